What follows belongs to an exercise in optimizing a design on an open flow for small area, a short achievable clock period and few clock cycles; a production flow would make more cautious choices. Only simulation tests tie the RTL to the original design; equivalence was not proved. The runs stand in the order in which they began. Some may have run side by side, so a run need not build on the results above it, and the first need not be the original design. Some runs may be left out. An edit can pass the tests and still lose a function that they never use. Power figures rest on the tool's default switching activity, not on a simulated workload.

--- design/flow/design.v ---
module tr1_bitcodec (
    input  wire        clk,
    input  wire        rst,         
    input  wire        bus_en,      
    input  wire        bus_we,      
    input  wire [1:0]  bus_space,   
    input  wire [5:0]  bus_addr,    
    input  wire [31:0] bus_wdata,
    output reg  [31:0] bus_rdata,   
    output wire        busy         
);
    localparam MAX_BITS = 256;
    localparam SP_REG = 2'd0;
    localparam SP_IN  = 2'd1;
    localparam SP_OUT = 2'd2;
    localparam R_CMD     = 6'd0;
    localparam R_STATUS  = 6'd1;
    localparam R_IN_BLEN = 6'd2;
    localparam R_OUT_BLEN = 6'd4;
    localparam C_OK       = 4'd0;
    localparam C_ILLEGAL  = 4'd1;
    localparam C_IN_RANGE = 4'd3;
    localparam C_OVERFLOW = 4'd4;
    localparam OP_BST_ENC = 8'h30;
    localparam OP_BST_DEC = 8'h31;
    localparam OP_CRC_GEN = 8'h40;
    localparam OP_CRC_CHK = 8'h41;
    localparam OP_HAM_ENC = 8'h50;
    localparam OP_HAM_DEC = 8'h51;
    localparam [31:0] CRC_POLY = 32'h04C11DB7;
    localparam S_IDLE      = 4'd0;
    localparam S_DECODE    = 4'd1;
    localparam S_CRC_PAY   = 4'd2;
    localparam S_CRC_TRL   = 4'd3;
    localparam S_BST_COUNT = 4'd4;
    localparam S_BST_FLAG1 = 4'd5;
    localparam S_BST_PAY   = 4'd6;
    localparam S_BST_FLAG2 = 4'd7;
    localparam S_BST_DEC   = 4'd8;
    localparam S_HAM_RD    = 4'd9;
    localparam S_HAM_WR    = 4'd10;
    reg [MAX_BITS-1:0] in_bits;    
    reg [MAX_BITS-1:0] out_bits;
    reg [31:0] in_blen;
    reg [8:0]  out_blen;
    reg        busy_r;
    reg        err_r;
    reg [3:0]  code_r;
    assign busy = busy_r;
    reg [3:0]  state;
    reg [31:0] cmd_word;
    reg [8:0]  len;         
    reg [8:0]  plen;        
    reg [8:0]  i;           
    reg [8:0]  o;           
    reg [8:0]  cnt;         
    reg [2:0]  run;         
    reg        pend;        
    reg [31:0] crc;
    reg        mism;        
    reg [6:0]  blk;         
    wire host_wr = bus_en & bus_we & ~busy_r;
    wire host_rd = bus_en & ~bus_we;
    wire cur_in = (i < len) ? in_bits[i[7:0]] : 1'b0;
    wire hd1 = blk[0], hd2 = blk[1], hd3 = blk[2], hd4 = blk[3];
    wire [6:0] ham_code = { hd4, hd3, hd2, hd2 ^ hd3 ^ hd4, hd1, hd1 ^ hd3 ^ hd4, hd1 ^ hd2 ^ hd4 };
    wire hs1 = blk[0] ^ blk[2] ^ blk[4] ^ blk[6];
    wire hs2 = blk[1] ^ blk[2] ^ blk[5] ^ blk[6];
    wire hs3 = blk[3] ^ blk[4] ^ blk[5] ^ blk[6];
    wire [2:0] hpos = {hs3, hs2, hs1};
    reg  [6:0] blk_fix;
    always @(*) begin
        blk_fix = blk;
        if (hpos != 3'd0)
            blk_fix[hpos - 3'd1] = ~blk[hpos - 3'd1];
    end
    wire [3:0] ham_data = { blk_fix[6], blk_fix[5], blk_fix[4], blk_fix[2] };
    wire is_op_bits_legal = (cmd_word == {24'd0, OP_BST_ENC}) || (cmd_word == {24'd0, OP_BST_DEC}) ||
                            (cmd_word == {24'd0, OP_CRC_GEN}) || (cmd_word == {24'd0, OP_CRC_CHK}) ||
                            (cmd_word == {24'd0, OP_HAM_ENC}) || (cmd_word == {24'd0, OP_HAM_DEC});
    wire [7:0] op = cmd_word[7:0];
    integer t;
    always @(posedge clk) begin
        if (host_wr && bus_space == SP_IN && bus_addr < (MAX_BITS / 8)) begin
            for (t = 0; t < 8; t = t + 1)
                in_bits[{bus_addr[4:0], 3'b000} + t] <= bus_wdata[7 - t];
        end
    end
    reg [7:0] out_octet;
    reg [7:0] in_octet;
    always @(*) begin
        for (t = 0; t < 8; t = t + 1) begin
            out_octet[7 - t] = out_bits[{bus_addr[4:0], 3'b000} + t];
            in_octet[7 - t]  = in_bits[{bus_addr[4:0], 3'b000} + t];
        end
    end
    always @(posedge clk) begin
        if (host_rd) begin
            bus_rdata <= 32'd0;
            case (bus_space)
                SP_REG: begin
                    case (bus_addr)
                        R_STATUS:   bus_rdata <= {24'd0, code_r, 2'b00, err_r, busy_r};
                        R_IN_BLEN:  bus_rdata <= in_blen;
                        R_OUT_BLEN: bus_rdata <= {23'd0, out_blen};
                        default:    bus_rdata <= 32'd0;
                    endcase
                end
                SP_IN:  if (bus_addr < (MAX_BITS / 8)) bus_rdata <= {24'd0, in_octet};
                SP_OUT: if (bus_addr < (MAX_BITS / 8)) bus_rdata <= {24'd0, out_octet};
                default: bus_rdata <= 32'd0;
            endcase
        end
    end
    task finish_ok(input [8:0] olen, input e);
        begin
            out_blen <= olen;
            err_r    <= e;
            code_r   <= C_OK;
            busy_r   <= 1'b0;
            state    <= S_IDLE;
        end
    endtask
    task reject(input [3:0] c);
        begin
            code_r <= c;
            busy_r <= 1'b0;
            state  <= S_IDLE;
        end
    endtask
    always @(posedge clk) begin
        if (rst) begin
            in_blen  <= 32'd0;
            out_blen <= 9'd0;
            busy_r   <= 1'b0;
            err_r    <= 1'b0;
            code_r   <= C_OK;
            state    <= S_IDLE;
        end else begin
            case (state)
            S_IDLE: begin
                if (host_wr && bus_space == SP_REG) begin
                    if (bus_addr == R_IN_BLEN)
                        in_blen <= bus_wdata;
                    if (bus_addr == R_CMD) begin
                        cmd_word <= bus_wdata;
                        busy_r   <= 1'b1;
                        state    <= S_DECODE;
                    end
                end
            end
            S_DECODE: begin
                i    <= 9'd0;
                o    <= 9'd0;
                cnt  <= 9'd0;
                run  <= 3'd0;
                pend <= 1'b0;
                mism <= 1'b0;
                crc  <= 32'hFFFFFFFF;
                len  <= in_blen[8:0];
                if (!is_op_bits_legal)
                    reject(C_ILLEGAL);
                else if (in_blen > MAX_BITS)
                    reject(C_IN_RANGE);
                else begin
                    case (op)
                    OP_CRC_GEN: begin
                        if (in_blen + 32 > MAX_BITS)
                            reject(C_OVERFLOW);
                        else begin
                            plen  <= in_blen[8:0];
                            state <= S_CRC_PAY;
                        end
                    end
                    OP_CRC_CHK: begin
                        if (in_blen < 32)
                            finish_ok(9'd0, 1'b1);
                        else begin
                            plen  <= in_blen[8:0] - 9'd32;
                            state <= S_CRC_PAY;
                        end
                    end
                    OP_BST_ENC: state <= S_BST_COUNT;
                    OP_BST_DEC: begin
                        if (in_blen < 16)
                            finish_ok(9'd0, 1'b0);
                        else begin
                            i     <= 9'd8;
                            state <= S_BST_DEC;
                        end
                    end
                    OP_HAM_ENC: begin
                        if (7 * ((in_blen + 3) >> 2) > MAX_BITS)
                            reject(C_OVERFLOW);
                        else if (in_blen == 0)
                            finish_ok(9'd0, 1'b0);
                        else
                            state <= S_HAM_RD;
                    end
                    default: begin  
                        if (in_blen == 0)
                            finish_ok(9'd0, 1'b0);
                        else
                            state <= S_HAM_RD;
                    end
                    endcase
                end
            end
            S_CRC_PAY: begin
                if (i < plen) begin
                    out_bits[i[7:0]] <= cur_in;
                    crc <= {crc[30:0], 1'b0} ^ ((crc[31] ^ cur_in) ? CRC_POLY : 32'd0);
                    i   <= i + 9'd1;
                end else begin
                    crc   <= ~crc;
                    cnt   <= 9'd0;
                    state <= S_CRC_TRL;
                end
            end
            S_CRC_TRL: begin
                if (op == OP_CRC_GEN)
                    out_bits[i[7:0]] <= crc[31];
                else if (cur_in != crc[31])
                    mism <= 1'b1;
                crc <= {crc[30:0], 1'b0};
                i   <= i + 9'd1;
                cnt <= cnt + 9'd1;
                if (cnt == 9'd31) begin
                    if (op == OP_CRC_GEN)
                        finish_ok(plen + 9'd32, 1'b0);
                    else
                        finish_ok(plen, mism | (cur_in != crc[31]));
                end
            end
            S_BST_COUNT: begin
                if (i < len) begin
                    if (cur_in) begin
                        if (run == 3'd4) begin
                            run <= 3'd0;
                            cnt <= cnt + 9'd1;
                        end else
                            run <= run + 3'd1;
                    end else
                        run <= 3'd0;
                    i <= i + 9'd1;
                end else begin
                    if ({1'b0, len} + {1'b0, cnt} + 10'd16 > MAX_BITS)
                        reject(C_OVERFLOW);
                    else begin
                        i     <= 9'd0;
                        run   <= 3'd0;
                        cnt   <= 9'd0;
                        state <= S_BST_FLAG1;
                    end
                end
            end
            S_BST_FLAG1: begin
                out_bits[o[7:0]] <= (cnt != 9'd0) && (cnt != 9'd7);
                o   <= o + 9'd1;
                cnt <= cnt + 9'd1;
                if (cnt == 9'd7)
                    state <= S_BST_PAY;
            end
            S_BST_PAY: begin
                if (pend) begin
                    out_bits[o[7:0]] <= 1'b0;
                    o    <= o + 9'd1;
                    pend <= 1'b0;
                end else if (i < len) begin
                    out_bits[o[7:0]] <= cur_in;
                    o <= o + 9'd1;
                    i <= i + 9'd1;
                    if (cur_in) begin
                        if (run == 3'd4) begin
                            run  <= 3'd0;
                            pend <= 1'b1;
                        end else
                            run <= run + 3'd1;
                    end else
                        run <= 3'd0;
                end else begin
                    cnt   <= 9'd0;
                    state <= S_BST_FLAG2;
                end
            end
            S_BST_FLAG2: begin
                out_bits[o[7:0]] <= (cnt != 9'd0) && (cnt != 9'd7);
                o   <= o + 9'd1;
                cnt <= cnt + 9'd1;
                if (cnt == 9'd7)
                    finish_ok(o + 9'd1, 1'b0);
            end
            S_BST_DEC: begin
                if (i < len - 9'd8) begin
                    i <= i + 9'd1;
                    if (pend && !cur_in) begin
                        pend <= 1'b0;           
                    end else begin
                        pend <= 1'b0;
                        out_bits[o[7:0]] <= cur_in;
                        o <= o + 9'd1;
                        if (cur_in) begin
                            if (run == 3'd4) begin
                                run  <= 3'd0;
                                pend <= 1'b1;
                            end else
                                run <= run + 3'd1;
                        end else
                            run <= 3'd0;
                    end
                end else
                    finish_ok(o, 1'b0);
            end
            S_HAM_RD: begin
                blk[cnt[2:0]] <= cur_in;
                i   <= i + 9'd1;
                cnt <= cnt + 9'd1;
                if (op == OP_HAM_ENC ? (cnt == 9'd3) : (cnt == 9'd6)) begin
                    cnt   <= 9'd0;
                    state <= S_HAM_WR;
                end
            end
            S_HAM_WR: begin
                if (op == OP_HAM_ENC)
                    out_bits[o[7:0]] <= ham_code[cnt[2:0]];
                else
                    out_bits[o[7:0]] <= ham_data[cnt[1:0]];
                o   <= o + 9'd1;
                cnt <= cnt + 9'd1;
                if (op == OP_HAM_ENC ? (cnt == 9'd6) : (cnt == 9'd3)) begin
                    cnt <= 9'd0;
                    if (i >= len)
                        finish_ok(o + 9'd1, 1'b0);
                    else
                        state <= S_HAM_RD;
                end
            end
            default: state <= S_IDLE;
            endcase
        end
    end
endmodule
--- design/flow/run.sh ---
#!/bin/bash
# synth_recipe.tcl (not shown) runs the flow's synth.tcl, then flattens the netlist and writes it again
# the make line also repeats each setting of config.mk as NAME=value (left out here)
make -C /OpenROAD-flow-scripts/flow DESIGN_CONFIG=/design/flow/config.mk WORK_HOME=/design/flow/orfs CLKGATE_MAP_FILE= SYNTH_SCRIPT=/design/flow/synth_recipe.tcl finish
--- design/flow/config.mk ---
export PLATFORM = sky130hd
export DESIGN_NAME = tr1_bitcodec
export DESIGN_NICKNAME = tr1_bitcodec
export VERILOG_FILES = /design/flow/design.v
export SDC_FILE = /design/flow/constraint.sdc
export NUM_CORES = 4
export LEC_CHECK = 0
export CAP_MARGIN = 20
export CORE_MARGIN = 2
export CORE_UTILIZATION = 40
export SLEW_MARGIN = 20
--- design/flow/constraint.sdc ---
create_clock -name core_clock -period 8.0 [get_ports {clk}]
set_input_delay 1.6000 -clock core_clock [delete_from_list [all_inputs] [get_ports {clk}]]
set_output_delay 1.6000 -clock core_clock [all_outputs]
set_load 0.01 [all_outputs]
==> results of run 1 <==
==> where the power goes <==
group / switching [mW] / internal, mW / total (mW)
Combinational: 0.608 / 0.267 / 0.875
Clock: 1.78 / 2.37 / 4.15
Sequential: 0.0414 / 4.09 / 4.14
==> routing by layer <==
metal  part of all wire  wire (um)
met5            0.00024         47
met4              0.066      12700
met3               0.13      24900
met2               0.42      80900
met1               0.39      74500
==> cells in the final DEF, fill, tap and decap left out, types with 19 or more instances in the layout <==
cell type / synthesis / layout
a21oi_1: 225 / 224
dfxtp_1: 51 / 51
a211oi_1: 34 / 34
nor2_1: 272 / 267
o21ai_0: 402 / 401
o21ai_1: 24 / 24
a22oi_1: 77 / 77
nand2b_1: 20 / 20
o31ai_1: 19 / 19
nor3_1: 59 / 55
or3_1: 20 / 20
and3_1: 32 / 31
mux4_2: 209 / 209
o21a_1: 23 / 23
buf_4: 14 / 73
and2_1: 56 / 56
clkdlybuf4s50_1: 0 / 70
clkbuf_16: 0 / 85
o221ai_1: 223 / 223
a21o_1: 32 / 32
xor2_1: 42 / 41
edfxtp_1: 665 / 665
mux2i_1: 49 / 49
nand2_1: 728 / 728
a31oi_1: 24 / 24
nand4_1: 39 / 39
nor2b_1: 36 / 35
nor4_1: 40 / 39
o211ai_1: 132 / 132
nand3_1: 135 / 135
xnor2_1: 80 / 79
mux2_2: 49 / 49
a311o_1: 25 / 25
ha_1: 118 / 118
o22ai_1: 36 / 35
fa_1: 19 / 19
inv_1: 132 / 132
==> layout make-up <==
| type | count | area [sq um] |
|---|---|---|
| Clock buffer | 94 | 2170 |
| Tap cell | 1612 | 2020 |
| Inverter | 135 | 507 |
| Antenna cell | 7 | 17.5 |
| Fill cell | 11335 | 66300 |
| Timing Repair Buffer | 160 | 1520 |
| Clock inverter | 61 | 717 |
| Sequential cell | 716 | 21000 |
| Multi-Input combinational cell | 3508 | 25300 |
==> worst max-delay path, cell delays in order, from the launching register on <==
cell	delay, ns
dfxtp_1	0.64
ha_1	0.32
nand4_1	0.21
nor2_1	0.61
and3_1	0.31
and2_1	0.15
xor2_1	0.24
inv_1	0.16
fa_1	0.51
inv_1	0.04
ha_1	0.41
o21ai_0	0.21
or4b_2	0.63
o311ai_0	0.21
nand4_1	0.20
nor4_1	0.34
o211ai_1	0.15
nor4_1	0.22
nand3_1	0.31
and3_1	0.28
a2111oi_0	0.46
a221oi_1	0.14
==> state kept, by name (all words and copies together) (netlist names), 3 cells and up <==
| name | cells |
|---|---|
| run | 3 |
| in_blen | 32 |
| state | 4 |
| cmd_word | 32 |
| blk | 7 |
| o | 9 |
| bus_rdata | 32 |
| plen | 9 |
| crc | 32 |
| i | 9 |
| len | 9 |
| out_blen | 9 |
| code_r | 4 |
| out_bits | 256 |
| cnt | 9 |
| in_bits | 256 |
==> how the worst min path moves through the flow <==
stage	from	endpoint	slack, ns	depth (start not counted)
after floorplan	in_blen[4]	len[4]	0.42	0
after global placement	code_r[3]	code_r[3]	0.47	2
after detailed placement	code_r[3]	code_r[3]	0.48	2
after CTS	code_r[3]	code_r[3]	0.49	2
after global routing	out_blen[2]	out_blen[2]	0.53	2
final	code_r[3]	code_r[3]	0.50	2
==> logic make-up (layout without fill, tap and decap cells) <==
kind of cell | after synthesis | after routing | synth area share
simple gates | 1508 | 1508 | 0.142
compound gates | 1431 | 1431 | 0.200
fa+ha+maj | 137 | 137 | 0.0386
mux | 307 | 307 | 0.120
other cells | 0 | 7 | 0
buf+inv | 457 | 450 | 0.0397
flops | 716 | 716 | 0.437
xor+xnor | 125 | 125 | 0.0234
==> flow_metrics.env, run 1 <==
export IMPL_drt_initial_drc_count=6330
export IMPL_relSlewSlack=0.138
export IMPL_antenna_found_initial=11
export IMPL_synthesis_area_sq_um=48100
export IMPL_clock_root_buffer="clkbuf_16"
export IMPL_ctsHoldBuffers=0
export IMPL_final_cells=6293
export IMPL_tritoncts="built"
export IMPL_critPathMaxFanout=15
export IMPL_die_area_sq_um=123000
export IMPL_critical_path_class="register to register"
export IMPL_p_per_area_nw_per_um2=172
export IMPL_area_growth_pct=10.7
export IMPL_worst_hold_slack_ns=0.499
export IMPL_max_cap_viol_count=0
export IMPL_yosysMostFrequentCell="nand2_1"
export IMPL_r2r_end="code_r[2]"
export IMPL_synth_area_top_cells="edfxtp_1, mux4_2, nand2_1, o21ai_0, o221ai_1"
export IMPL_rsz0062_at_grt="no"
export IMPL_grt_max_degree=158
export IMPL_grt_use_met1=0.409
export IMPL_max_freq_ghz=0.144
export IMPL_num_nets_final=4786
export IMPL_yosysWarnings=1
export IMPL_grt_pass1_wl_mm=279
export IMPL_finalCritPeriodShare=0.867
export IMPL_h_tree_depth=3
export IMPL_fin_worst_skew_ns=0.0351
export IMPL_critPathRequiredTime_ns=8.53
export IMPL_fin_ws_ns=1.07
export IMPL_dp_cells=6131
export IMPL_setup_violations=0
export IMPL_placed_cell_area_sq_um=50300
export IMPL_coreArea_sq_um=119000
export IMPL_startpoint_type="register"
export IMPL_first_pass_iters=10
export IMPL_r2r_slack_ns=1.07
export IMPL_clock_sinks=716
export IMPL_status="complete, no violations"
export IMPL_portBuffers=76
export IMPL_pre_cts_ws_ns=1.09
export IMPL_drtAntennaViolNets=0
export IMPL_min_path_type="register to register"
export IMPL_overflow=0
export IMPL_start_util=0.402
export IMPL_first_global_vias=39784
export IMPL_power_mw=9.16
export IMPL_synthFlopType="edfxtp_1"
export IMPL_finalSetupTns_ns=0
export IMPL_cts_buffers=84
export IMPL_grt_busiest_layer="met2"
export IMPL_seq_area_frac_synth=0.437
export IMPL_hpwl_mm=133
export IMPL_reg2regPathDepth=21
export IMPL_utilization=0.445
export IMPL_grt_use_met3=0.0935
export IMPL_worst_pin_slew_ns=1.29
export IMPL_final_layout_size_suffix_gt1_frac=0.119
export IMPL_synth_nets=4862
export IMPL_clock_latency_ns=0.72
export IMPL_r2r_start="in_blen[5]"
export IMPL_viasPerCell=6.86
export IMPL_ctsResizeCount=0
export IMPL_synth_top_area_frac=0.415
export IMPL_crit_start="in_blen[5]"
export IMPL_vias=43161
export IMPL_vdd_ir_drop_max_mv=0.146
export IMPL_routedWlPerCell_um=30.7
export IMPL_slew_viol_final=0
export IMPL_die_x_um=351
export IMPL_io_pin_count=77
export IMPL_finalHoldViolations=0
export IMPL_syn_inst=4681
export IMPL_met2_usage=0.443
export IMPL_synth_distinct_cells=94
export IMPL_synth_seq_cells=716
export IMPL_final_cell_area_sq_um=53200
export IMPL_routed_wl_mm=193
export IMPL_yosys_top_cells_count="nand2_1, edfxtp_1, o21ai_0"
export IMPL_syn_mean_instance_area_sq_um=10.3
export IMPL_post_cts_buffers=0
export IMPL_grtUsageTotal=0.306
export IMPL_cp_end_kind="register"
export IMPL_clk_pin_slew_worst_paths_ns=0.06
export IMPL_gp_congestion=1.01
export IMPL_drc=0
export IMPL_synth_top_area_cell="edfxtp_1"
export IMPL_cts_path_max_buffers=3
export IMPL_fp_row_count=127
export IMPL_ys_async_sr_fraction=0
export IMPL_fp_dieH_um=351
export IMPL_p_leak_nw=17.4
export IMPL_arrival_ns=7.46
export IMPL_synth_edf_count=665
export IMPL_endpoint="code_r[2]"
export IMPL_period_needed_ns=6.93
Testbench counts, summed over its fixed seeds: cycles 69,262.
==> run 2, diff against run 1 <==
==> design/flow/design.v (replaced) <==
module tr1_bitcodec (
    input  wire        clk,
    input  wire        rst,         
    input  wire        bus_en,      
    input  wire        bus_we,      
    input  wire [1:0]  bus_space,   
    input  wire [5:0]  bus_addr,    
    input  wire [31:0] bus_wdata,
    output reg  [31:0] bus_rdata,   
    output wire        busy         
);
    localparam W    = 8;                  
    localparam LW   = (W == 8) ? 3 : 4;   
    localparam NW   = 256 / W;            
    localparam AW   = 8 - LW;             
    localparam HG   = (W + 6) / 7;        
    localparam HENC = 7 * W / 4;          
    localparam KMAX = (HENC > 16) ? HENC : 16;    
    localparam CW   = W + KMAX + W;       
    localparam [31:0] CRC_POLY    = 32'h04C11DB7;
    localparam [31:0] CRC_RESIDUE = 32'hC704DD7B;    
    localparam [7:0]  FLAG        = 8'b0111_1110;    
    localparam [2:0] K_CHUNK  = 3'd0;
    localparam [2:0] K_TRL1   = 3'd1;
    localparam [2:0] K_TRL2   = 3'd2;
    localparam [2:0] K_EFLAG  = 3'd3;
    localparam [2:0] K_BUBBLE = 3'd4;
    localparam [2:0] K_WAIT   = 3'd5;
    localparam [2:0] K_SFLAG  = 3'd6;
    localparam [2:0] K_RL1    = 3'd7;
    integer j, t, m, a, b, w;
    reg [255:0] in_bits;    
    reg [255:0] out_bits;
    reg [31:0]  in_blen;
    reg [8:0]   out_blen;
    reg         busy_r;
    reg         err_r;
    reg [3:0]   code_r;
    assign busy = busy_r;
    wire host_wr = bus_en & bus_we & ~busy_r;
    wire [8:0] L = in_blen[8:0];
    wire signed [9:0] Ls = {1'b0, L};
    reg [2:0]    kph;           
    reg          op_bst, op_crc, op_ham, op_var;    
    reg          cnt_pass;      
    reg [LW-1:0] sh;            
    reg [AW:0]   rp;            
    reg [W-1:0]  raw_q;         
    reg [W-1:0]  prevraw;       
    reg [W-1:0]  in_q;          
    reg signed [9:0] rem;       
    reg [31:0]   crc;
    reg [2:0]    run;           
    reg          pend;          
    reg [5:0]    hbuf;          
    reg [2:0]    hcnt;          
    reg [KMAX-1:0] nb_q;        
    reg [5:0]    nk_q;          
    reg          fin_q;         
    reg          cl_q;          
    reg          flush_q;       
    reg [W-1:0]  acc;           
    reg [LW-1:0] f;             
    reg [AW:0]   wp;            
    wire [AW-1:0] rd_word = busy_r ? rp[AW-1:0] : bus_addr[4:LW-3];
    reg  [W-1:0]  in_word;
    reg  [7:0]    out_oct;
    function [7:0] mux32x8(input [255:0] v, input [4:0] sel);
        reg [127:0] l1;
        reg [63:0]  l2;
        reg [31:0]  l3;
        reg [15:0]  l4;
        integer q;
        begin
            for (q = 0; q < 16; q = q + 1) l1[8*q +: 8] = sel[0] ? v[16*q+8 +: 8] : v[16*q +: 8];
            for (q = 0; q < 8; q = q + 1)  l2[8*q +: 8] = sel[1] ? l1[16*q+8 +: 8] : l1[16*q +: 8];
            for (q = 0; q < 4; q = q + 1)  l3[8*q +: 8] = sel[2] ? l2[16*q+8 +: 8] : l2[16*q +: 8];
            for (q = 0; q < 2; q = q + 1)  l4[8*q +: 8] = sel[3] ? l3[16*q+8 +: 8] : l3[16*q +: 8];
            mux32x8 = sel[4] ? l4[15:8] : l4[7:0];
        end
    endfunction
    always @(*) begin
        in_word = mux32x8(in_bits, rd_word);
        out_oct = mux32x8(out_bits, bus_addr[4:0]);
    end
    wire [7:0] in_oct = (W == 8) ? in_word[7:0] : (bus_addr[0] ? in_word[W-1:W-8] : in_word[7:0]);
    function [W-1:0] funnel(input [W-1:0] cur, input [W-1:0] prv, input [LW-1:0] n);
        reg [2*W-1:0] cat;
        begin
            cat = {cur, prv} >> (W - n);
            funnel = cat[W-1:0];
        end
    endfunction
    function [W-1:0] tmask(input signed [9:0] r);
        integer q;
        begin
            for (q = 0; q < W; q = q + 1)
                tmask[q] = (r > q);
        end
    endfunction
    function [W-1:0] tmask_next(input signed [9:0] r);
        integer q;
        begin
            for (q = 0; q < W; q = q + 1)
                tmask_next[q] = (r > q + W);
        end
    endfunction
    wire [W-1:0] chunk_in = funnel(raw_q, prevraw, sh);
    wire [LW:0] vcnt = (rem >= W) ? W : (rem <= 10'sd0) ? 0 : rem[LW:0];
    wire [5:0]  vcnt_p1 = vcnt + 1'b1;
    wire [5:0]  vcnt_p2 = vcnt + 2'd2;
    wire [5:0]  vcnt_m1 = vcnt - 1'b1;
    wire [5:0]  vcnt_m2 = vcnt - 2'd2;
    wire last_chunk = (op_ham & op_var) ? (rem <= 10'sd0) : (rem <= W);
    wire [W-1:0] xw = in_q;
    function [31:0] crc_start(input [3:0] v);
        case (v)
            4'd0:  crc_start = 32'hffffffff;
            4'd1:  crc_start = 32'hfd9f7124;
            4'd2:  crc_start = 32'h7ecfb892;
            4'd3:  crc_start = 32'h3f67dc49;
            4'd4:  crc_start = 32'h9dd360ff;
            4'd5:  crc_start = 32'hcc893ea4;
            4'd6:  crc_start = 32'h66449f52;
            4'd7:  crc_start = 32'h33224fa9;
            4'd8:  crc_start = 32'h9bf1a90f;
            4'd9:  crc_start = 32'hcf985a5c;
            4'd10: crc_start = 32'h67cc2d2e;
            4'd11: crc_start = 32'h33e61697;
            4'd12: crc_start = 32'h9b938590;
            4'd13: crc_start = 32'h4dc9c2c8;
            4'd14: crc_start = 32'h26e4e164;
            default: crc_start = 32'h137270b2;
        endcase
    endfunction
    function [31:0] crc_step(input [31:0] r, input [W-1:0] d);
        integer k;
        reg [31:0] c;
        reg tt;
        begin
            c = r;
            for (k = 0; k < W; k = k + 1) begin
                tt = c[31] ^ d[k];
                c = {c[30:0], 1'b0} ^ (tt ? CRC_POLY : 32'd0);
            end
            crc_step = c;
        end
    endfunction
    wire [LW-1:0] crc_v = 0 - L[LW-1:0];
    wire signed [LW:0] crc_vs = {1'b0, crc_v};
    wire [31:0]   crc_next = crc_step(crc, xw);
    function ones(input [W-1:0] x, input integer lo, input integer hi);   
        integer q;
        begin
            ones = 1'b1;
            for (q = 0; q < W; q = q + 1)
                if (q >= lo && q <= hi) ones = ones & x[q];
        end
    endfunction
    reg [4:0] r0hot;
    always @(*) begin
        for (j = 0; j < 5; j = j + 1)
            r0hot[j] = (run == j);
    end
    reg [W-1:0] c4;
    reg [4:0]   rout_hot;
    always @(*) begin
        for (j = 0; j < W; j = j + 1) begin
            c4[j] = ones(xw, 0, j - 1) & r0hot[(4 - (j % 5) + 5) % 5];
            for (t = 4; t < W; t = t + 5)
                if (j - t - 1 >= 0)
                    c4[j] = c4[j] | (ones(xw, j - t, j - 1) & ~xw[j - t - 1]);
        end
        for (m = 0; m < 5; m = m + 1) begin
            rout_hot[m] = ones(xw, 0, W - 1) & r0hot[(m + 5 - (W % 5)) % 5];
            for (t = 0; t < W; t = t + 1)
                if (t % 5 == m)
                    rout_hot[m] = rout_hot[m] | (ones(xw, W - t, W - 1) & ~xw[W - 1 - t]);
        end
    end
    wire [2:0] run_out = rout_hot[1] ? 3'd1 : rout_hot[2] ? 3'd2 : rout_hot[3] ? 3'd3 :
                         rout_hot[4] ? 3'd4 : 3'd0;
    wire [W-1:0] s = xw & c4;                  
    function [2*W+1:0] sparse_count(input [W-1:0] v);
        reg [W:0] g1, g2;
        integer q, p;
        begin
            for (q = 0; q <= W; q = q + 1) begin
                g1[q] = 1'b0;
                g2[q] = 1'b0;
                for (p = 0; p < q; p = p + 1) begin
                    g1[q] = g1[q] | v[p];
                    if (p >= 5)
                        g2[q] = g2[q] | (v[p] & (|(v & ((1 << (p - 4)) - 1))));
                end
            end
            sparse_count = {g2, g1};
        end
    endfunction
    localparam EW = W + 2;                     
    wire [2*W+1:0] scnt = sparse_count(s);
    wire [W:0]     sg1 = scnt[W:0];
    wire [W:0]     sg2 = scnt[2*W+1:W+1];
    reg  [EW-1:0]  enc_bits;
    always @(*) begin
        for (j = 0; j < EW; j = j + 1) begin
            enc_bits[j] = 1'b0;
            if (j < W)
                enc_bits[j] = enc_bits[j] | (xw[j] & ~sg1[j]);
            if (j >= 1 && j - 1 < W)
                enc_bits[j] = enc_bits[j] | (xw[j - 1] & sg1[j - 1] & ~sg2[j - 1]);
            if (j >= 2 && j - 2 < W)
                enc_bits[j] = enc_bits[j] | (xw[j - 2] & sg2[j - 2]);
        end
    end
    wire [1:0] enc_ns = {1'b0, sg1[W]} + {1'b0, sg2[W]};
    wire [W-1:0]   vmask = tmask(rem);
    wire [W-1:0]   drop = vmask & ~xw & {s[W-2:0], pend};
    wire [2*W+1:0] dcnt = sparse_count(drop);
    wire [W:0]     dg1 = dcnt[W:0];
    wire [W:0]     dg2 = dcnt[2*W+1:W+1];
    reg  [W-1:0]   dec_bits;
    always @(*) begin
        for (j = 0; j < W; j = j + 1) begin
            dec_bits[j] = xw[j] & ~dg1[j];
            if (j + 1 < W)
                dec_bits[j] = dec_bits[j] | (xw[j + 1] & dg1[j + 1] & ~dg2[j + 1]);
            if (j + 2 < W)
                dec_bits[j] = dec_bits[j] | (xw[j + 2] & dg2[j + 2]);
        end
    end
    wire [1:0] dec_nd = {1'b0, dg1[W]} + {1'b0, dg2[W]};
    function [6:0] ham_enc(input [3:0] d);    
        ham_enc = { d[3], d[2], d[1], d[1] ^ d[2] ^ d[3], d[0], d[0] ^ d[2] ^ d[3], d[0] ^ d[1] ^ d[3] };
    endfunction
    function [3:0] ham_dec(input [6:0] r);    
        reg [2:0] sy;
        begin
            sy[0] = r[0] ^ r[2] ^ r[4] ^ r[6];
            sy[1] = r[1] ^ r[2] ^ r[5] ^ r[6];
            sy[2] = r[3] ^ r[4] ^ r[5] ^ r[6];
            ham_dec = { r[6] ^ (sy == 3'd7), r[5] ^ (sy == 3'd6), r[4] ^ (sy == 3'd5), r[2] ^ (sy == 3'd3) };
        end
    endfunction
    reg [HENC-1:0] henc_bits;
    always @(*) begin
        for (j = 0; j < W / 4; j = j + 1)
            henc_bits[7 * j +: 7] = ham_enc(xw[4 * j +: 4]);
    end
    wire [2:0]  henc_ng = (vcnt + 3) >> 2;
    wire [5:0]  henc_k = {henc_ng, 3'b000} - {3'b000, henc_ng};
    wire [W+11:0] hu = ({12'd0, xw} << hcnt) | {{(W+6){1'b0}}, hbuf & ((6'd1 << hcnt) - 6'd1)};
    wire          hfull = ({1'b0, hcnt} + W >= 7 * HG);
    reg  [4*HG-1:0] hdec_bits;
    always @(*) begin
        for (j = 0; j < HG; j = j + 1)
            hdec_bits[4 * j +: 4] = ham_dec(hu[7 * j +: 7]);
    end
    wire signed [9:0] hc = {7'd0, hcnt};
    reg  [2:0] hdec_nv;
    always @(*) begin
        hdec_nv = 3'd0;
        for (j = 0; j < HG; j = j + 1)
            if ((hfull || j < HG - 1) && ((7 * j) - hc < rem))
                hdec_nv = hdec_nv + 3'd1;
    end
    wire [5:0]  hbuf_n = hfull ? hu[7 * HG +: 6] : hu[7 * (HG - 1) +: 6];
    wire [2:0]  hcnt_n = hfull ? hcnt + W - 7 * HG : hcnt + W - 7 * (HG - 1);
    wire [31:0] crc_out = ~crc;
    reg  [15:0] crc_half;                      
    always @(*) begin
        for (j = 0; j < 16; j = j + 1)
            crc_half[j] = (kph == K_TRL1) ? crc_out[31 - j] : crc_out[15 - j];
    end
    reg [KMAX-1:0] nb;
    reg [5:0]  nk;
    reg        pv, fin;
    always @(*) begin
        nb  = {KMAX{1'b0}};
        nk  = 6'd0;
        pv  = 1'b0;
        fin = 1'b0;
        case (kph)
        K_CHUNK: begin
            pv = 1'b1;
            if (op_crc) begin
                nb[W-1:0] = xw;
                nk = (op_var && rem < 32 + W) ? 6'd0 : W;
                fin = last_chunk & op_var;
            end else if (op_bst) begin
                if (op_var) begin
                    nb[W-1:0] = dec_bits;
                    nk = dg2[W] ? vcnt_m2 : dg1[W] ? vcnt_m1 : vcnt;
                    fin = last_chunk;
                end else begin
                    nb[EW-1:0] = enc_bits;
                    nk = sg2[W] ? vcnt_p2 : sg1[W] ? vcnt_p1 : vcnt;
                end
            end else begin
                if (op_var) begin
                    nb[4*HG-1:0] = hdec_bits;
                    nk = {1'b0, hdec_nv, 2'b00};
                end else begin
                    nb[HENC-1:0] = henc_bits;
                    nk = henc_k;
                end
                fin = last_chunk;
            end
        end
        K_TRL1: begin
            pv = 1'b1;
            nb[15:0] = crc_half;
            nk = 6'd16;
        end
        K_TRL2: begin
            pv = 1'b1;
            nb[15:0] = crc_half;
            nk = 6'd16;
            fin = 1'b1;
        end
        K_SFLAG: begin
            pv = 1'b1;
            nb[7:0] = FLAG;
            nk = 6'd8;
        end
        K_EFLAG: begin
            pv = 1'b1;
            nb[7:0] = FLAG;
            nk = 6'd8;
            fin = 1'b1;
        end
        default: ;
        endcase
    end
    wire            p_fin = flush_q | fin_q;
    wire [KMAX-1:0] p_nb  = nb_q;
    wire [5:0]      p_nk  = nk_q;
    reg  [W-1:0]    fmask;
    always @(*) begin
        for (j = 0; j < W; j = j + 1)
            fmask[j] = (j < f);
    end
    wire [CW-1:0] comb = ({{(CW-KMAX){1'b0}}, p_nb} << f) | {{(CW-W){1'b0}}, acc & fmask};
    wire [5:0]    pn = f + p_nk;               
    wire          ge1w = |pn[5:LW];                     
    wire          ge2w = |pn[5:LW+1];                   
    wire          we0 = ge1w | (p_fin & (pn[LW-1:0] != 0));
    wire          we1 = ge2w | (p_fin & ge1w & (pn != W));
    wire          need_flush = p_fin & ge2w & (pn != 2 * W);
    wire [W-1:0]  slot_e = wp[0] ? comb[2*W-1:W] : comb[W-1:0];
    wire [W-1:0]  slot_o = wp[0] ? comb[W-1:0]   : comb[2*W-1:W];
    wire [AW:0]   wp1 = wp + 1'b1;
    wire          wr_en = busy_r & ~cnt_pass;
    wire [8:0]    olen_n = {wp, f} + p_nk;
    wire [AW:0]   wp2 = wp + 2'd2;
    always @(posedge clk) begin
        for (a = 0; a < 32; a = a + 1)
            if (host_wr && bus_space == 2'd1 && bus_addr == a)
                for (b = 0; b < 8; b = b + 1)
                    in_bits[8 * a + b] <= bus_wdata[7 - b];
    end
    always @(posedge clk) begin
        for (w = 0; w < NW; w = w + 1) begin
            if (wr_en && ((w == wp && we0) || (w == wp1 && we1)))
                out_bits[W * w +: W] <= (w % 2 == 0) ? slot_e : slot_o;
        end
    end
    reg [7:0] in_oct_r, out_oct_r;
    always @(*) begin
        for (b = 0; b < 8; b = b + 1) begin
            in_oct_r[7 - b]  = in_oct[b];
            out_oct_r[7 - b] = out_oct[b];
        end
    end
    always @(posedge clk) begin
        bus_rdata <= 32'd0;
        case (bus_space)
            2'd0: begin
                case (bus_addr)
                    6'd1:    bus_rdata <= {24'd0, code_r, 2'b00, err_r, busy_r};
                    6'd2:    bus_rdata <= in_blen;
                    6'd4:    bus_rdata <= {23'd0, out_blen};
                    default: bus_rdata <= 32'd0;
                endcase
            end
            2'd1:    bus_rdata <= {24'd0, in_oct_r};
            2'd2:    bus_rdata <= {24'd0, out_oct_r};
            default: bus_rdata <= 32'd0;
        endcase
    end
    wire cmd_wr = host_wr && bus_space == 2'd0 && bus_addr == 6'd0;
    wire [7:0] wlo = bus_wdata[7:0];
    wire w_hi0 = (bus_wdata[31:8] == 24'd0);
    wire w_bst = (wlo[7:1] == 7'h18);
    wire w_crc = (wlo[7:1] == 7'h20);
    wire w_ham = (wlo[7:1] == 7'h28);
    wire w_var = wlo[0];
    wire legal = w_hi0 & (w_bst | w_crc | w_ham);
    wire in_range = (in_blen <= 32'd256);
    wire ovf = (w_crc & ~w_var & (L > 9'd224)) | (w_ham & ~w_var & (L > 9'd144));
    wire empty_now = (w_crc & w_var & (L < 9'd32)) | (w_bst & w_var & (L < 9'd16)) |
                     (w_ham & (L == 9'd0));
    wire [LW-1:0] sh_idle = w_crc ? crc_v : (w_bst & w_var) ? (8 % W) : 0;
    wire [W-1:0]  lmask = tmask(Ls);
    always @(posedge clk) begin
        if (rst) begin
            in_blen  <= 32'd0;
            out_blen <= 9'd0;
            busy_r   <= 1'b0;
            err_r    <= 1'b0;
            code_r   <= 4'd0;
        end else if (!busy_r) begin
            op_bst   <= w_bst;
            op_crc   <= w_crc;
            op_ham   <= w_ham;
            op_var   <= w_var;
            sh       <= sh_idle;
            rp       <= (w_bst & ~w_var) ? 1 : 2;
            raw_q    <= (w_bst & ~w_var) ? in_bits[W-1:0] : in_bits[2*W-1:W];
            in_q     <= funnel(in_bits[W-1:0], {W{1'b0}}, sh_idle) & (w_crc ? {W{1'b1}} : lmask);
            prevraw  <= in_bits[W-1:0];
            crc      <= crc_start(crc_v);
            run      <= 3'd0;
            pend     <= 1'b0;
            hbuf     <= 6'd0;
            hcnt     <= 3'd0;
            rem      <= (w_bst & w_var) ? Ls - 10'sd16 :
                        w_crc ? Ls + crc_vs : Ls;
            cnt_pass <= w_bst & ~w_var & (L > 9'd200);
            kph      <= (w_bst & w_var) ? K_BUBBLE :
                        (w_bst & ~w_var) ? K_SFLAG :
                        (L == 9'd0) ? K_TRL1 : K_CHUNK;
            cl_q     <= 1'b0;
            flush_q  <= 1'b0;
            nk_q     <= 6'd0;
            fin_q    <= 1'b0;
            acc      <= {W{1'b0}};
            f        <= w_crc ? L[LW-1:0] : 0;
            wp       <= (w_crc && L[LW-1:0] != 0) ? {(AW+1){1'b1}} : 0;
            if (host_wr && bus_space == 2'd0 && bus_addr == 6'd2)
                in_blen <= bus_wdata;
            if (cmd_wr) begin
                if (!legal)
                    code_r <= 4'd1;
                else if (!in_range)
                    code_r <= 4'd3;
                else if (ovf)
                    code_r <= 4'd4;
                else if (empty_now) begin
                    code_r   <= 4'd0;
                    err_r    <= w_crc;
                    out_blen <= 9'd0;
                end else
                    busy_r <= 1'b1;
            end
        end else begin
            nb_q  <= nb;
            nk_q  <= nk;
            fin_q <= fin & ~cnt_pass;
            cl_q  <= (kph == K_CHUNK) & last_chunk & cnt_pass;
            case (kph)
            K_BUBBLE: begin
                rp      <= rp + 1'b1;
                in_q    <= chunk_in & tmask(rem);
                prevraw <= raw_q;
                raw_q   <= in_word;
                kph     <= K_CHUNK;
            end
            K_SFLAG: begin
                rp      <= rp + 1'b1;
                in_q    <= chunk_in & tmask(rem);
                prevraw <= raw_q;
                raw_q   <= in_word;
                kph     <= (L == 9'd0) ? K_EFLAG : K_CHUNK;
            end
            K_RL1: begin
                rp      <= rp + 1'b1;
                raw_q   <= in_word;
                kph     <= K_SFLAG;
            end
            K_CHUNK: begin
                rp      <= rp + 1'b1;
                in_q    <= chunk_in & tmask_next(rem);
                prevraw <= raw_q;
                raw_q   <= in_word;
                rem     <= rem - W;
                crc     <= crc_next;
                run     <= run_out;
                pend    <= s[W - 1];
                hbuf    <= hbuf_n;
                hcnt    <= hcnt_n;
                if (last_chunk)
                    kph <= cnt_pass ? K_WAIT : (op_crc & ~op_var) ? K_TRL1 :
                           (op_bst & ~op_var) ? K_EFLAG : K_WAIT;
            end
            K_TRL1:  kph <= K_TRL2;
            K_TRL2:  kph <= K_WAIT;
            K_EFLAG: kph <= K_WAIT;
            default: ;
            endcase
            flush_q <= 1'b0;
            if (ge2w) begin
                acc <= comb[3*W-1:2*W];
                wp  <= wp2;
            end else if (ge1w) begin
                acc <= comb[2*W-1:W];
                wp  <= wp1;
            end else
                acc <= comb[W-1:0];
            f <= pn[LW-1:0];
            if (cl_q) begin
                if (olen_n > 9'd248) begin
                    code_r <= 4'd4;
                    busy_r <= 1'b0;
                end
                cnt_pass <= 1'b0;
                acc      <= {W{1'b0}};
                f        <= 0;
                wp       <= 0;
                kph      <= K_RL1;
                rp       <= 0;
                rem      <= Ls;
                run      <= 3'd0;
            end
            if (p_fin) begin
                if (need_flush)
                    flush_q <= 1'b1;
                else begin
                    busy_r   <= 1'b0;
                    code_r   <= 4'd0;
                    err_r    <= op_crc & op_var & (crc != CRC_RESIDUE);
                    out_blen <= olen_n;
                end
            end
        end
    end
endmodule
--- a/design/flow/config.mk
+++ b/design/flow/config.mk
@@ -7,5 +7,7 @@
 export LEC_CHECK = 0
+export ABC_AREA = 1
 export CAP_MARGIN = 20
 export CORE_MARGIN = 2
-export CORE_UTILIZATION = 40
+export CORE_UTILIZATION = 55
+export SETUP_SLACK_MARGIN = 5
 export SLEW_MARGIN = 20
==> flow_metrics.env, run 2 <==
export IMPL_drtAntennaViolNets=0
export IMPL_yosysWarnings=1
export IMPL_num_nets_final=4270
export IMPL_startpoint_type="primary input"
export IMPL_fin_worst_skew_ns=0.0633
export IMPL_gp_congestion=0.982
export IMPL_synthesis_area_sq_um=37000
export IMPL_antenna_found_initial=3
export IMPL_path_cells="buf_6 > inv_2 > nand4_1 > nor3_2 > nand4_1 > a31oi_2 > nand2_1 > nand2_1 > inv_2 > nor2_4 > nand2_4 > clkinvlp_4 > buf_6 > nor2_4 > a21oi_2"
export IMPL_routed_wl_mm=139
export IMPL_vdd_ir_drop_max_mv=0.243
export IMPL_synth_distinct_cells=72
export IMPL_yosys_top_cells_count="nand2_1, edfxtp_1, nor2_1"
export IMPL_ctsHoldBuffers=0
export IMPL_finalSetupTns_ns=0
export IMPL_cp_end_kind="register"
export IMPL_status="complete, no violations"
export IMPL_grtUsageTotal=0.381
export IMPL_portBuffers=76
export IMPL_tritoncts="built"
export IMPL_finalCritPeriodShare=0.457
export IMPL_area_growth_pct=27.6
export IMPL_power_mw=8.91
export IMPL_finalHoldViolations=0
export IMPL_fp_dieH_um=263
export IMPL_utilization=0.705
export IMPL_grt_max_degree=104
export IMPL_io_pin_count=77
export IMPL_drc=0
export IMPL_critPathRequiredTime_ns=8.55
export IMPL_routedWlPerCell_um=27.3
export IMPL_min_path_type="register to register"
export IMPL_syn_mean_instance_area_sq_um=9.58
export IMPL_final_layout_size_suffix_gt1_frac=0.224
export IMPL_clock_sinks=727
export IMPL_cts_path_max_buffers=3
export IMPL_clk_pin_slew_worst_paths_ns=0.06
export IMPL_h_tree_depth=3
export IMPL_max_cap_viol_count=0
export IMPL_die_area_sq_um=69300
export IMPL_relSlewSlack=0.173
export IMPL_synth_top_area_frac=0.526
export IMPL_synthFlopType="edfxtp_1"
export IMPL_synth_top_area_cell="edfxtp_1"
export IMPL_arrival_ns=4.21
export IMPL_synth_seq_cells=727
export IMPL_p_leak_nw=17.3
export IMPL_rsz0062_at_grt="yes"
export IMPL_drt_initial_drc_count=4943
export IMPL_slew_viol_final=0
export IMPL_fp_row_count=95
export IMPL_p_per_area_nw_per_um2=189
export IMPL_die_x_um=263
export IMPL_clock_root_buffer="clkbuf_16"
export IMPL_seq_area_frac_synth=0.569
export IMPL_synth_nets=3970
export IMPL_synth_area_top_cells="edfxtp_1, nand2_1, o21ai_0, nor2_1, dfxtp_1"
export IMPL_grt_pass1_wl_mm=198
export IMPL_synth_edf_count=648
export IMPL_coreArea_sq_um=66900
export IMPL_viasPerCell=6.56
export IMPL_syn_inst=3859
export IMPL_first_pass_iters=6
export IMPL_critPathMaxFanout=5
export IMPL_worst_pin_slew_ns=1.24
export IMPL_critical_path_class="primary input to register"
export IMPL_max_freq_ghz=0.273
export IMPL_first_global_vias=31308
export IMPL_clock_latency_ns=0.67
export IMPL_max_stage_delay_ns=0.52
export IMPL_cts_buffers=79
export IMPL_yosysMostFrequentCell="nand2_1"
export IMPL_vias=33445
export IMPL_ys_async_sr_fraction=0
export IMPL_slowest_stage="nand4_1"
export IMPL_start_util=0.553
export IMPL_final_common_cell="edfxtp_1"
export IMPL_overflow=0
export IMPL_hpwl_mm=83.2
export IMPL_setup_violations=0
export IMPL_mostFrequentLayoutCells="edfxtp_1, nand2_1, nor2_1"
export IMPL_period_needed_ns=3.66
==> run 2: stage by stage <==
stage                     std cells  hold slack [ns]  area, sq um  setup WS [ns]
after CTS                      5001            0.448        45300           4.70
after detailed placement       4652            0.453        38900           2.90
after global routing           5097            0.484        47200           4.27
final                          5098            0.447        47200           4.34
after global placement         4651            0.433        38900           2.92
after floorplan                3859            0.417        37700           4.59
==> run 2: final timing paths <==
check                           cells after the start  slack, ns           from       endpoint
worst max-delay path                               15       4.34  bus_wdata[22]    out_blen[1]
worst min-delay path                                2       0.45    in_blen[15]  bus_rdata[15]
worst max register to register                     17       4.71     in_blen[0]    out_blen[1]
worst min register to register                      2       0.45    in_blen[15]  bus_rdata[15]
==> run 2: cell type report <==
| type | instances | area [sq um] |
|---|---|---|
| tap | 873 | 1090 |
| antenna | 1 | 2.50 |
| fill | 4827 | 19700 |
| timing repair inverter | 7 | 62.6 |
| multi-input combinational | 2647 | 16300 |
| clock buffer | 99 | 2070 |
| sequential | 727 | 21100 |
| clock inverter | 47 | 526 |
| inverter | 280 | 1250 |
| timing repair buffer | 417 | 4790 |
==> run 2: worst max-delay path, delay by kind of cell <==
family,cells,cell delay [ns]
AO/OA/AOI/OAI,2,0.40
AND/OR/NAND/NOR,8,1.69
buffers and inverters,5,0.52
==> run 2: report_power, final <==
group          leakage [nW]  switching [mW]  internal [mW]
logic                  9.49           0.683          0.338
registers              6.52          0.0256           4.16
clock network          1.26            1.62           2.07
total                  17.3            2.33           6.58
==> run 2: routing by layer <==
| metal | GRT usage | part of all wire |
|---|---|---|
| met1 | 0.532 | 0.38 |
| met4 | 0.153 | 0.048 |
| met5 | 0 | 0.000094 |
| met2 | 0.560 | 0.43 |
| met3 | 0.111 | 0.14 |
==> run 2: kinds of logic (layout without fill, tap and decap cells) <==
logic type / count (synthesis) / in the layout / synth area share
fa+ha+maj: 67 / 67 / 0.0229
simple gates: 1566 / 1571 / 0.181
compound gates: 910 / 910 / 0.147
mux: 5 / 5 / 0.00135
flops: 727 / 727 / 0.569
xor+xnor: 94 / 94 / 0.0251
other cells: 0 / 1 / 0
buf+inv: 490 / 850 / 0.0538
==> run 2: what timing repair did <==
| item | 4_1_cts | 5_1_grt |
|---|---|---|
| setup endpoints to repair | 733 | 625 |
| gates cloned | 28 | 8 |
| gates resized for setup | 468 | 252 |
| setup buffers | 175 | 87 |
| pin swaps | 104 | 121 |
Testbench counts for the RTL of run 2, summed over its fixed seeds: cycles 16,813.
==> run 3, diff against run 2 <==
==> design/flow/flow/run.sh (new file) <==
#!/bin/bash
# The standard layout (standard.sh), with one change: ABC maps the synthesized
# logic with the area script in flow/abc_area.script (ABC's &nf mapper after
# &dch) instead of ORFS's map-based area script. Registers are mapped before
# ABC runs, so they are the standard synthesis's.
set -euo pipefail
rm -rf scripts_abc
mkdir scripts_abc
cp -rL "$FLOW_HOME/scripts/." scripts_abc/
cp flow/abc_area.script scripts_abc/abc_area.script
export SCRIPTS_DIR="$PWD/scripts_abc"
bash standard.sh > standard.log 2>&1
==> design/flow/flow/abc_area.script (new file) <==
strash
&get -n
&fraig -x
&put
scorr
dc2
strash
&get -n
&dch -f
&nf {D}
&put
==> design/flow/standard.sh (new file) <==
#!/bin/bash
# synth_recipe.tcl (not shown) runs the flow's synth.tcl, then flattens the netlist and writes it again
# the make line also repeats each setting of config.mk as NAME=value (left out here)
make -C /OpenROAD-flow-scripts/flow DESIGN_CONFIG=/design/flow/config.mk WORK_HOME=/design/flow/orfs CLKGATE_MAP_FILE= SYNTH_SCRIPT=/design/flow/synth_recipe.tcl "${@:-finish}"
removed: design/flow/run.sh
==> flow_metrics.env, run 3 <==
export IMPL_routedWlPerCell_um=29.0
export IMPL_die_area_sq_um=65400
export IMPL_viasPerCell=6.89
export IMPL_fp_row_count=92
export IMPL_synth_top_area_cell="edfxtp_1"
export IMPL_overflow=0
export IMPL_synth_seq_cells=727
export IMPL_first_pass_iters=9
export IMPL_grt_max_degree=49
export IMPL_p_leak_nw=16.8
export IMPL_fin_worst_skew_ns=0.0450
export IMPL_switching_power_mw=2.28
export IMPL_max_cap_viol_count=0
export IMPL_yosysMostFrequentCell="edfxtp_1"
export IMPL_slowest_stage="xnor3_2"
export IMPL_cp_end_kind="register"
export IMPL_ys_async_sr_fraction=0
export IMPL_clock_sinks=727
export IMPL_worst_path_buf_inv=3
export IMPL_arrival_ns=3.78
export IMPL_synth_edf_count=648
export IMPL_slew_viol_final=0
export IMPL_num_nets_final=3769
export IMPL_endpoint="nb_q[3]"
export IMPL_p_int_mw=6.60
export IMPL_final_cell_area_sq_um=48500
export IMPL_grtUsageTotal=0.370
export IMPL_crit_start="hcnt[1]"
export IMPL_utilization=0.772
export IMPL_cts_path_max_buffers=3
export IMPL_worst_hold_slack_ns=0.473
export IMPL_yosys_top_cells_count="edfxtp_1, o21ai_0, nor2_1"
export IMPL_pwr_share_clk=0.405
export IMPL_max_stage_delay_ns=0.49
export IMPL_syn_inst=3030
export IMPL_vdd_ir_drop_max_mv=0.202
export IMPL_clock_root_buffer="clkbuf_16"
export IMPL_drtAntennaViolNets=0
export IMPL_clock_latency_ns=0.66
export IMPL_start_util=0.554
export IMPL_synth_distinct_cells=68
export IMPL_gp_congestion=0.967
export IMPL_r2r_slack_ns=4.54
export IMPL_min_path_type="register to register"
export IMPL_pwr_share_comb=0.123
export IMPL_clk_pin_slew_worst_paths_ns=0.06
export IMPL_seq_area_frac_synth=0.604
export IMPL_syn_mean_instance_area_sq_um=11.5
export IMPL_coreArea_sq_um=62900
export IMPL_relSlewSlack=0.102
export IMPL_register_area_sq_um=21000
export IMPL_critPathMaxFanout=4
export IMPL_status="complete, no violations"
export IMPL_h_tree_depth=3
export IMPL_seqPwrFrac=0.472
export IMPL_switching_share=0.257
export IMPL_final_common_cell="edfxtp_1"
export IMPL_cts_buffers=76
export IMPL_reg2regPathDepth=16
export IMPL_yosysWarnings=1
export IMPL_r2r_end="nb_q[3]"
export IMPL_finalCritPeriodShare=0.432
export IMPL_cpLargestDelayFamily="XOR/XNOR gates"
export IMPL_synthesis_area_sq_um=34800
export IMPL_grt_pass1_wl_mm=184
export IMPL_finalSetupTns_ns=0
export IMPL_finalHoldViolations=0
export IMPL_synthFlopType="edfxtp_1"
export IMPL_critical_path_class="register to register"
export IMPL_die_x_um=256
export IMPL_r2r_start="hcnt[1]"
export IMPL_multi_input_area_sq_um=17500
export IMPL_synth_nets=3141
export IMPL_worstHoldPathCells=2
export IMPL_antenna_found_initial=2
export IMPL_path_cells="clkinv_4 > ha_4 > ha_4 > clkinv_4 > ha_4 > clkinv_4 > xnor2_2 > a2bb2oi_2 > xnor3_2 > xnor2_2 > nand2b_4 > o21ai_1 > o22ai_2 > o21ai_2 > o221ai_2 > nand3_1"
export IMPL_hpwl_mm=69.4
export IMPL_critPathRequiredTime_ns=8.32
export IMPL_tritoncts="built"
export IMPL_final_layout_size_suffix_gt1_frac=0.303
export IMPL_fp_dieH_um=256
export IMPL_placed_cell_area_sq_um=38200
export IMPL_routed_wl_mm=132
export IMPL_synth_top_area_frac=0.558
export IMPL_startpoint_type="register"
export IMPL_drt_initial_drc_count=4790
export IMPL_dp_cells=4009
export IMPL_cp_depth=16
export IMPL_worst_pin_slew_ns=1.35
export IMPL_io_pin_count=77
export IMPL_synth_area_top_cells="edfxtp_1, o21ai_0, dfxtp_1, a21oi_1, nor2_1"
export IMPL_first_global_vias=29440
export IMPL_vias=31475
export IMPL_setup_violations=0
export IMPL_max_freq_ghz=0.289
export IMPL_diodes=0
export IMPL_p_per_area_nw_per_um2=183
export IMPL_mostFrequentLayoutCells="edfxtp_1, buf_4, nor2_1"
export IMPL_n_fill_cell=3855
export IMPL_final_cells=4568
export IMPL_portBuffers=76
export IMPL_drc=0
export IMPL_period_needed_ns=3.46
export IMPL_area_growth_pct=39.2
export IMPL_rsz0062_at_grt="yes"
==> run 3: power groups by stage <==
stage          clock network, mW  logic [mW]  registers (mW)
5_1_grt                     3.75        1.14            4.19
4_1_cts                     3.58       0.903            4.19
3_5_place_dp                   0       0.686            4.28
2_1_floorplan                  0       0.400            4.27
6_report                    3.60        1.10            4.19
3_3_place_gp                   0       0.673            4.28
==> run 3: worst min-delay path by stage <==
stage / from / endpoint / slack [ns]
5_1_grt: in_blen[20] / in_blen[20] / 0.49
3_5_place_dp: in_blen[31] / in_blen[31] / 0.46
2_1_floorplan: code_r[0] / code_r[0] / 0.43
3_3_place_gp: code_r[0] / code_r[0] / 0.45
6_report: in_blen[21] / in_blen[21] / 0.47
4_1_cts: in_blen[31] / in_blen[31] / 0.47
==> run 3: per-layer routing <==
metal  share of wire  routed length, um  GRT usage  vias to the layer above
li1                -                  -          -                    13206
met1            0.36              48200      0.506                    15345
met2            0.45              60200      0.572                     2442
met3            0.13              17000     0.0854                      480
met4           0.053               6980      0.156                        2
met5        0.000098                 13          0                        -
==> run 3: what timing repair did <==
| action | 4_1_cts | 5_1_grt |
|---|---|---|
| pin swaps | 176 | 183 |
| setup buffers | 276 | 100 |
| resized for setup | 596 | 320 |
| gates cloned | 26 | 14 |
| endpoints found under the setup margin | 779 | 507 |
| hold buffers | 0 | 0 |
==> run 3: layout make-up <==
class | count | share of cell area
flip-flops and latches | 727 | 0.434
well taps | 846 | 0.0218
multi-input cells | 2249 | 0.360
clock buffers | 107 | 0.0437
inverters | 64 | 0.00606
repair buffers | 540 | 0.126
clock inverters | 35 | 0.00821
==> run 3: worst register-to-register path, cell delays in order (launching register included) <==
cell and delay [ns]:
edfxtp_1 0.44, clkinv_4 0.11, ha_4 0.19, ha_4 0.17
clkinv_4 0.06, ha_4 0.13, clkinv_4 0.06, xnor2_2 0.15
a2bb2oi_2 0.19, xnor3_2 0.49, xnor2_2 0.21, nand2b_4 0.17
o21ai_1 0.09, o22ai_2 0.24, o21ai_2 0.08, o221ai_2 0.24
nand3_1 0.12
==> run 3: logic make-up after synthesis <==
group                    Yosys count  share of synthesized area
AND/OR/NAND/NOR                  950                      0.126
XOR/XNOR                         121                     0.0312
adder cells (fa/ha/maj)           67                     0.0243
multiplexers                      88                     0.0305
flip-flops                       727                      0.604
AO/OA/AOI/OAI                   1013                      0.178
buffers and inverters             64                    0.00689
==> run 3: per-stage QoR <==
step                power, mW  setup WS, ns
finish                   8.88          4.54
global route             9.08          4.39
CTS                      8.67          4.62
detailed placement       4.96          2.73
global placement         4.95          2.75
floorplan                4.67          3.71
==> run 4, diff against run 3 <==
--- a/design/flow/design.v
+++ b/design/flow/design.v
@@ -45,2 +45,4 @@
     reg          cnt_pass;      
+    reg          legal_q;       
+    reg          chk_q;         
     reg [LW-1:0] sh;            
@@ -399,5 +401,5 @@
     wire in_range = (in_blen <= 32'd256);
-    wire ovf = (w_crc & ~w_var & (L > 9'd224)) | (w_ham & ~w_var & (L > 9'd144));
-    wire empty_now = (w_crc & w_var & (L < 9'd32)) | (w_bst & w_var & (L < 9'd16)) |
-                     (w_ham & (L == 9'd0));
+    wire ovf = (op_crc & ~op_var & (L > 9'd224)) | (op_ham & ~op_var & (L > 9'd144));
+    wire empty_now = (op_crc & op_var & (L < 9'd32)) | (op_bst & op_var & (L < 9'd16)) |
+                     (op_ham & (L == 9'd0));
     wire [LW-1:0] sh_idle = w_crc ? crc_v : (w_bst & w_var) ? (8 % W) : 0;
@@ -441,16 +443,6 @@
                 in_blen <= bus_wdata;
-            if (cmd_wr) begin
-                if (!legal)
-                    code_r <= 4'd1;
-                else if (!in_range)
-                    code_r <= 4'd3;
-                else if (ovf)
-                    code_r <= 4'd4;
-                else if (empty_now) begin
-                    code_r   <= 4'd0;
-                    err_r    <= w_crc;
-                    out_blen <= 9'd0;
-                end else
-                    busy_r <= 1'b1;
-            end
+            legal_q  <= legal;
+            chk_q    <= 1'b1;
+            if (cmd_wr)
+                busy_r <= 1'b1;
         end else begin
@@ -533,2 +525,20 @@
                 end
+            end
+            chk_q <= 1'b0;
+            if (chk_q) begin
+                if (!legal_q) begin
+                    code_r <= 4'd1;
+                    busy_r <= 1'b0;
+                end else if (!in_range) begin
+                    code_r <= 4'd3;
+                    busy_r <= 1'b0;
+                end else if (ovf) begin
+                    code_r <= 4'd4;
+                    busy_r <= 1'b0;
+                end else if (empty_now) begin
+                    code_r   <= 4'd0;
+                    err_r    <= op_crc;
+                    out_blen <= 9'd0;
+                    busy_r   <= 1'b0;
+                end
             end
==> design/flow/run.sh (new file) <==
#!/bin/bash
# synth_recipe.tcl (not shown) runs the flow's synth.tcl, then flattens the netlist and writes it again
# the make line also repeats each setting of config.mk as NAME=value (left out here)
make -C /OpenROAD-flow-scripts/flow DESIGN_CONFIG=/design/flow/config.mk WORK_HOME=/design/flow/orfs CLKGATE_MAP_FILE= SYNTH_SCRIPT=/design/flow/synth_recipe.tcl finish
--- a/design/flow/config.mk
+++ b/design/flow/config.mk
@@ -11,3 +11,4 @@
 export CORE_UTILIZATION = 55
-export SETUP_SLACK_MARGIN = 5
+export SETUP_SLACK_MARGIN = 4.4
 export SLEW_MARGIN = 20
+export TNS_END_PERCENT = 0
removed: design/flow/flow/run.sh
removed: design/flow/flow/abc_area.script
removed: design/flow/standard.sh
==> flow_metrics.env, run 4 <==
export IMPL_drc=0
export IMPL_grt_pass1_wl_mm=177
export IMPL_fp_row_count=95
export IMPL_p_per_area_nw_per_um2=202
export IMPL_arrival_ns=4.23
export IMPL_min_path_type="register to register"
export IMPL_ys_async_sr_fraction=0
export IMPL_multi_input_area_sq_um=14800
export IMPL_grt_max_degree=70
export IMPL_max_cap_viol_count=0
export IMPL_syn_inst=3874
export IMPL_max_freq_ghz=0.270
export IMPL_utilization=0.642
export IMPL_final_common_cell="nand2_1"
export IMPL_relSlewSlack=0.256
export IMPL_finalCritPeriodShare=0.463
export IMPL_reg2regPathDepth=8
export IMPL_worst_hold_slack_ns=0.456
export IMPL_max_stage_delay_ns=0.53
export IMPL_routedWlPerCell_um=24.4
export IMPL_fp_dieH_um=264
export IMPL_worstHoldPathCells=2
export IMPL_diodes=0
export IMPL_min_from="code_r[2]"
export IMPL_setup_violations=0
export IMPL_clk_pin_slew_worst_paths_ns=0.06
export IMPL_drt_initial_drc_count=3865
export IMPL_r2r_slack_ns=4.37
export IMPL_cp_end_kind="register"
export IMPL_finalHoldViolations=0
export IMPL_path_cells="buf_2 > buf_8 > buf_12 > nor2_4 > buf_12 > a22oi_1 > a31oi_1 > nor3_1 > a221oi_1 > a21oi_1 > nand2_1"
export IMPL_synth_seq_cells=729
export IMPL_worst_pin_slew_ns=1.12
export IMPL_clock_root_buffer="clkbuf_16"
export IMPL_overflow=0
export IMPL_num_nets_final=4069
export IMPL_gp_congestion=0.958
export IMPL_start_util=0.554
export IMPL_first_global_vias=28726
export IMPL_crit_start="bus_addr[1]"
export IMPL_period_needed_ns=3.70
export IMPL_routed_wl_mm=120
export IMPL_area_growth_pct=15.8
export IMPL_coreArea_sq_um=66900
export IMPL_mostFrequentLayoutCells="nand2_1, edfxtp_1, o21ai_0"
export IMPL_power_mw=8.66
export IMPL_rsz0062_at_grt="yes"
export IMPL_antenna_found_initial=1
export IMPL_ctsHoldBuffers=0
export IMPL_cts_buffers=78
export IMPL_synth_top_area_cell="edfxtp_1"
export IMPL_die_x_um=264
export IMPL_seq_area_frac_synth=0.569
export IMPL_first_pass_iters=6
export IMPL_vdd_ir_drop_max_mv=0.197
export IMPL_tritoncts="built"
export IMPL_slowest_stage="nor3_1"
export IMPL_clock_sinks=729
export IMPL_hpwl_mm=79.0
export IMPL_syn_mean_instance_area_sq_um=9.57
export IMPL_portBuffers=76
export IMPL_drtAntennaViolNets=0
export IMPL_critPathMaxFanout=50
export IMPL_yosysMostFrequentCell="nand2_1"
export IMPL_yosys_top_cells_count="nand2_1, edfxtp_1, o21ai_0"
export IMPL_synth_distinct_cells=71
export IMPL_synthFlopType="edfxtp_1"
export IMPL_cpMostUsedCell="buf_12"
export IMPL_vias=30638
export IMPL_yosysWarnings=1
export IMPL_synth_top_area_frac=0.526
export IMPL_die_area_sq_um=69500
export IMPL_h_tree_depth=3
export IMPL_synth_edf_count=650
export IMPL_finalSetupTns_ns=0
export IMPL_clock_latency_ns=0.66
export IMPL_dp_cells=4686
export IMPL_startpoint_type="primary input"
export IMPL_final_layout_size_suffix_gt1_frac=0.118
export IMPL_critPathRequiredTime_ns=8.52
export IMPL_n_fill_cell=5335
export IMPL_critical_path_class="primary input to register"
export IMPL_synth_nets=3985
export IMPL_register_area_sq_um=21100
export IMPL_r2r_start="busy_r"
export IMPL_synthesis_area_sq_um=37100
export IMPL_status="complete, no violations"
export IMPL_viasPerCell=6.26
export IMPL_p_leak_nw=15.5
export IMPL_fin_worst_skew_ns=0.0528
export IMPL_cts_path_max_buffers=3
export IMPL_io_pin_count=77
export IMPL_slew_viol_final=0
export IMPL_grtUsageTotal=0.333
export IMPL_final_cells=4895
export IMPL_synth_area_top_cells="edfxtp_1, nand2_1, o21ai_0, dfxtp_1, nor2_1"
-- run 4: changes by cell type after synthesis, sizes merged, moves of 70 or more --
cell,before,now
nand2,269,760
clkbuf,0,133
nor2,295,365
nand3,111,225
o21ai,335,431
inv,0,312
-- run 4: kinds of logic (layout without fill, tap and decap cells) --
group           count (synthesis)  after routing  share of synthesized area
compound gates                961            961                      0.153
flops                         729            729                      0.569
mux                             6              6                    0.00162
xor+xnor                       86             86                     0.0221
simple gates                 1507           1509                      0.176
fa+ha+maj                      67             67                     0.0228
buf+inv                       518            664                     0.0559
-- run 4: through the flow --
| stage | instance area (sq um) | setup WS (ns) |
|---|---|---|
| 5_1_grt | 42900 | 4.29 |
| 3_5_place_dp | 38700 | 2.67 |
| 3_3_place_gp | 38700 | 2.81 |
| 2_1_floorplan | 37100 | 4.13 |
| 4_1_cts | 42100 | 4.15 |
| 6_report | 42900 | 4.30 |
-- run 4: metal layers --
| metal | GRT usage | vias to the layer above | part of all wire |
|---|---|---|---|
| met1 | 0.466 | 14698 | 0.40 |
| met2 | 0.532 | 1727 | 0.46 |
| met4 | 0.120 | 0 | 0.038 |
| met3 | 0.0515 | 257 | 0.099 |
| met5 | 0 | - | 0 |
| li1 | - | 13956 | - |
-- run 4: worst paths after layout --
| kind | to |
|---|---|
| min | code_r[2] |
| max | bus_rdata[7] |
| max reg2reg | rp[2] |
| min reg2reg | code_r[2] |
-- run 4: final cells by class --
type / count / share of cell area
inverter: 319 / 0.0295
timing repair buffer: 198 / 0.0496
clock buffer: 95 / 0.0482
multi-input combinational: 2629 / 0.344
clock inverter: 49 / 0.0119
timing repair inverter: 3 / 0.000466
sequential: 729 / 0.491
tap: 873 / 0.0254
-- run 4: where the power goes --
group	internal [mW]	switching (mW)	total (mW)	leakage, nW
combinational	0.240	0.576	0.816	7.75
sequential	4.17	0.0395	4.21	6.53
clock	2.04	1.60	3.63	1.26
total	6.45	2.21	8.66	15.5
-- run 4: worst max-delay path, delay by kind of cell --
| family | cells | cell delay, ns |
|---|---|---|
| buffers and inverters | 4 | 0.83 |
| AOI/OAI and AO/OA | 4 | 1.00 |
| and+or+nand+nor | 3 | 0.75 |
-- run 4: repair_timing --
action	CTS	global route
setup buffers	29	25
resized for setup	107	116
pin swaps	10	15
cloned	5	6
endpoints found under the setup margin	594	546
Testbench counts for the RTL of run 4, summed over its fixed seeds: cycles 16,814.
==> run 5, diff against run 4 <==
==> design/flow/flow/run.sh (new file) <==
#!/bin/bash
# The standard layout (standard.sh), with one change: ABC maps the synthesized
# logic with the area script in flow/abc_area.script (ABC's &nf mapper after
# &dch) instead of ORFS's map-based area script. Registers are mapped before
# ABC runs, so they are the standard synthesis's.
set -euo pipefail
rm -rf scripts_abc
mkdir scripts_abc
cp -rL "$FLOW_HOME/scripts/." scripts_abc/
cp flow/abc_area.script scripts_abc/abc_area.script
export SCRIPTS_DIR="$PWD/scripts_abc"
bash standard.sh > standard.log 2>&1
==> design/flow/flow/abc_area.script (new file) <==
strash
&get -n
&fraig -x
&put
scorr
dc2
strash
&get -n
&dch -f
&nf {D}
&put
==> design/flow/standard.sh (new file) <==
#!/bin/bash
# synth_recipe.tcl (not shown) runs the flow's synth.tcl, then flattens the netlist and writes it again
# the make line also repeats each setting of config.mk as NAME=value (left out here)
make -C /OpenROAD-flow-scripts/flow DESIGN_CONFIG=/design/flow/config.mk WORK_HOME=/design/flow/orfs CLKGATE_MAP_FILE= SYNTH_SCRIPT=/design/flow/synth_recipe.tcl "${@:-finish}"
removed: design/flow/run.sh
==> flow_metrics.env, run 5 <==
export IMPL_r2r_slack_ns=4.32
export IMPL_final_common_cell="edfxtp_1"
export IMPL_die_area_sq_um=65700
export IMPL_status="complete, no violations"
export IMPL_drtAntennaViolNets=0
export IMPL_utilization=0.661
export IMPL_diodes=0
export IMPL_synth_fa_ha_area_frac=0.0242
export IMPL_period_needed_ns=3.81
export IMPL_ys_async_sr_fraction=0
export IMPL_fp_row_count=92
export IMPL_synth_comb_area_leader="compound AO/OA/AOI/OAI gates"
export IMPL_reg2regPathDepth=14
export IMPL_setup_violations=0
export IMPL_clk_pin_slew_worst_paths_ns=0.06
export IMPL_finalSetupTns_ns=0
export IMPL_vias=27908
export IMPL_tritoncts="built"
export IMPL_hpwl_mm=70.8
export IMPL_area_growth_pct=18.9
export IMPL_grt_pass1_wl_mm=163
export IMPL_max_cap_viol_count=0
export IMPL_synthMuxAreaShare=0.0344
export IMPL_fin_ws_ns=4.19
export IMPL_synthFlopType="edfxtp_1"
export IMPL_crit_start="bus_addr[4]"
export IMPL_worst_pin_slew_ns=1.15
export IMPL_yosysMostFrequentCell="edfxtp_1"
export IMPL_syn_inst=3025
export IMPL_yosysWarnings=1
export IMPL_finalHoldViolations=0
export IMPL_syn_mean_instance_area_sq_um=11.6
export IMPL_critPathMaxFanout=21
export IMPL_first_global_vias=26394
export IMPL_clock_sinks=729
export IMPL_min_path_type="register to register"
export IMPL_cp_end_kind="register"
export IMPL_grt_max_degree=70
export IMPL_arrival_ns=4.17
export IMPL_cts_buffers=78
export IMPL_synth_top_area_frac=0.557
export IMPL_startpoint_type="primary input"
export IMPL_synthesis_area_sq_um=35000
export IMPL_fin_worst_skew_ns=0.0313
export IMPL_yosys_top_cells_count="edfxtp_1, nor2_1, o21ai_0"
export IMPL_whs_endpoint="out_blen[1]"
export IMPL_p_per_area_nw_per_um2=205
export IMPL_cts_path_max_buffers=3
export IMPL_drt_initial_drc_count=3377
export IMPL_synth_nets=3136
export IMPL_slew_viol_final=0
export IMPL_synth_top_area_cell="edfxtp_1"
export IMPL_antenna_found_initial=2
export IMPL_final_layout_size_suffix_gt1_frac=0.125
export IMPL_synth_seq_cells=729
export IMPL_num_nets_final=3440
export IMPL_rsz0062_at_grt="yes"
export IMPL_critPathRequiredTime_ns=8.36
export IMPL_first_pass_iters=6
export IMPL_worst_hold_slack_ns=0.459
export IMPL_h_tree_depth=3
export IMPL_min_from="out_blen[1]"
export IMPL_mostFrequentLayoutCells="edfxtp_1, o21ai_0, nor2_1"
export IMPL_pre_cts_ws_ns=2.31
export IMPL_clock_root_buffer="clkbuf_16"
export IMPL_grtUsageTotal=0.325
export IMPL_p_leak_nw=13.7
export IMPL_die_x_um=256
export IMPL_overflow=0
export IMPL_vdd_ir_drop_max_mv=0.212
export IMPL_synth_distinct_cells=68
export IMPL_power_mw=8.54
export IMPL_synth_edf_count=650
export IMPL_max_freq_ghz=0.262
export IMPL_critical_path_class="primary input to register"
export IMPL_portBuffers=76
export IMPL_routedWlPerCell_um=25.8
export IMPL_clock_latency_ns=0.64
export IMPL_drc=0
export IMPL_relSlewSlack=0.230
export IMPL_synth_area_top_cells="edfxtp_1, dfxtp_1, o21ai_0, a21oi_1, nor2_1"
export IMPL_finalCritPeriodShare=0.476
export IMPL_routed_wl_mm=110
export IMPL_seq_area_frac_synth=0.603
export IMPL_r2r_end="nk_q[4]"
export IMPL_synth_xor_area_frac=0.0325
export IMPL_synthSimpleGateAreaFrac=0.124
export IMPL_coreArea_sq_um=63000
export IMPL_r2r_start="rem[7]"
export IMPL_io_pin_count=77
export IMPL_synth_compound_area_frac=0.175
export IMPL_start_util=0.556
export IMPL_gp_congestion=0.980
export IMPL_fp_dieH_um=256
export IMPL_worstHoldPathCells=2
export IMPL_viasPerCell=6.59
-- run 5: worst max path at each step --
stage,to,slack [ns],depth (start not counted)
floorplan,in_blen[8],3.88,5
global placement,in_q[6],2.46,12
detailed placement,in_q[6],2.31,12
CTS,out_bits[117],4.02,11
global route,nk_q[4],4.08,14
finish,raw_q[2],4.19,6
-- run 5: routing by layer --
layer	track usage	share of wire	up-vias
met5	0	0.00011	-
met4	0.103	0.028	2
met3	0.0604	0.096	217
met2	0.498	0.46	1435
met1	0.471	0.42	13764
li1	-	-	12490
-- run 5: report_power, final --
| group | switching [mW] | total [mW] | internal, mW |
|---|---|---|---|
| sequential | 0.0306 | 4.20 | 4.17 |
| clock | 1.55 | 3.57 | 2.02 |
| combinational | 0.515 | 0.769 | 0.254 |
-- run 5: cell families (layout without fill, tap and decap cells) --
kind of cell,Yosys count,count (layout)
multiplexers,96,98
flip-flops,729,729
AO/OA/AOI/OAI,994,994
XOR/XNOR,130,130
buffers and inverters,68,432
adder cells (fa/ha/maj),67,67
AND/OR/NAND/NOR,941,942
-- run 5: area by class of cell --
| cell class | instances | area (sq um) |
|---|---|---|
| multi-input cells | 2231 | 14600 |
| clock inverters | 45 | 448 |
| flip-flops and latches | 729 | 21100 |
| fillers | 4869 | 21300 |
| repair buffers | 221 | 2040 |
| well taps | 846 | 1060 |
| inverters | 68 | 278 |
| clock buffers | 98 | 2070 |
-- run 5: worst max-delay path: stages --
cell             delay (ns)
clkdlybuf4s50_1        0.46
buf_4                  0.27
mux2_1                 0.78
o21ai_0                0.39
o21ai_1                0.50
o211ai_1               0.16
-- run 5: per-stage QoR --
step,cell area [sq um],instances
2_1_floorplan,35100,3025
6_report,41600,4238
3_5_place_dp,37600,4026
3_3_place_gp,37600,4026
4_1_cts,40800,4183
5_1_grt,41600,4238
-- run 5: timing repair --
action                                  in CTS  in global routing
pin swaps                                    4                 18
endpoints found under the setup margin     574                450
setup buffers                               12                 52
gates cloned                                 2                  3
resized for setup                          135                 93
hold buffers                                 0                  0
==> run 6, diff against run 5 <==
--- a/design/flow/design.v
+++ b/design/flow/design.v
@@ -68,4 +68,3 @@
     reg  [W-1:0]  in_word;
-    reg  [7:0]    out_oct;
-    function [7:0] mux32x8(input [255:0] v, input [4:0] sel);
+    function [15:0] mux16pair(input [255:0] v, input [3:0] sel);
         reg [127:0] l1;
@@ -73,3 +72,2 @@
         reg [31:0]  l3;
-        reg [15:0]  l4;
         integer q;
@@ -79,11 +77,10 @@
             for (q = 0; q < 4; q = q + 1)  l3[8*q +: 8] = sel[2] ? l2[16*q+8 +: 8] : l2[16*q +: 8];
-            for (q = 0; q < 2; q = q + 1)  l4[8*q +: 8] = sel[3] ? l3[16*q+8 +: 8] : l3[16*q +: 8];
-            mux32x8 = sel[4] ? l4[15:8] : l4[7:0];
+            for (q = 0; q < 2; q = q + 1)  mux16pair[8*q +: 8] = sel[3] ? l3[16*q+8 +: 8] : l3[16*q +: 8];
         end
     endfunction
+    wire [15:0] in_pair  = mux16pair(in_bits, rd_word[3:0]);
+    wire [15:0] out_pair = mux16pair(out_bits, bus_addr[3:0]);
     always @(*) begin
-        in_word = mux32x8(in_bits, rd_word);
-        out_oct = mux32x8(out_bits, bus_addr[4:0]);
+        in_word = rd_word[4] ? in_pair[15:8] : in_pair[7:0];
     end
-    wire [7:0] in_oct = (W == 8) ? in_word[7:0] : (bus_addr[0] ? in_word[W-1:W-8] : in_word[7:0]);
     function [W-1:0] funnel(input [W-1:0] cur, input [W-1:0] prv, input [LW-1:0] n);
@@ -253,3 +250,3 @@
     wire [5:0]  henc_k = {henc_ng, 3'b000} - {3'b000, henc_ng};
-    wire [W+11:0] hu = ({12'd0, xw} << hcnt) | {{(W+6){1'b0}}, hbuf & ((6'd1 << hcnt) - 6'd1)};
+    wire [W+11:0] hu = ({12'd0, xw} << hcnt) | {{(W+6){1'b0}}, hbuf};    
     wire          hfull = ({1'b0, hcnt} + W >= 7 * HG);
@@ -369,11 +366,20 @@
     end
-    reg [7:0] in_oct_r, out_oct_r;
+    reg [15:0] in_pair_r, out_pair_r;            
     always @(*) begin
         for (b = 0; b < 8; b = b + 1) begin
-            in_oct_r[7 - b]  = in_oct[b];
-            out_oct_r[7 - b] = out_oct[b];
+            in_pair_r[7 - b]   = in_pair[b];
+            in_pair_r[15 - b]  = in_pair[8 + b];
+            out_pair_r[7 - b]  = out_pair[b];
+            out_pair_r[15 - b] = out_pair[8 + b];
         end
     end
+    reg [31:8] rd_up;       
+    reg [7:0]  rd_lo;       
+    reg [7:0]  rd_hi;       
+    reg        rd_sel;      
     always @(posedge clk) begin
-        bus_rdata <= 32'd0;
+        rd_up  <= 24'd0;
+        rd_lo  <= 8'd0;
+        rd_hi  <= 8'd0;
+        rd_sel <= bus_addr[4];
         case (bus_space)
@@ -381,13 +387,33 @@
                 case (bus_addr)
-                    6'd1:    bus_rdata <= {24'd0, code_r, 2'b00, err_r, busy_r};
-                    6'd2:    bus_rdata <= in_blen;
-                    6'd4:    bus_rdata <= {23'd0, out_blen};
-                    default: bus_rdata <= 32'd0;
+                    6'd1: begin
+                        rd_lo <= {code_r, 2'b00, err_r, busy_r};
+                        rd_hi <= {code_r, 2'b00, err_r, busy_r};
+                    end
+                    6'd2: begin
+                        rd_up <= in_blen[31:8];
+                        rd_lo <= in_blen[7:0];
+                        rd_hi <= in_blen[7:0];
+                    end
+                    6'd4: begin
+                        rd_up <= {15'd0, out_blen[8]};
+                        rd_lo <= out_blen[7:0];
+                        rd_hi <= out_blen[7:0];
+                    end
+                    default: ;
                 endcase
             end
-            2'd1:    bus_rdata <= {24'd0, in_oct_r};
-            2'd2:    bus_rdata <= {24'd0, out_oct_r};
-            default: bus_rdata <= 32'd0;
+            2'd1: begin
+                rd_lo <= in_pair_r[7:0];
+                rd_hi <= in_pair_r[15:8];
+            end
+            2'd2: begin
+                rd_lo <= out_pair_r[7:0];
+                rd_hi <= out_pair_r[15:8];
+            end
+            default: ;
         endcase
     end
+    always @(*) begin
+        bus_rdata = {rd_up, rd_sel ? rd_hi : rd_lo};
+    end
     wire cmd_wr = host_wr && bus_space == 2'd0 && bus_addr == 6'd0;
--- a/design/flow/config.mk
+++ b/design/flow/config.mk
@@ -11,3 +11,3 @@
 export CORE_UTILIZATION = 55
-export SETUP_SLACK_MARGIN = 4.4
+export SETUP_SLACK_MARGIN = 4.6
 export SLEW_MARGIN = 20
==> flow_metrics.env, run 6 <==
export IMPL_status="complete, no violations"
export IMPL_pre_cts_ws_ns=2.62
export IMPL_n_fill_cell=4739
export IMPL_critPathRequiredTime_ns=8.48
export IMPL_overflow=0
export IMPL_drt_initial_drc_count=3811
export IMPL_routedWlPerCell_um=27.1
export IMPL_seq_area_frac_synth=0.605
export IMPL_finalCritPeriodShare=0.444
export IMPL_critical_path_class="primary input to register"
export IMPL_syn_inst=3060
export IMPL_max_freq_ghz=0.282
export IMPL_gp_congestion=1.04
export IMPL_path_cells="clkdlybuf4s15_2 > mux2_4 > buf_8 > o21ai_0 > o22ai_1 > o22ai_1 > o22ai_1 > clkinv_1 > a21oi_1 > a221o_1"
export IMPL_area_growth_pct=21.1
export IMPL_min_path_type="register to register"
export IMPL_coreArea_sq_um=63200
export IMPL_placed_cell_area_sq_um=37700
export IMPL_fp_row_count=92
export IMPL_max_stage_delay_ns=0.45
export IMPL_critPathMaxFanout=40
export IMPL_cp_end_kind="register"
export IMPL_vdd_ir_drop_max_mv=0.152
export IMPL_vias=28597
export IMPL_fp_dieH_um=257
export IMPL_synthFlopType="edfxtp_1"
export IMPL_p_per_area_nw_per_um2=204
export IMPL_utilization=0.674
export IMPL_setup_violations=0
export IMPL_grt_use_met3=0.0572
export IMPL_grtUsageTotal=0.342
export IMPL_r2r_start="in_q[1]"
export IMPL_grt_max_degree=73
export IMPL_fin_worst_skew_ns=0.0297
export IMPL_relSlewSlack=0.238
export IMPL_startpoint_type="primary input"
export IMPL_portBuffers=76
export IMPL_whs_endpoint="in_blen[22]"
export IMPL_p_leak_nw=14.2
export IMPL_r2r_end="nb_q[2]"
export IMPL_yosysWarnings=1
export IMPL_cts_path_max_buffers=3
export IMPL_finalHoldViolations=0
export IMPL_reg2regPathDepth=14
export IMPL_clock_root_buffer="clkbuf_16"
export IMPL_die_x_um=257
export IMPL_max_cap_viol_count=0
export IMPL_synth_nets=3165
export IMPL_final_layout_size_suffix_gt1_frac=0.141
export IMPL_io_pin_count=77
export IMPL_worst_hold_slack_ns=0.470
export IMPL_grt_busiest_layer="met2"
export IMPL_hpwl_mm=74.3
export IMPL_grt_use_met1=0.469
export IMPL_die_area_sq_um=66000
export IMPL_final_cell_area_sq_um=42600
export IMPL_clock_latency_ns=0.63
export IMPL_yosys_top_cells_count="edfxtp_1, nand2_1, o21ai_0"
export IMPL_rsz0062_at_grt="yes"
export IMPL_synth_seq_cells=738
export IMPL_synth_top_area_cell="edfxtp_1"
export IMPL_viasPerCell=6.63
export IMPL_yosysMostFrequentCell="edfxtp_1"
export IMPL_final_common_cell="edfxtp_1"
export IMPL_grt_pass1_wl_mm=171
export IMPL_slowest_stage="clkdlybuf4s15_2"
export IMPL_cpMostUsedCell="o22ai_1"
export IMPL_start_util=0.557
export IMPL_finalSetupTns_ns=0
export IMPL_synth_distinct_cells=68
export IMPL_fin_ws_ns=4.45
export IMPL_slew_viol_final=0
export IMPL_period_needed_ns=3.55
export IMPL_drc=0
export IMPL_met2_usage=0.528
export IMPL_clk_pin_slew_worst_paths_ns=0.06
export IMPL_tritoncts="built"
export IMPL_first_pass_iters=6
export IMPL_min_from="in_blen[22]"
export IMPL_antenna_found_initial=2
export IMPL_worstHoldPathCells=2
export IMPL_mostFrequentLayoutCells="edfxtp_1, nand2_1, a21oi_1"
export IMPL_r2r_slack_ns=4.51
export IMPL_drtAntennaViolNets=0
export IMPL_clock_sinks=738
export IMPL_synthesis_area_sq_um=35200
export IMPL_worst_pin_slew_ns=1.14
export IMPL_synth_edf_count=650
export IMPL_syn_mean_instance_area_sq_um=11.5
export IMPL_h_tree_depth=3
export IMPL_first_global_vias=26942
export IMPL_arrival_ns=4.03
export IMPL_cts_buffers=78
export IMPL_synth_top_area_frac=0.555
export IMPL_ys_async_sr_fraction=0
export IMPL_routed_wl_mm=117
export IMPL_synth_area_top_cells="edfxtp_1, dfxtp_1, o21ai_0, a21oi_1, nand2_1"
export IMPL_num_nets_final=3505
## run 6: cell types whose count changed in the layout (fill, tap and decap cells not counted), sizes merged, moves of 13 or more
cell / change
nand2: +64
nor2: -44
mux2i: +27
o211ai: -27
and2: +26
and3: -26
buf: +26
a21oi: +25
a22oi: +19
nor3: +16
a32oi: +15
nand3: -14
xnor2: -14
nor4: -13
## run 6: stage by stage
stage	power [mW]	std cells
3_3_place_gp	4.98	4055
2_1_floorplan	4.71	3060
3_5_place_dp	5.00	4055
4_1_cts	8.64	4244
6_report	8.68	4311
5_1_grt	8.89	4311
## run 6: how the worst max path moves through the flow
stage	slack, ns	start	to	cells past startpoint
global route	4.38	rem[5]	nk_q[3]	14
global placement	2.65	bus_wdata[6]	in_q[1]	12
CTS	4.32	bus_wdata[1]	rem[6]	9
finish	4.45	bus_addr[0]	raw_q[3]	10
detailed placement	2.62	bus_wdata[6]	in_q[6]	13
floorplan	3.94	f[1]	out_bits[128]	10
## run 6: worst max-delay path, delay by kind of cell
family	cells	cell delay, ns
AOI/OAI and AO/OA	6	1.15
buffers and inverters	3	0.89
muxes	1	0.35
## run 6: area by class of cell
class                      count  area [sq um]  share of cell area
clock inverter                45           469              0.0110
clock buffer                  99          2100              0.0494
tap                          846          1060              0.0248
timing repair buffer         253          2530              0.0593
multi-input combinational   2258         14800               0.348
sequential                   738         21300               0.500
inverter                      71           305             0.00716
antenna                        1          2.50           0.0000587
## run 6: where the power goes
group,switching (mW),total [mW],internal [mW]
Clock,1.55,3.65,2.10
Sequential,0.0272,4.24,4.22
Combinational,0.521,0.790,0.269
Total,2.09,8.68,6.59
## run 6: kinds of logic (layout without fill, tap and decap cells)
| group | count (synthesis) | in the layout | share of synthesized area |
|---|---|---|---|
| AND/OR/NAND/NOR | 933 | 935 | 0.120 |
| flip-flops | 738 | 738 | 0.605 |
| AO/OA/AOI/OAI | 1017 | 1017 | 0.178 |
| multiplexers | 120 | 125 | 0.0371 |
| buffers and inverters | 71 | 468 | 0.00757 |
| other | 0 | 1 | 0 |
| XOR/XNOR | 120 | 120 | 0.0310 |
| adder cells (fa/ha/maj) | 61 | 61 | 0.0219 |
## run 6: per-layer routing
layer  routed length, um  vias up
met5                   0        -
met3               11600      343
met4                6370        0
li1                    -    12675
met1               45900    13831
met2               53000     1748
## run 6: repair_timing
action                                  4_1_cts  5_1_grt
endpoints found under the setup margin      664      643
pin swaps                                    13       20
endpoints found under the hold margin         0        0
gates resized for setup                     179      131
setup buffers                                34       61
gates cloned                                 11        5
hold buffers                                  0        0
Testbench counts for the RTL of run 6, summed over its fixed seeds: cycles 16,814.
==> run 7, diff against run 6 <==
==> design/flow/run.sh (new file) <==
#!/bin/bash
# synth_recipe.tcl (not shown) runs the flow's synth.tcl, then flattens the netlist and writes it again
# the make line also repeats each setting of config.mk as NAME=value (left out here)
make -C /OpenROAD-flow-scripts/flow DESIGN_CONFIG=/design/flow/config.mk WORK_HOME=/design/flow/orfs CLKGATE_MAP_FILE= SYNTH_SCRIPT=/design/flow/synth_recipe.tcl finish
removed: design/flow/flow/run.sh
removed: design/flow/flow/abc_area.script
removed: design/flow/standard.sh
==> flow_metrics.env, run 7 <==
export IMPL_status="complete, no violations"
export IMPL_synth_top_area_cell="edfxtp_1"
export IMPL_path_cells="clkdlybuf4s50_1 > inv_1 > nor2_1 > inv_1 > a31oi_1 > nor4_1 > o211ai_1"
export IMPL_slowest_stage="nor4_1"
export IMPL_routed_top_layer="met4"
export IMPL_hpwl_mm=79.4
export IMPL_setup_violations=0
export IMPL_synthFlopType="edfxtp_1"
export IMPL_io_pin_count=77
export IMPL_die_area_sq_um=70800
export IMPL_synth_top_area_frac=0.517
export IMPL_synth_area_top_cells="edfxtp_1, nand2_1, dfxtp_1, nand3_1, inv_1"
export IMPL_first_pass_iters=6
export IMPL_die_x_um=266
export IMPL_wl_met3_mm=8.91
export IMPL_critPathRequiredTime_ns=8.49
export IMPL_start_util=0.553
export IMPL_cts_path_max_buffers=3
export IMPL_drtAntennaViolNets=0
export IMPL_yosys_top_cells_count="nand2_1, edfxtp_1, inv_1"
export IMPL_mostFrequentLayoutCells="nand2_1, edfxtp_1, inv_1"
export IMPL_num_nets_final=4156
export IMPL_drc=0
export IMPL_grt_pass1_wl_mm=173
export IMPL_finalHoldViolations=0
export IMPL_worst_pin_slew_ns=1.17
export IMPL_max_stage_delay_ns=1.04
export IMPL_synth_edf_count=650
export IMPL_finalCritPeriodShare=0.509
export IMPL_p_per_area_nw_per_um2=207
export IMPL_routed_wl_mm=115
export IMPL_final_layout_size_suffix_gt1_frac=0.0834
export IMPL_cpMostUsedCell="inv_1"
export IMPL_fin_worst_skew_ns=0.0613
export IMPL_viasPerCell=6.16
export IMPL_grt_max_degree=129
export IMPL_grtUsageTotal=0.321
export IMPL_dr_wl_met2_mm=53.0
export IMPL_critical_path_class="primary input to register"
export IMPL_vdd_ir_drop_max_mv=0.213
export IMPL_rsz0062_at_grt="yes"
export IMPL_worst_hold_slack_ns=0.458
export IMPL_synth_distinct_cells=67
export IMPL_arrival_ns=4.57
export IMPL_max_freq_ghz=0.246
export IMPL_final_common_cell="nand2_1"
export IMPL_finalSetupTns_ns=0
export IMPL_vias=30785
export IMPL_drt_initial_drc_count=3460
export IMPL_period_needed_ns=4.07
export IMPL_max_cap_viol_count=0
export IMPL_fp_row_count=96
export IMPL_synthesis_area_sq_um=37800
export IMPL_synth_nets=4129
export IMPL_syn_mean_instance_area_sq_um=9.38
export IMPL_syn_inst=4024
export IMPL_synth_seq_cells=738
export IMPL_portBuffers=76
export IMPL_coreArea_sq_um=68200
export IMPL_antenna_found_initial=0
export IMPL_min_path_type="register to register"
export IMPL_fp_dieH_um=266
export IMPL_clk_pin_slew_worst_paths_ns=0.06
export IMPL_yosysWarnings=1
export IMPL_register_area_sq_um=21300
export IMPL_overflow=0
export IMPL_startpoint_type="primary input"
export IMPL_relSlewSlack=0.211
export IMPL_ys_async_sr_fraction=0
export IMPL_yosysMostFrequentCell="nand2_1"
export IMPL_multi_input_area_sq_um=14400
export IMPL_cts_buffers=78
export IMPL_power_mw=8.81
export IMPL_first_global_vias=28986
export IMPL_tritoncts="built"
export IMPL_clock_sinks=738
export IMPL_area_growth_pct=12.8
export IMPL_seq_area_frac_synth=0.564
export IMPL_critPathMaxFanout=22
export IMPL_h_tree_depth=3
export IMPL_clock_root_buffer="clkbuf_16"
export IMPL_cp_end_kind="register"
export IMPL_routedWlPerCell_um=23.0
export IMPL_gp_congestion=0.970
export IMPL_p_leak_nw=15.8
export IMPL_wl_met1_mm=48.5
export IMPL_slew_viol_final=0
export IMPL_n_fill_cell=5589
export IMPL_clock_latency_ns=0.66
[run 7: changes by cell type after synthesis, sizes merged, moves of 41 or more]
cell	change
clkbuf	+129
mux2i	-65
a21oi	-63
inv	+425
buf	+79
o22ai	-41
clkinv	-62
a31oi	+47
a22oi	-84
nand2	+498
nand3	+257
o211ai	+97
[run 7: kinds of logic (layout without fill, tap and decap cells)]
group,count (synthesis),in the layout,synth area share
AOI/OAI and AO/OA,878,878,0.138
xor gates and xnor gates,98,98,0.0258
adders and majority gates,61,61,0.0204
buffers and inverters,642,733,0.0672
DFF,738,738,0.564
muxes,16,16,0.00451
other,0,1,0
and+or+nand+nor,1591,1591,0.180
[run 7: worst paths after layout]
path                             startpoint        end  slack, ns  depth (start not counted)
worst min-delay path            in_blen[28]  rd_up[28]       0.46                          2
worst max register to register   in_blen[1]     rem[5]       4.04                         11
worst max-delay path            bus_addr[3]   rd_lo[7]       3.93                          7
worst min register to register  in_blen[28]  rd_up[28]       0.46                          2
[run 7: layout make-up]
| type | instances | area share |
|---|---|---|
| Timing Repair Buffer | 155 | 0.0350 |
| Antenna cell | 1 | 0.0000587 |
| Multi-Input combinational cell | 2644 | 0.337 |
| Inverter | 434 | 0.0388 |
| Clock inverter | 42 | 0.0122 |
| Sequential cell | 738 | 0.500 |
| Clock buffer | 102 | 0.0513 |
| Tap cell | 882 | 0.0259 |
[run 7: repair_timing]
item                                    in CTS  in global routing
gates resized for setup                     68                  8
setup buffers                                9                  4
endpoints found under the setup margin     638                689
cloned                                       1                  0
hold buffers                                 0                  0
pin swaps                                    3                  2
[run 7: report_power, final]
group | switching [mW] | internal, mW
registers | 0.0391 | 4.22
clock network | 1.59 | 2.19
logic | 0.552 | 0.225
total | 2.18 | 6.63
[run 7: metal layers]
| metal | global-route usage | vias to the layer above |
|---|---|---|
| met4 | 0.117 | 0 |
| met3 | 0.0501 | 239 |
| met5 | 0 | - |
| met1 | 0.446 | 14864 |
| li1 | - | 14172 |
| met2 | 0.512 | 1510 |
[run 7: worst max-delay path, delay by kind of cell]
kind	cells	cell delay, ns
buffers and inverters	3	1.50
AO/OA/AOI/OAI	2	0.35
AND/OR/NAND/NOR	2	1.11
[run 7: metrics by stage]
step           instance area [sq um]  setup slack, ns  utilization  cells
6_report                       42600             3.93        0.625   4998
3_5_place_dp                   39400             2.90        0.577   4838
4_1_cts                        42500             4.14        0.623   4992
5_1_grt                        42600             3.84        0.625   4997
3_3_place_gp                   39400             2.98        0.577   4837
2_1_floorplan                  37800             4.47            -   4024
==> run 8, diff against run 7 <==
==> design/flow/flow/run.sh (new file) <==
#!/bin/bash
# The standard layout (standard.sh), with one change: ABC maps the synthesized
# logic with the area script in flow/abc_area.script (ABC's &nf mapper after
# &dch) instead of ORFS's map-based area script. Registers are mapped before
# ABC runs, so they are the standard synthesis's.
set -euo pipefail
rm -rf scripts_abc
mkdir scripts_abc
cp -rL "$FLOW_HOME/scripts/." scripts_abc/
cp flow/abc_area.script scripts_abc/abc_area.script
export SCRIPTS_DIR="$PWD/scripts_abc"
bash standard.sh > standard.log 2>&1
==> design/flow/flow/abc_area.script (new file) <==
strash
&get -n
&fraig -x
&put
scorr
dc2
strash
&get -n
&dch -f
&nf {D}
&put
==> design/flow/standard.sh (new file) <==
#!/bin/bash
# synth_recipe.tcl (not shown) runs the flow's synth.tcl, then flattens the netlist and writes it again
# the make line also repeats each setting of config.mk as NAME=value (left out here)
make -C /OpenROAD-flow-scripts/flow DESIGN_CONFIG=/design/flow/config.mk WORK_HOME=/design/flow/orfs CLKGATE_MAP_FILE= SYNTH_SCRIPT=/design/flow/synth_recipe.tcl "${@:-finish}"
--- a/design/flow/config.mk
+++ b/design/flow/config.mk
@@ -13,2 +13,2 @@
 export SLEW_MARGIN = 20
-export TNS_END_PERCENT = 0
+export TNS_END_PERCENT = 100
removed: design/flow/run.sh
==> flow_metrics.env, run 8 <==
export IMPL_max_freq_ghz=0.289
export IMPL_worstHoldPathCells=2
export IMPL_synth_nets=3165
export IMPL_final_layout_size_suffix_gt1_frac=0.177
export IMPL_finalSetupTns_ns=0
export IMPL_p_int_mw=6.80
export IMPL_syn_mean_instance_area_sq_um=11.5
export IMPL_critPathMaxFanout=7
export IMPL_drtAntennaViolNets=0
export IMPL_clk_pin_slew_worst_paths_ns=0.06
export IMPL_power_mw=8.96
export IMPL_path_cells="buf_4 > nor3_4 > a31oi_2 > and3_2 > a211oi_4 > nand3_2 > or4_4 > a21oi_1 > o221ai_1 > o211a_1 > o211ai_1 > a21oi_2"
export IMPL_clock_sinks=738
export IMPL_h_tree_depth=3
export IMPL_r2r_slack_ns=4.54
export IMPL_critical_path_class="register to register"
export IMPL_yosys_top_cells_count="edfxtp_1, nand2_1, o21ai_0"
export IMPL_yosysWarnings=1
export IMPL_grt_pass1_wl_mm=175
export IMPL_pwr_share_comb=0.092
export IMPL_mostFrequentLayoutCells="edfxtp_1, nand2_1, a21oi_1"
export IMPL_relSlewSlack=0.260
export IMPL_die_x_um=257
export IMPL_clock_root_buffer="clkbuf_16"
export IMPL_cp_end_kind="register"
export IMPL_synth_area_top_cells="edfxtp_1, dfxtp_1, o21ai_0, a21oi_1, nand2_1"
export IMPL_period_needed_ns=3.46
export IMPL_worst_pin_slew_ns=1.11
export IMPL_max_cap_viol_count=0
export IMPL_ys_async_sr_fraction=0
export IMPL_clock_latency_ns=0.64
export IMPL_grtUsageTotal=0.352
export IMPL_worst_hold_slack_ns=0.466
export IMPL_worst_path_buf_inv=1
export IMPL_synthFlopType="edfxtp_1"
export IMPL_switching_power_mw=2.16
export IMPL_seqPwrFrac=0.474
export IMPL_first_pass_iters=6
export IMPL_synth_distinct_cells=68
export IMPL_area_growth_pct=24.0
export IMPL_max_stage_delay_ns=0.56
export IMPL_drt_initial_drc_count=3601
export IMPL_first_global_vias=27418
export IMPL_synthesis_area_sq_um=35200
export IMPL_cts_path_max_buffers=3
export IMPL_reg2regPathDepth=12
export IMPL_final_common_cell="edfxtp_1"
export IMPL_arrival_ns=3.80
export IMPL_cp_depth=12
export IMPL_routed_wl_mm=119
export IMPL_synth_seq_cells=738
export IMPL_io_pin_count=77
export IMPL_vdd_ir_drop_max_mv=0.161
export IMPL_portBuffers=76
export IMPL_gp_congestion=1.02
export IMPL_p_leak_nw=14.8
export IMPL_min_path_type="register to register"
export IMPL_pwr_share_clk=0.434
export IMPL_r2r_start="rem[6]"
export IMPL_startpoint_type="register"
export IMPL_yosysMostFrequentCell="edfxtp_1"
export IMPL_antenna_found_initial=1
export IMPL_num_nets_final=3541
export IMPL_switching_share=0.241
export IMPL_critPathRequiredTime_ns=8.34
export IMPL_overflow=0
export IMPL_syn_inst=3060
export IMPL_start_util=0.557
export IMPL_finalCritPeriodShare=0.432
export IMPL_r2r_end="nk_q[3]"
export IMPL_synth_top_area_cell="edfxtp_1"
export IMPL_routedWlPerCell_um=27.3
export IMPL_tritoncts="built"
export IMPL_status="complete, no violations"
export IMPL_setup_violations=0
export IMPL_rsz0062_at_grt="yes"
export IMPL_cpLargestDelayFamily="simple AND/OR/NAND/NOR gates"
export IMPL_hpwl_mm=74.6
export IMPL_coreArea_sq_um=63200
export IMPL_slowest_stage="or4_4"
export IMPL_p_per_area_nw_per_um2=205
export IMPL_seq_area_frac_synth=0.605
export IMPL_whs_endpoint="out_blen[1]"
export IMPL_finalHoldViolations=0
export IMPL_fp_dieH_um=257
export IMPL_fp_row_count=92
export IMPL_viasPerCell=6.63
export IMPL_synth_edf_count=650
export IMPL_slew_viol_final=0
export IMPL_grt_max_degree=97
export IMPL_min_from="out_blen[1]"
export IMPL_synth_top_area_frac=0.555
export IMPL_cts_buffers=79
export IMPL_drc=0
export IMPL_fin_worst_skew_ns=0.0264
export IMPL_die_area_sq_um=66000
export IMPL_vias=28828
[run 8: changes by cell type after synthesis, sizes merged, moves of 65 or more]
| cell | previous run | this run |
|---|---|---|
| nand2 | 833 | 335 |
| a22oi | 68 | 152 |
| nand3 | 326 | 69 |
| inv | 425 | 0 |
| mux2i | 8 | 73 |
| o211ai | 103 | 6 |
| clkbuf | 129 | 0 |
| buf | 79 | 0 |
[run 8: per-layer routing]
layer | global-route usage | vias up | share of wire
met5 | 0 | - | 0
met4 | 0.146 | 0 | 0.044
met3 | 0.0632 | 289 | 0.10
met2 | 0.553 | 1700 | 0.46
met1 | 0.487 | 14093 | 0.39
li1 | - | 12746 | -
[run 8: worst max path at each step]
stage,slack [ns],start,to
final,4.54,rem[6],nk_q[3]
after global routing,4.45,hcnt[1],nk_q[3]
after CTS,4.52,rem[6],nk_q[3]
after detailed placement,3.06,bus_addr[2],raw_q[0]
after global placement,3.02,bus_addr[1],in_blen[0]
after floorplan,4.08,bus_addr[2],raw_q[3]
[run 8: cells by family (layout without fill, tap and decap cells)]
logic type      after synthesis  in the layout  synth area share
other cells                   0              1                 0
compound gates             1017           1017             0.178
fa+ha+maj                    61             61            0.0219
mux                         120            122            0.0371
flops                       738            738             0.605
buf+inv                      71            510           0.00757
simple gates                933            934             0.120
xor+xnor                    120            120            0.0310
[run 8: what timing repair did]
| action | in CTS | in global routing |
|---|---|---|
| resized for setup | 200 | 140 |
| setup endpoints to repair | 673 | 516 |
| endpoints found under the hold margin | 0 | 0 |
| pin swaps | 38 | 54 |
| hold buffers | 0 | 0 |
| cloned | 10 | 2 |
| setup buffers | 104 | 39 |
[run 8: through the flow]
step            util  cells  setup slack, ns  instance area [sq um]
3_5_place_dp   0.604   4045             3.06                  38200
6_report       0.690   4349             4.54                  43600
2_1_floorplan      -   3060             4.08                  35800
3_3_place_gp   0.604   4044             3.02                  38200
5_1_grt        0.690   4348             4.45                  43600
4_1_cts        0.677   4306             4.52                  42800
[run 8: final cells by class]
type                       count  area [sq um]
fill                        4553         19600
sequential                   738         21300
multi-input combinational   2254         15300
antenna                        1          2.50
inverter                      71           313
clock inverter                45           631
clock buffer                 102          2130
tap                          846          1060
timing repair buffer         292          2940
[run 8: worst register-to-register path: cells and delay by family (launching register included)]
family / cells / cell delay (ns)
compound gates: 7 / 1.22
buf+inv: 1 / 0.18
simple gates: 4 / 1.31
flops: 1 / 0.45
[run 8: power groups by stage]
| stage | clock network, mW | logic (mW) | registers [mW] |
|---|---|---|---|
| 2_1_floorplan | 0 | 0.388 | 4.33 |
| 3_3_place_gp | 0 | 0.677 | 4.33 |
| 3_5_place_dp | 0 | 0.685 | 4.33 |
| 4_1_cts | 3.90 | 0.769 | 4.24 |
| 5_1_grt | 4.05 | 0.875 | 4.24 |
| 6_report | 3.89 | 0.828 | 4.24 |
==> run 9, diff against run 8 <==
--- a/design/flow/config.mk
+++ b/design/flow/config.mk
@@ -10,5 +10,5 @@
 export CORE_MARGIN = 2
-export CORE_UTILIZATION = 55
+export CORE_UTILIZATION = 45
 export SETUP_SLACK_MARGIN = 4.6
 export SLEW_MARGIN = 20
-export TNS_END_PERCENT = 100
+export TNS_END_PERCENT = 0
==> flow_metrics.env, run 9 <==
export IMPL_die_area_sq_um=80400
export IMPL_grtUsageTotal=0.282
export IMPL_overflow=0
export IMPL_clock_root_buffer="clkbuf_16"
export IMPL_synthFlopType="edfxtp_1"
export IMPL_area_growth_pct=20.6
export IMPL_finalHoldViolations=0
export IMPL_min_path_type="register to register"
export IMPL_cts_path_max_buffers=3
export IMPL_fp_row_count=102
export IMPL_final_cell_area_sq_um=42500
export IMPL_setup_violations=0
export IMPL_arrival_ns=4.03
export IMPL_syn_mean_instance_area_sq_um=11.5
export IMPL_worst_path_buf_inv=1
export IMPL_first_global_vias=27002
export IMPL_die_x_um=284
export IMPL_drc=0
export IMPL_gp_congestion=0.920
export IMPL_fin_worst_skew_ns=0.0425
export IMPL_slew_viol_final=0
export IMPL_routed_wl_mm=116
export IMPL_first_pass_iters=6
export IMPL_status="complete, no violations"
export IMPL_period_needed_ns=3.66
export IMPL_final_common_cell="edfxtp_1"
export IMPL_portBuffers=76
export IMPL_num_nets_final=3479
export IMPL_yosysMostFrequentCell="edfxtp_1"
export IMPL_hpwl_mm=75.5
export IMPL_finalSetupTns_ns=0
export IMPL_drtAntennaViolNets=0
export IMPL_fp_dieH_um=284
export IMPL_finalCritPeriodShare=0.457
export IMPL_synth_top_area_cell="edfxtp_1"
export IMPL_antenna_found_initial=2
export IMPL_synth_top_area_frac=0.555
export IMPL_yosys_top_cells_count="edfxtp_1, nand2_1, o21ai_0"
export IMPL_coreArea_sq_um=77500
export IMPL_relSlewSlack=0.242
export IMPL_synth_edf_count=650
export IMPL_synth_nets=3165
export IMPL_r2r_start="rem[5]"
export IMPL_path_cells="or3_4 > o31ai_4 > nand2_2 > a211oi_4 > nand3_2 > or4_4 > buf_4 > nand2_1 > o32ai_1 > xnor2_1 > a211oi_2"
export IMPL_drt_initial_drc_count=3042
export IMPL_critPathRequiredTime_ns=8.37
export IMPL_placed_cell_area_sq_um=38000
export IMPL_yosysWarnings=1
export IMPL_synth_area_top_cells="edfxtp_1, dfxtp_1, o21ai_0, a21oi_1, nand2_1"
export IMPL_cpLargestDelayFamily="simple AND/OR/NAND/NOR gates"
export IMPL_start_util=0.454
export IMPL_utilization=0.548
export IMPL_clock_latency_ns=0.65
export IMPL_n_fill_cell=6662
export IMPL_clock_sinks=738
export IMPL_fin_ws_ns=4.34
export IMPL_vias=28027
export IMPL_max_stage_delay_ns=0.59
export IMPL_worst_pin_slew_ns=1.14
export IMPL_vdd_ir_drop_max_mv=0.137
export IMPL_diodes=0
export IMPL_cts_buffers=79
export IMPL_r2r_slack_ns=4.34
export IMPL_critPathMaxFanout=5
export IMPL_critical_path_class="register to register"
export IMPL_slowest_stage="or4_4"
export IMPL_syn_inst=3060
export IMPL_pre_cts_ws_ns=2.71
export IMPL_io_pin_count=77
export IMPL_grt_max_degree=97
export IMPL_p_per_area_nw_per_um2=203
export IMPL_seq_area_frac_synth=0.605
export IMPL_min_from="in_blen[28]"
export IMPL_final_layout_size_suffix_gt1_frac=0.140
export IMPL_whs_endpoint="in_blen[28]"
export IMPL_grt_pass1_wl_mm=172
export IMPL_ys_async_sr_fraction=0
export IMPL_synth_seq_cells=738
export IMPL_routedWlPerCell_um=25.9
export IMPL_p_leak_nw=14.1
export IMPL_rsz0062_at_grt="yes"
export IMPL_worstHoldPathCells=2
export IMPL_ctsHoldBuffers=0
export IMPL_tritoncts="built"
export IMPL_viasPerCell=6.26
export IMPL_r2r_end="nk_q[0]"
export IMPL_clk_pin_slew_worst_paths_ns=0.07
export IMPL_power_mw=8.61
export IMPL_max_freq_ghz=0.274
export IMPL_cp_end_kind="register"
export IMPL_reg2regPathDepth=11
export IMPL_startpoint_type="register"
export IMPL_synthesis_area_sq_um=35200
export IMPL_max_cap_viol_count=0
export IMPL_mostFrequentLayoutCells="edfxtp_1, nand2_1, a21oi_1"
export IMPL_h_tree_depth=3
export IMPL_synth_distinct_cells=68
-- run 9: tightest hold or removal path: stages, from the launching register on --
cell and delay, ns:
dfxtp_1 0.32, nand2_1 0.05, a21oi_1 0.05
-- run 9: area by class of cell --
cell class | instances | area [sq um] | share of cell area
inverter | 71 | 295 | 0.00696
multi-input combinational | 2255 | 14800 | 0.349
clock buffer | 107 | 2230 | 0.0525
timing repair buffer | 229 | 2180 | 0.0514
clock inverter | 39 | 333 | 0.00784
sequential | 738 | 21300 | 0.502
tap | 1040 | 1300 | 0.0307
-- run 9: worst max-delay path by stage --
stage	cells after the start	startpoint	slack, ns	to
after floorplan	10	f[1]	3.94	out_bits[128]
after global placement	7	bus_wdata[4]	2.60	raw_q[0]
after detailed placement	10	bus_addr[0]	2.71	raw_q[7]
after CTS	12	hcnt[1]	4.43	nb_q[2]
after global routing	12	hcnt[0]	4.31	nb_q[0]
final	11	rem[5]	4.34	nk_q[0]
-- run 9: cell families after synthesis --
group / count (synthesis) / share of synthesized area
AO/OA/AOI/OAI: 1017 / 0.178
AND/OR/NAND/NOR: 933 / 0.120
flip-flops: 738 / 0.605
XOR/XNOR: 120 / 0.0310
multiplexers: 120 / 0.0371
buffers and inverters: 71 / 0.00757
adder cells (fa/ha/maj): 61 / 0.0219
-- run 9: timing repair --
action                                  CTS  global route
endpoints found under the setup margin  698           620
setup buffers                            51            17
pin swaps                                24            26
cloned                                    7             1
gates resized for setup                 241            69
-- run 9: per-layer routing --
layer | track usage | up-vias | wire length, um
met2 | 0.446 | 1371 | 53800
met1 | 0.388 | 13807 | 48100
met3 | 0.0441 | 233 | 9480
met5 | 0 | - | 0
met4 | 0.117 | 0 | 4810
li1 | - | 12616 | -
-- run 9: metrics by stage --
| step | std cells | hold WS [ns] |
|---|---|---|
| 6_report | 4479 | 0.469 |
| 5_1_grt | 4479 | 0.475 |
| 3_5_place_dp | 4255 | 0.461 |
| 3_3_place_gp | 4254 | 0.452 |
| 2_1_floorplan | 3060 | 0.431 |
| 4_1_cts | 4459 | 0.469 |
-- run 9: power breakdown --
group          leakage, nW  total [mW]  switching, mW  internal (mW)
Sequential            6.60        4.24         0.0262           4.22
Clock                 1.24        3.60           1.58           2.02
Combinational         6.26       0.770          0.516          0.254
Total                 14.1        8.61           2.13           6.49
==> run 10, diff against run 9 <==
--- a/design/flow/config.mk
+++ b/design/flow/config.mk
@@ -10,5 +10,5 @@
 export CORE_MARGIN = 2
-export CORE_UTILIZATION = 45
+export CORE_UTILIZATION = 65
 export SETUP_SLACK_MARGIN = 4.6
 export SLEW_MARGIN = 20
-export TNS_END_PERCENT = 0
+export TNS_END_PERCENT = 100
==> flow_metrics.env, run 10 <==
export IMPL_syn_mean_instance_area_sq_um=11.5
export IMPL_synth_nets=3165
export IMPL_vias=30581
export IMPL_ys_async_sr_fraction=0
export IMPL_start_util=0.655
export IMPL_overflow=0
export IMPL_tritoncts="built"
export IMPL_seq_area_frac_synth=0.605
export IMPL_cts_buffers=75
export IMPL_crit_start="bus_addr[2]"
export IMPL_clock_root_buffer="clkbuf_16"
export IMPL_ctsHoldBuffers=0
export IMPL_first_pass_iters=9
export IMPL_slowest_stage="mux2_4"
export IMPL_mostFrequentLayoutCells="edfxtp_1, nand2_1, a21oi_1"
export IMPL_final_cells=4189
export IMPL_path_cells="buf_2 > mux2_4 > buf_16 > mux2i_2 > o22ai_1 > o22ai_2 > o21ai_1 > clkinv_1 > a21oi_1 > a221o_1"
export IMPL_synth_area_top_cells="edfxtp_1, dfxtp_1, o21ai_0, a21oi_1, nand2_1"
export IMPL_drtAntennaViolNets=0
export IMPL_final_layout_size_suffix_gt1_frac=0.172
export IMPL_p_int_mw=6.43
export IMPL_setup_violations=0
export IMPL_synth_top_area_frac=0.555
export IMPL_first_global_vias=28823
export IMPL_viasPerCell=7.30
export IMPL_synth_top_area_cell="edfxtp_1"
export IMPL_gp_congestion=1.02
export IMPL_relSlewSlack=0.162
export IMPL_h_tree_depth=3
export IMPL_hpwl_mm=73.7
export IMPL_cpLargestDelayFamily="compound AO/OA/AOI/OAI gates"
export IMPL_num_nets_final=3538
export IMPL_yosysMostFrequentCell="edfxtp_1"
export IMPL_syn_inst=3060
export IMPL_synth_edf_count=650
export IMPL_p_per_area_nw_per_um2=199
export IMPL_fp_row_count=85
export IMPL_arrival_ns=4.01
export IMPL_r2r_slack_ns=4.51
export IMPL_die_x_um=237
export IMPL_antenna_found_initial=1
export IMPL_period_needed_ns=3.62
export IMPL_fin_worst_skew_ns=0.0410
export IMPL_synthesis_area_sq_um=35200
export IMPL_finalSetupTns_ns=0
export IMPL_clock_sinks=738
export IMPL_p_leak_nw=14.6
export IMPL_coreArea_sq_um=53700
export IMPL_placed_cell_area_sq_um=37900
export IMPL_cp_end_kind="register"
export IMPL_min_from="in_blen[23]"
export IMPL_yosys_top_cells_count="edfxtp_1, nand2_1, o21ai_0"
export IMPL_cts_path_max_buffers=3
export IMPL_die_area_sq_um=56000
export IMPL_status="complete, no violations"
export IMPL_io_pin_count=77
export IMPL_grt_max_degree=71
export IMPL_utilization=0.801
export IMPL_critPathMaxFanout=25
export IMPL_drt_initial_drc_count=5169
export IMPL_pwr_share_clk=0.407
export IMPL_routedWlPerCell_um=29.6
export IMPL_startpoint_type="primary input"
export IMPL_portBuffers=76
export IMPL_max_cap_viol_count=0
export IMPL_grt_pass1_wl_mm=178
export IMPL_r2r_start="rem[9]"
export IMPL_min_path_type="register to register"
export IMPL_seqPwrFrac=0.496
export IMPL_routed_wl_mm=124
export IMPL_clock_latency_ns=0.64
export IMPL_critical_path_class="primary input to register"
export IMPL_worst_pin_slew_ns=1.23
export IMPL_area_growth_pct=22.2
export IMPL_r2r_end="nk_q[3]"
export IMPL_slew_viol_final=0
export IMPL_pwr_share_comb=0.097
export IMPL_vdd_ir_drop_max_mv=0.174
export IMPL_switching_power_mw=2.14
export IMPL_finalCritPeriodShare=0.453
export IMPL_synthFlopType="edfxtp_1"
export IMPL_endpoint="raw_q[4]"
export IMPL_switching_share=0.250
export IMPL_grtUsageTotal=0.424
export IMPL_yosysWarnings=1
export IMPL_cp_depth=10
export IMPL_critPathRequiredTime_ns=8.39
export IMPL_rsz0062_at_grt="yes"
export IMPL_reg2regPathDepth=11
export IMPL_clk_pin_slew_worst_paths_ns=0.06
export IMPL_synth_seq_cells=738
export IMPL_max_freq_ghz=0.276
export IMPL_fp_dieH_um=237
export IMPL_final_cell_area_sq_um=43000
export IMPL_max_stage_delay_ns=0.41
export IMPL_synth_distinct_cells=68
export IMPL_finalHoldViolations=0
export IMPL_dp_cells=3884
export IMPL_drc=0
export IMPL_worst_path_buf_inv=3
export IMPL_final_common_cell="edfxtp_1"
-- run 10: cell counts after synthesis --
No cell type changed its count.
-- run 10: power by group through the flow --
stage,combinational (mW),sequential (mW),clock [mW]
6_report,0.832,4.25,3.49
5_1_grt,0.865,4.25,3.61
4_1_cts,0.749,4.25,3.46
3_5_place_dp,0.670,4.34,0
3_3_place_gp,0.655,4.34,0
2_1_floorplan,0.388,4.33,0
-- run 10: final cells by class --
cell class                 instances  area (sq um)
multi-input combinational       2256         15300
inverter                          71           312
clock inverter                    36           340
fill                            3020         10700
timing repair buffer             291          2830
sequential                       738         21300
antenna                            1          2.50
clock buffer                     100          2070
tap                              696           871
-- run 10: worst min path at each step --
stage / endpoint / cells past startpoint
after global placement: out_blen[1] / 2
after global routing: in_blen[18] / 2
after floorplan: out_blen[1] / 2
final: in_blen[23] / 2
after detailed placement: in_blen[23] / 2
after CTS: in_blen[23] / 2
-- run 10: metrics by stage --
stage	setup WS (ns)	total power [mW]	hold slack (ns)
floorplan	4.08	4.72	0.431
CTS	4.53	8.45	0.471
detailed placement	2.89	5.01	0.462
finish	4.38	8.57	0.472
global placement	3.07	4.99	0.450
global route	4.43	8.73	0.489
-- run 10: worst min-delay path, delay by kind of cell, from the launching register on --
family,cells,cell delay (ns)
AOI/OAI and AO/OA,1,0.05
DFF,1,0.32
and+or+nand+nor,1,0.05
-- run 10: cell families (layout without fill, tap and decap cells) --
kind of cell,Yosys count,in the layout,synth area share
multiplexers,120,122,0.0371
buffers and inverters,71,498,0.00757
other,0,1,0
XOR/XNOR,120,120,0.0310
AND/OR/NAND/NOR,933,936,0.120
AO/OA/AOI/OAI,1017,1017,0.178
flip-flops,738,738,0.605
adder cells (fa/ha/maj),61,61,0.0219
-- run 10: layer usage --
metal / vias up / track usage / part of all wire
met5: - / 0 / 0
li1: 12724 / - / -
met1: 14425 / 0.559 / 0.34
met3: 634 / 0.103 / 0.14
met4: 0 / 0.266 / 0.074
met2: 2798 / 0.636 / 0.44
-- run 10: timing repair --
action	4_1_cts	5_1_grt
pin swaps	32	40
setup endpoints to repair	679	514
resized for setup	208	117
setup buffers	105	50
gates cloned	9	2
==> run 11, diff against run 10 <==
--- a/design/flow/config.mk
+++ b/design/flow/config.mk
@@ -10,4 +10,4 @@
 export CORE_MARGIN = 2
-export CORE_UTILIZATION = 65
-export SETUP_SLACK_MARGIN = 4.6
+export CORE_UTILIZATION = 55
+export SETUP_SLACK_MARGIN = 4.8
 export SLEW_MARGIN = 20
==> flow_metrics.env, run 11 <==
export IMPL_relSlewSlack=0.145
export IMPL_drtAntennaViolNets=0
export IMPL_syn_inst=3060
export IMPL_clock_latency_ns=0.65
export IMPL_tritoncts="built"
export IMPL_finalCritPeriodShare=0.425
export IMPL_mostFrequentLayoutCells="edfxtp_1, nand2_1, a21oi_1"
export IMPL_path_cells="buf_8 > buf_12 > or3b_4 > nand2b_4 > clkinv_8 > nand2_8 > buf_12 > clkinv_8 > mux2i_2 > nor2_1 > a32o_1 > a21oi_2 > a21oi_2 > a31o_1"
export IMPL_p_per_area_nw_per_um2=196
export IMPL_synth_area_top_cells="edfxtp_1, dfxtp_1, o21ai_0, a21oi_1, nand2_1"
export IMPL_first_pass_iters=6
export IMPL_final_cell_area_sq_um=45600
export IMPL_power_mw=8.93
export IMPL_worstHoldPathCells=1
export IMPL_slew_viol_final=0
export IMPL_cts_path_max_buffers=3
export IMPL_clk_pin_slew_worst_paths_ns=0.06
export IMPL_clock_root_buffer="clkbuf_16"
export IMPL_yosys_top_cells_count="edfxtp_1, nand2_1, o21ai_0"
export IMPL_status="complete, no violations"
export IMPL_synth_top_area_cell="edfxtp_1"
export IMPL_h_tree_depth=3
export IMPL_rsz0062_at_grt="yes"
export IMPL_startpoint_type="primary input"
export IMPL_cts_buffers=79
export IMPL_ys_async_sr_fraction=0
export IMPL_routed_wl_mm=126
export IMPL_n_fill_cell=4294
export IMPL_max_freq_ghz=0.294
export IMPL_final_layout_size_suffix_gt1_frac=0.226
export IMPL_critPathMaxFanout=7
export IMPL_synth_top_area_frac=0.555
export IMPL_die_area_sq_um=66000
export IMPL_synth_nets=3165
export IMPL_portBuffers=76
export IMPL_finalSetupTns_ns=0
export IMPL_clock_sinks=738
export IMPL_drc=0
export IMPL_grtUsageTotal=0.371
export IMPL_routedWlPerCell_um=28.5
export IMPL_period_needed_ns=3.40
export IMPL_worst_pin_slew_ns=1.27
export IMPL_grt_max_degree=82
export IMPL_placed_cell_area_sq_um=38300
export IMPL_slowest_stage="or3b_4"
export IMPL_max_cap_viol_count=0
export IMPL_setup_violations=0
export IMPL_multi_input_area_sq_um=16300
export IMPL_min_path_type="register to register"
export IMPL_critPathRequiredTime_ns=8.40
export IMPL_worst_path_buf_inv=5
export IMPL_synth_edf_count=650
export IMPL_area_growth_pct=29.5
export IMPL_synth_distinct_cells=68
export IMPL_vias=29986
export IMPL_start_util=0.557
export IMPL_utilization=0.721
export IMPL_synth_seq_cells=738
export IMPL_cp_depth=14
export IMPL_final_common_cell="edfxtp_1"
export IMPL_num_nets_final=3634
export IMPL_fp_dieH_um=257
export IMPL_die_x_um=257
export IMPL_fin_worst_skew_ns=0.0283
export IMPL_synthesis_area_sq_um=35200
export IMPL_fp_row_count=92
export IMPL_antenna_found_initial=0
export IMPL_drt_initial_drc_count=4345
export IMPL_arrival_ns=3.80
export IMPL_vdd_ir_drop_max_mv=0.151
export IMPL_hpwl_mm=75.2
export IMPL_yosysWarnings=1
export IMPL_reg2regPathDepth=12
export IMPL_overflow=0
export IMPL_p_leak_nw=15.7
export IMPL_cp_end_kind="register"
export IMPL_register_area_sq_um=21300
export IMPL_finalHoldViolations=0
export IMPL_critical_path_class="primary input to register"
export IMPL_cpLargestDelayFamily="simple AND/OR/NAND/NOR gates"
export IMPL_first_global_vias=28466
export IMPL_yosysMostFrequentCell="edfxtp_1"
export IMPL_max_stage_delay_ns=0.39
export IMPL_io_pin_count=77
export IMPL_coreArea_sq_um=63200
export IMPL_synthFlopType="edfxtp_1"
export IMPL_syn_mean_instance_area_sq_um=11.5
export IMPL_seq_area_frac_synth=0.605
export IMPL_gp_congestion=0.958
export IMPL_viasPerCell=6.75
export IMPL_grt_pass1_wl_mm=184
## run 11: worst paths after layout
kind,start,to,slack (ns)
hold / removal,code_r[3],code_r[3],0.47
setup reg to reg,in_q[3],nk_q[3],4.62
hold reg to reg,code_r[3],code_r[3],0.47
setup / recovery,bus_wdata[5],in_q[6],4.60
## run 11: cell families (layout without fill, tap and decap cells)
kind of cell,Yosys count,in the layout,synth area share
AO/OA/AOI/OAI,1017,1017,0.178
other,0,1,0
buffers and inverters,71,596,0.00757
multiplexers,120,125,0.0371
adder cells (fa/ha/maj),61,61,0.0219
XOR/XNOR,120,120,0.0310
AND/OR/NAND/NOR,933,939,0.120
flip-flops,738,738,0.605
## run 11: worst register-to-register path, stage by stage, from the launching register on
cell and delay (ns):
edfxtp_1 0.57, buf_4 0.29, nand2_1 0.07, or4b_1 0.63, nor2_1 0.13, nand4_1 0.10
a21oi_1 0.41, a21o_1 0.28, a21oi_2 0.05, o221ai_1 0.21, o211a_1 0.19, o211ai_1 0.10
a21oi_1 0.18
## run 11: where the power goes
group	switching, mW	leakage (nW)	internal, mW
clock	1.58	1.29	2.19
combinational	0.587	7.77	0.322
sequential	0.0319	6.60	4.22
total	2.20	15.7	6.73
## run 11: stage by stage
stage / setup WS, ns / std cells / hold WS [ns]
6_report: 4.60 / 4443 / 0.470
5_1_grt: 4.53 / 4442 / 0.479
4_1_cts: 4.63 / 4382 / 0.470
3_5_place_dp: 2.77 / 4040 / 0.460
3_3_place_gp: 2.86 / 4040 / 0.447
2_1_floorplan: 4.08 / 3060 / 0.431
## run 11: timing repair
action                                  4_1_cts  5_1_grt
hold buffers                                  0        0
gates cloned                                 21        1
pin swaps                                    98      103
setup buffers                               173       59
resized for setup                           363      184
endpoints found under the setup margin      712      410
## run 11: routing by layer
| metal | vias up | part of all wire | GRT usage |
|---|---|---|---|
| met1 | 14559 | 0.38 | 0.513 |
| li1 | 12927 | - | - |
| met3 | 380 | 0.11 | 0.0631 |
| met4 | 0 | 0.060 | 0.190 |
| met2 | 2120 | 0.45 | 0.568 |
| met5 | - | 0 | 0 |
## run 11: layout make-up
cell class / count / share of cell area
antenna: 1 / 0.0000549
clock buffer: 100 / 0.0467
clock inverter: 48 / 0.0113
inverter: 71 / 0.00739
multi-input combinational: 2262 / 0.357
sequential: 738 / 0.467
tap: 846 / 0.0232
timing repair buffer: 377 / 0.0871

## separate check: timing with driven ports
How much do the figures lean on ideal ports? The routed layouts below were timed once more, with nothing changed but the port constraints. Step 1 (the two cells are an assumption about what drives the block):
set clk [get_ports {clk}]
set_driving_cell -lib_cell sky130_fd_sc_hd__clkbuf_16 $clk
set_driving_cell -lib_cell sky130_fd_sc_hd__buf_2 [delete_from_list [all_inputs] $clk]
Step 2 also shifts input and output timing later by t, the mid clock arrival at the registers, as if the neighbouring blocks saw the same clock. a / b / c = ideal / step 1 / step 2; a / b = the first two.
| run | t (ns) | setup WS [ns] | hold slack, ns | worst setup path at the end |
|---|---|---|---|---|
| run 1 | 0.774 | 1.066 / 1.066 / 1.066 | 0.499 / 0.499 / 0.499 | register to register |
| run 2 | 0.712 | 4.343 / 4.379 / 3.668 | 0.447 / 0.447 / 0.447 | input to register |
| run 3 | 0.706 | 4.545 / 4.545 / 4.026 | 0.473 / 0.473 / 0.473 | input to register |
| run 4 | 0.696 | 4.296 / 4.328 / 3.632 | 0.456 / 0.456 / 0.456 | input to register |
| run 5 | 0.690 | 4.190 / 4.208 / 3.538 | 0.459 / 0.459 / 0.459 | input to register |
| run 6 | 0.687 | 4.451 / 4.402 / 3.748 | 0.470 / 0.470 / 0.470 | input to register |
| run 7 | 0.703 | 3.928 / 3.973 / 3.270 | 0.458 / 0.458 / 0.458 | input to register |
| run 8 | 0.697 | 4.541 / 4.541 / 3.922 | 0.466 / 0.466 / 0.466 | input to register |
| run 9 | 0.697 | 4.344 / 4.344 / 3.785 | 0.469 / 0.469 / 0.469 | input to register |
| run 10 | 0.681 | 4.375 / 4.411 / 3.729 | 0.472 / 0.472 / 0.472 | input to register |
| run 11 | 0.694 | 4.603 / 4.618 / 3.930 | 0.470 / 0.470 / 0.470 | input to register |
After both steps setup and hold are still met in every run listed. The setup slack of run 6, which loses most, moves by -0.049 ns with the drivers and by -0.703 ns with both steps.
